Source: an optimization exercise on an open RTL-to-GDS flow (aim: a short achievable clock period and few clock cycles per item). Production flows keep margins and buffers that such runs may drop. The RTL was checked by simulation tests, not by an equivalence proof against the original design. Order is by start time. A run may have started before the one above it ended, and the first run may already hold edits. Some runs may be left out. An edit can pass the tests and still lose a function that they never use.

## flow/run.sh

```bash
#!/bin/bash
# synth_recipe.tcl (not shown) runs the flow's synth.tcl, then flattens the netlist and writes it again
# the make line also repeats each setting of config.mk as NAME=value (left out here)
make -C /OpenROAD-flow-scripts/flow DESIGN_CONFIG=/design/flow/config.mk WORK_HOME=/design/flow/orfs CLKGATE_MAP_FILE= SYNTH_SCRIPT=/design/flow/synth_recipe.tcl finish
```

## flow/design.v

```verilog
module wav12_expander (
    input  wire        clk,
    input  wire        rst,
    input  wire        start,
    input  wire        cfg_fmt,
    input  wire [3:0]  cfg_shift,
    input  wire [15:0] cfg_nsamples,
    input  wire [16:0] cfg_vol,
    output wire        idle,
    output wire        done,
    output wire [1:0]  status,
    input  wire        in_valid,
    input  wire [7:0]  in_data,
    input  wire        in_last,
    output wire        in_ready,
    output wire        out_valid,
    input  wire        out_ready,
    output wire [15:0] out_sample,
    output wire [31:0] out_scaled
);
    localparam [1:0] ST_OK        = 2'd0;
    localparam [1:0] ST_EXHAUSTED = 2'd1;
    localparam [1:0] ST_RANGE     = 2'd2;
    localparam [3:0] S_IDLE  = 4'd0;
    localparam [3:0] S_CODE  = 4'd1;    
    localparam [3:0] S_SIGN  = 4'd2;    
    localparam [3:0] S_MAG   = 4'd3;    
    localparam [3:0] S_RAW   = 4'd4;    
    localparam [3:0] S_CALC  = 4'd5;    
    localparam [3:0] S_OUT   = 4'd6;    
    localparam [3:0] S_DRAIN = 4'd7;    
    localparam [3:0] S_DONE  = 4'd8;
    reg [3:0]  state;
    reg        fmt;
    reg [3:0]  shift;
    reg [15:0] remaining;
    reg [16:0] vol;
    reg [7:0]  bbuf;
    reg [3:0]  bcnt;         
    reg        last_seen;    
    reg [15:0] field;
    reg [4:0]  fcnt;         
    reg [3:0]  code;
    reg        sign;
    reg        escape;
    reg signed [15:0] prev1, prev2, prev3;
    reg [15:0] y_out;
    reg [1:0]  status_r;
    wire reading   = (state == S_CODE) || (state == S_SIGN) ||
                     (state == S_MAG)  || (state == S_RAW);
    wire have_bit  = (bcnt != 4'd0);
    wire bit_in    = bbuf[7];
    wire take_bit  = reading && have_bit;
    wire need_byte = reading && !have_bit && !last_seen;
    wire exhausted = reading && !have_bit &&  last_seen;
    assign in_ready = need_byte || (state == S_DRAIN && !last_seen);
    wire   byte_fire = in_valid && in_ready;
    wire [15:0] field_next = {field[14:0], bit_in};
    wire signed [19:0] p1 = prev1;
    wire signed [19:0] p2 = prev2;
    wire signed [19:0] p3 = prev3;
    wire signed [19:0] guess = 20'sd3 * p1 - 20'sd3 * p2 + p3;
    wire signed [19:0] mag   = {4'd0, field};
    wire signed [19:0] raw_x = {{4{field[15]}}, field};
    wire signed [19:0] x     = escape ? raw_x : (sign ? guess + mag : guess - mag);
    wire signed [19:0] x_sh  = x >>> (5'd15 - {1'b0, shift});
    wire in_range = (x_sh == 20'sd0) || (x_sh == -20'sd1);
    wire [15:0] y = x[15:0] << shift;
    wire [15:0] raw_le = {field[7:0], field[15:8]};
    wire        last_sample = (remaining == 16'd1);
    always @(posedge clk) begin
        if (rst) begin
            state     <= S_IDLE;
            status_r  <= ST_OK;
            bcnt      <= 4'd0;
            last_seen <= 1'b0;
            prev1     <= 16'sd0;
            prev2     <= 16'sd0;
            prev3     <= 16'sd0;
        end else begin
            if (byte_fire) begin
                bbuf      <= in_data;
                bcnt      <= 4'd8;
                last_seen <= in_last;
            end else if (take_bit) begin
                bbuf <= {bbuf[6:0], 1'b0};
                bcnt <= bcnt - 4'd1;
            end
            if (take_bit) begin
                field <= field_next;
                fcnt  <= fcnt - 5'd1;
            end
            case (state)
                S_IDLE, S_DONE: begin
                    if (start) begin
                        fmt       <= cfg_fmt;
                        shift     <= cfg_shift;
                        remaining <= cfg_nsamples;
                        vol       <= cfg_vol;
                        status_r  <= ST_OK;
                        bcnt      <= 4'd0;
                        last_seen <= 1'b0;
                        prev1     <= 16'sd0;
                        prev2     <= 16'sd0;
                        prev3     <= 16'sd0;
                        field     <= 16'd0;
                        if (cfg_nsamples == 16'd0) begin
                            state <= S_DRAIN;
                        end else if (cfg_fmt) begin
                            state <= S_CODE;
                            fcnt  <= 5'd4;
                        end else begin
                            state <= S_RAW;
                            fcnt  <= 5'd16;
                        end
                    end else begin
                        state <= S_IDLE;
                    end
                end
                S_CODE: begin
                    if (exhausted) begin
                        status_r <= ST_EXHAUSTED;
                        state    <= S_DONE;
                    end else if (take_bit && fcnt == 5'd1) begin
                        code <= field_next[3:0];
                        if (field_next[3:0] == 4'd15) begin
                            escape <= 1'b1;
                            fcnt   <= 5'd16;
                            state  <= S_RAW;
                        end else begin
                            escape <= 1'b0;
                            state  <= S_SIGN;
                        end
                    end
                end
                S_SIGN: begin
                    if (exhausted) begin
                        status_r <= ST_EXHAUSTED;
                        state    <= S_DONE;
                    end else if (take_bit) begin
                        sign  <= bit_in;
                        field <= 16'd0;
                        fcnt  <= {1'b0, code} + 5'd1;
                        state <= S_MAG;
                    end
                end
                S_MAG, S_RAW: begin
                    if (exhausted) begin
                        status_r <= ST_EXHAUSTED;
                        state    <= S_DONE;
                    end else if (take_bit && fcnt == 5'd1) begin
                        state <= S_CALC;
                    end
                end
                S_CALC: begin
                    if (!fmt) begin
                        y_out <= raw_le;
                        state <= S_OUT;
                    end else if (!in_range) begin
                        status_r <= ST_RANGE;
                        state    <= S_DRAIN;
                    end else begin
                        y_out <= y;
                        prev3 <= prev2;
                        prev2 <= prev1;
                        prev1 <= x[15:0];
                        state <= S_OUT;
                    end
                end
                S_OUT: begin
                    if (out_ready) begin
                        remaining <= remaining - 16'd1;
                        field     <= 16'd0;
                        if (last_sample) begin
                            state <= S_DRAIN;
                        end else if (fmt) begin
                            fcnt  <= 5'd4;
                            state <= S_CODE;
                        end else begin
                            fcnt  <= 5'd16;
                            state <= S_RAW;
                        end
                    end
                end
                S_DRAIN: begin
                    if (last_seen || (byte_fire && in_last))
                        state <= S_DONE;
                end
                default: state <= S_IDLE;
            endcase
        end
    end
    assign idle       = (state == S_IDLE) || (state == S_DONE);
    assign done       = (state == S_DONE);
    assign status     = status_r;
    assign out_valid  = (state == S_OUT);
    assign out_sample = y_out;
    assign out_scaled = $signed(y_out) * $signed({1'b0, vol});
endmodule
```

## flow/constraint.sdc

```tcl
create_clock -name core_clock -period 10.0 [get_ports {clk}]
set_input_delay 2.0000 -clock core_clock [delete_from_list [all_inputs] [get_ports {clk}]]
set_output_delay 2.0000 -clock core_clock [all_outputs]
set_load 0.01 [all_outputs]
```

## flow/config.mk

```make
export PLATFORM = sky130hd
export DESIGN_NAME = wav12_expander
export DESIGN_NICKNAME = wav12_expander
export VERILOG_FILES = /design/flow/design.v
export SDC_FILE = /design/flow/constraint.sdc
export NUM_CORES = 4
export LEC_CHECK = 0
export CAP_MARGIN = 20
export CORE_MARGIN = 2
export CORE_UTILIZATION = 40
export PLACE_DENSITY = 0.6
export SLEW_MARGIN = 20
```

==> flow_metrics.py, run 1 <==
metrics = {
    "status": {
        "status": "no timing/DRC/antenna violations",
    },
    "final_layout": {
        "area_growth_syn_to_layout_pct": 11.9,
        "multi_input_area_um2": 15500,
        "seq_area_um2": 3850,
        "diodes": 0,
        "fillCellCount": 5121,
        "finish.utilization_pct": 45.4,
        "drive_above_1_share_pct": 7.50,
        "nNetsFinal": 2985,
    },
    "grt": {
        "gr-total-overflow": 0,
        "gr-max-usage-layer": "met2",
        "grt_max_degree": 75,
        "grt_first_pass_wirelength_um": 93900,
        "use_met1_pct": 28.2,
        "grt_pass1_vias": 17600,
        "use_met2_pct": 34.9,
        "grt_usage_pct": 21.1,
        "use_met3_pct": 3.92,
        "antenna_found_initial": 1,
    },
    "timing": {
        "post-route-period-util_pct": 96.8,
        "maxSlewHeadroom_pct": 26.9,
        "finalSetupTns_ps": 0,
        "setup_viol": 0,
        "period_needed_ps": 9680,
        "finClkSkew_ps": 13.0,
        "tightest_slew_ps": 1070,
        "max_freq_mhz": 103,
        "maxSlewViolCount": 0,
        "hold_viol_final": 0,
        "worst_slack_ps": 318,
    },
    "cts": {
        "htreeDepth": 4,
        "cts_tree": "built",
        "clk_latency_ps": 470,
        "clk_pin_slew_worst_paths_ps": 80,
        "cts.sink_count": 148,
        "numCtsBuffers": 17,
        "hold_buffers": 0,
        "cts_root_buffer": "clkbuf_16",
        "ctsLongestPathBuffers": 2,
    },
    "synthesis": {
        "synth_top_cell_by_area": "fa_1",
        "seq_area_frac_synth_pct": 18.0,
        "synth_top_area_share_pct": 24.3,
        "yosys.cell_types.count": 83,
        "synth_nets": 2913,
        "ys_warn_count": 1,
        "yosysMostFrequentCell": "inv_1",
        "synth_area_per_cell_um2": 8.87,
        "syn_inst": 2408,
        "yosys-top-cells-count": "inv_1, nand2_1, fa_1",
        "synth_edf_count": 89,
        "netlist_top_cells_area": "fa_1, edfxtp_1, ha_1",
        "ys_async_sr_fraction_pct": 0,
        "synth_area_um2": 21400,
        "ys_seq_elements": 148,
        "synth-main-ff-cell": "edfxtp_1",
    },
    "placed_design": {
        "place_congestion": 0.904,
        "place_ws_ps": 522,
        "dp_hpwl_um": 45900,
        "io_buffers": 105,
    },
    "setup_path": {
        "start_kind": "register",
        "slowest_delay_ps": 630,
        "reg2reg_setup_slack_ps": 730,
        "crit_path_end": "out_scaled[30]",
        "cp_cell_sequence": "buf_4 -> and2_1 -> fa_1 -> inv_1 -> fa_1 -> fa_1 -> fa_1 -> fa_1 -> inv_1 -> fa_1 -> ha_1 -> and2_1 -> o21ai_0 -> a31oi_1 -> or2_2 -> a41o_1 -> nand2b_1 -> a21o_1 -> a21oi_1 -> xnor2_1 -> clkdlybuf4s50_1",
        "startpoint": "y_out[10]",
        "crit_family": "adder cells",
        "path_depth": 21,
        "crit_fanout": 10,
        "worstReg2RegEnd": "prev1[0]",
        "r2r_start": "prev1[0]",
        "path_class": "reg -> out",
        "cpMostUsedCell": "fa_1",
        "path_buf_inv": 4,
        "slowest_stage": "edfxtp_1",
        "cp.required_ps": 8000,
        "crit_path_end_kind": "output pin",
        "worstPathArrival_ps": 7680,
        "rr_worst_depth": 38,
    },
    "flow_run": {
        "drv_cap": 0,
    },
    "die": {
        "die_w_um": 235,
        "start_util_pct": 40.6,
        "die_h_um": 235,
        "ios": 106,
        "row_count": 84,
        "die_area_um2": 55300,
        "core_um2": 52700,
    },
    "min_path": {
        "hold_class": "reg -> reg",
        "hold_depth": 2,
        "min_from": "bcnt[2]",
    },
    "route": {
        "first_pass_iters": 6,
        "viasPerCell": 5.45,
        "drc": 0,
        "routed_wl_um": 57600,
        "antenna_left": 0,
        "via_count": 17300,
        "post_drt_wl_per_cell_um": 18.1,
        "drt-initial-drc-count": 1288,
    },
}
==> cells by family after synthesis <==
group	Yosys count	synth area share [%]
DFF	148	18.0
muxes	50	2.58
adders and majority gates	453	35.6
AOI/OAI and AO/OA	416	14.1
and+or+nand+nor	723	16.5
buffers and inverters	533	9.68
xor gates and xnor gates	85	3.52
==> per-stage QoR <==
stage,hold slack [ps],area [um^2],cells
after floorplan,424,21400,2408
after global placement,472,23200,3136
after detailed placement,491,23200,3136
after CTS,509,23800,3168
after global routing,520,23900,3181
final,503,23900,3181
==> layout by cell type, fill, tap and decap left out, types with 9 or more instances in the layout <==
| master | n |
|---|---|
| a211oi_1 | 19 |
| a21o_1 | 29 |
| a21oi_1 | 84 |
| a22o_1 | 13 |
| a31oi_1 | 16 |
| a32o_2 | 37 |
| and2_1 | 113 |
| and3_1 | 17 |
| buf_4 | 51 |
| clkbuf_16 | 17 |
| clkdlybuf4s50_1 | 105 |
| dfxtp_1 | 59 |
| edfxtp_1 | 89 |
| fa_1 | 259 |
| ha_1 | 194 |
| inv_1 | 421 |
| mux2_2 | 21 |
| mux2i_1 | 27 |
| nand2_1 | 288 |
| nand2b_1 | 32 |
| nand3_1 | 37 |
| nor2_1 | 115 |
| nor2b_1 | 14 |
| nor3_1 | 27 |
| nor4_1 | 16 |
| o211ai_1 | 14 |
| o21a_1 | 11 |
| o21ai_0 | 70 |
| o221ai_1 | 13 |
| o2bb2ai_1 | 9 |
| or2_2 | 13 |
| xnor2_1 | 51 |
| xor2_1 | 32 |
==> worst min-delay path: stages (launching register included) <==
cell and delay, ps:
dfxtp_1 340, nand2_1 60, a21oi_1 60
==> sequential cells by signal, indices dropped and copies added (netlist names), 2 cells and up <==
signal / cells
bbuf: 8
field: 16
prev2: 16
state: 4
bcnt: 4
code: 4
prev1: 16
vol: 17
prev3: 16
y_out: 16
status_r: 2
shift: 4
fcnt: 5
remaining: 16
==> what timing repair did <==
item,4_1_cts,5_1_grt
endpoints found under the setup margin,0,67
gates resized for setup,0,5
setup buffers,0,13
==> cell type report <==
| type | count | area share [%] |
|---|---|---|
| sequential | 148 | 16.1 |
| tap | 688 | 3.60 |
| clock inverter | 15 | 0.738 |
| inverter | 426 | 6.69 |
| clock buffer | 17 | 1.78 |
| multi-input combinational | 1727 | 64.8 |
| timing repair buffer | 160 | 6.29 |
==> worst min-delay path by stage <==
stage / end
3_5_place_dp: prev3[9]
2_1_floorplan: code[3]
3_3_place_gp: bcnt[2]
5_1_grt: prev3[9]
4_1_cts: bcnt[2]
6_report: bcnt[2]
==> routing by layer <==
layer / wire length, um / share of wire [%]
met5: 0 / 0
met2: 27700 / 48
met4: 1200 / 2.1
met3: 3310 / 5.7
met1: 25400 / 44
Testbench counts, summed over its fixed seeds: cycles 786,410, samples 56,206.
Power of run 1 is not shown: the default activity estimate is doubtful for this run.
==> run 2: changes to the inputs <==
==> flow/design.v (replaced) <==
module wav12_expander (
    input  wire        clk,
    input  wire        rst,
    input  wire        start,
    input  wire        cfg_fmt,
    input  wire [3:0]  cfg_shift,
    input  wire [15:0] cfg_nsamples,
    input  wire [16:0] cfg_vol,
    output wire        idle,
    output wire        done,
    output wire [1:0]  status,
    input  wire        in_valid,
    input  wire [7:0]  in_data,
    input  wire        in_last,
    output wire        in_ready,
    output wire        out_valid,
    input  wire        out_ready,
    output wire [15:0] out_sample,
    output wire [31:0] out_scaled
);
    localparam [1:0] ST_OK        = 2'd0;
    localparam [1:0] ST_EXHAUSTED = 2'd1;
    localparam [1:0] ST_RANGE     = 2'd2;
    localparam integer AW  = 40;     
    localparam integer QD  = 8;      
    localparam integer CAP = QD + 1;
    reg        busy;
    reg        idle_r;
    reg        done_r;
    reg [1:0]  status_r;
    reg        fmt;
    reg [3:0]  shift;         
    reg [16:0] vol;
    reg [31:0] vs;            
    reg [31:0] nvs;           
    reg [19:0] rmask;         
    reg        dec_go;        
    reg [15:0] rem;           
    reg        rem_is1;
    reg        last_in;       
    reg        exh_f;
    reg        rng_f;
    wire start_take = start & idle_r;
    reg [AW-1:0] acc;
    reg [AW:1]   T;           
    reg          in_ready_r;
    wire [AW+1:0] Tx = {1'b0, T, 1'b1};      
    wire [AW:0]   OH;                        
    genvar gj;
    generate
        for (gj = 0; gj <= AW; gj = gj + 1) begin : g_oh
            assign OH[gj] = Tx[gj] & ~Tx[gj+1];
        end
    endgenerate
    reg [19:0] Unext;
    integer i, j, k;
    always @(*) begin
        Unext = 20'd0;
        for (i = 0; i < 20; i = i + 1)
            for (j = 1; j <= AW; j = j + 1)
                if (j - 1 - i >= 0)
                    Unext[19-i] = Unext[19-i] | (OH[j] & acc[j-1-i]);
    end
    wire [3:0] code = Unext[19:16];
    reg [20:6] L;
    always @(*) begin
        L = 15'd0;
        if (!fmt)
            L[16] = 1'b1;
        else if (code == 4'd15)
            L[20] = 1'b1;
        else
            for (k = 0; k < 15; k = k + 1)
                if (code == k) L[k+6] = 1'b1;
    end
    reg have;
    reg [AW:1] Tc;
    always @(*) begin
        have = 1'b0;
        for (k = 6; k <= 20; k = k + 1)
            have = have | (L[k] & Tx[k]);
        for (j = 1; j <= AW; j = j + 1) begin
            Tc[j] = 1'b0;
            for (k = 6; k <= 20; k = k + 1)
                if (j + k <= AW)
                    Tc[j] = Tc[j] | (L[k] & Tx[j+k]);
        end
    end
    reg        credit_ok;
    wire       issue = busy & dec_go & credit_ok & have;
    wire       exh_now = busy & dec_go & ~have & last_in;
    wire       take = in_valid & in_ready_r;
    wire [AW:1] Ti = issue ? Tc : T;
    wire [AW:1] Tn = take ? {Ti[AW-8:1], 8'hff} : Ti;
    reg        vU;
    reg [19:0] U;
    wire [3:0]  cU   = U[19:16];
    wire        escU = ~fmt | (cU == 4'd15);
    wire [15:0] rawU = fmt ? U[15:0] : {U[11:4], U[19:12]};
    wire [14:0] mU   = U[14:0] >> (4'd14 - cU);
    wire        gU   = U[15];
    reg         vM;
    reg         escM;
    reg  [15:0] rawM;
    reg  [16:0] mmM;        
    reg         cinM;
    reg  [19:0] p1;         
    reg  [15:0] p2;
    reg  [19:0] E;          
    reg         vP;
    wire signed [19:0] p1s  = {{4{p1[15]}}, p1[15:0]};
    wire signed [19:0] p2s  = {{4{p2[15]}}, p2};
    wire signed [19:0] mms  = {{3{mmM[16]}}, mmM};
    wire signed [19:0] sumP = p1s + (p1s <<< 1) + $signed(E) + mms + {19'd0, cinM};
    wire signed [19:0] xP   = escM ? {{4{rawM[15]}}, rawM} : sumP;
    wire signed [19:0] Enx  = p2s - p1s - (p1s <<< 1);
    wire [19:0] rdiff = p1 ^ {20{p1[19]}};
    wire        in_range = ~|(rdiff & rmask);
    wire        kill = vP & ~in_range;
    wire [15:0] yR_n = p1[15:0] << shift;
    wire [31:0] pv1 = vs;
    wire [31:0] pv2 = {vs[30:0], 1'b0};
    wire [31:0] nv1 = nvs;
    wire [31:0] nv2 = {nvs[30:0], 1'b0};
    reg [31:0] brow [0:7];
    reg [2:0]  bd;
    reg [31:0] bsel;
    always @(*) begin
        for (i = 0; i < 8; i = i + 1) begin
            bd = {p1[2*i+1], p1[2*i], (i == 0) ? 1'b0 : p1[2*i-1]};
            case (bd)
                3'b001, 3'b010: bsel = pv1;
                3'b011:         bsel = pv2;
                3'b100:         bsel = nv2;
                3'b101, 3'b110: bsel = nv1;
                default:        bsel = 32'd0;
            endcase
            brow[i] = bsel << (2 * i);
        end
    end
    function [63:0] csa;
        input [31:0] a, b, c;
        reg [31:0] s, cy;
        begin
            s  = a ^ b ^ c;
            cy = (a & b) | (a & c) | (b & c);
            csa = {cy[30:0], 1'b0, s};
        end
    endfunction
    wire [63:0] c1a = csa(brow[0], brow[1], brow[2]);
    wire [63:0] c1b = csa(brow[3], brow[4], brow[5]);
    wire [63:0] c2a = csa(c1a[31:0], c1a[63:32], c1b[31:0]);
    wire [63:0] c2b = csa(c1b[63:32], brow[6], brow[7]);
    wire [63:0] c3a = csa(c2a[31:0], c2a[63:32], c2b[31:0]);
    wire [63:0] c4a = csa(c3a[31:0], c3a[63:32], c2b[63:32]);
    reg         vR;
    reg  [15:0] yR;
    reg  [31:0] sR, cR;
    reg         vS;
    reg  [15:0] yS;
    reg  [31:0] zS;
    reg         ov;
    reg  [15:0] oy;
    reg  [31:0] oz;
    reg  [47:0] q [0:QD-1];
    reg  [2:0]  qw, qr;
    reg  [3:0]  qn;
    reg  [3:0]  occ;
    wire pop    = ov & out_ready;
    wire oload  = pop | ~ov;
    wire qempty = (qn == 4'd0);
    wire [47:0] qhead = q[qr];
    wire q_push = vS & ~(oload & qempty);
    wire q_pop  = oload & ~qempty;
    wire pipe_empty = ~vU & ~vM & ~vP & ~vR & ~vS & qempty;
    wire fin = busy & ~dec_go & pipe_empty & (~ov | pop) & last_in & ~done_r;
    wire [3:0] occ_i = occ + {3'd0, issue};
    wire [3:0] occ_n = occ_i - {3'd0, pop};
    always @(posedge clk) begin
        if (take) acc <= {acc[AW-9:0], in_data};
        U <= Unext;
        escM <= escU;
        rawM <= rawU;
        mmM  <= gU ? {2'b00, mU} : ~{2'b00, mU};
        cinM <= ~gU;
        if (vM) begin
            p1 <= xP;
            p2 <= p1[15:0];
            E  <= Enx;
        end
        yR <= yR_n;
        sR <= c4a[31:0];
        cR <= c4a[63:32];
        yS <= yR;
        zS <= sR + cR;
        if (oload) begin
            if (!qempty) begin
                oy <= qhead[47:32];
                oz <= qhead[31:0];
            end else begin
                oy <= yS;
                oz <= zS;
            end
        end
        if (q_push) q[qw] <= {yS, zS};
        vs  <= {15'd0, vol} << shift;
        nvs <= 32'd0 - vs;
        if (rst) begin
            busy       <= 1'b0;
            idle_r     <= 1'b1;
            done_r     <= 1'b0;
            status_r   <= ST_OK;
            dec_go     <= 1'b0;
            in_ready_r <= 1'b0;
            vU <= 1'b0; vM <= 1'b0; vP <= 1'b0; vR <= 1'b0; vS <= 1'b0;
            ov <= 1'b0;
            qw <= 3'd0; qr <= 3'd0; qn <= 4'd0;
            occ <= 4'd0;
            credit_ok <= 1'b1;
            T <= {AW{1'b0}};
            last_in <= 1'b0;
            exh_f <= 1'b0;
            rng_f <= 1'b0;
        end else begin
            T <= Tn;
            in_ready_r <= ~Tn[AW-7] | ~dec_go;
            if (take & in_last) last_in <= 1'b1;
            vU <= issue & ~kill;
            vM <= vU & ~kill;
            vP <= vM & ~kill;
            vR <= vP & ~kill;
            vS <= vR;
            if (issue) begin
                rem     <= rem - 16'd1;
                rem_is1 <= (rem == 16'd2);
                if (rem_is1) dec_go <= 1'b0;
            end
            if (exh_now) begin
                exh_f  <= 1'b1;
                dec_go <= 1'b0;
            end
            if (kill) begin
                rng_f  <= 1'b1;
                dec_go <= 1'b0;
            end
            occ       <= occ_n;
            credit_ok <= pop ? (occ_i < CAP + 1) : (occ_i < CAP);
            if (oload) ov <= ~qempty | vS;
            if (q_push) qw <= qw + 3'd1;
            if (q_pop)  qr <= qr + 3'd1;
            qn <= qn + {3'd0, q_push} - {3'd0, q_pop};
            done_r <= 1'b0;
            if (fin) begin
                busy     <= 1'b0;
                idle_r   <= 1'b1;
                done_r   <= 1'b1;
                status_r <= rng_f ? ST_RANGE : exh_f ? ST_EXHAUSTED : ST_OK;
            end
            if (start_take) begin
                busy       <= 1'b1;
                idle_r     <= 1'b0;
                fmt        <= cfg_fmt;
                shift      <= cfg_fmt ? cfg_shift : 4'd0;
                vol        <= cfg_vol;
                rem        <= cfg_nsamples;
                rem_is1    <= (cfg_nsamples == 16'd1);
                dec_go     <= (cfg_nsamples != 16'd0);
                T          <= {AW{1'b0}};
                in_ready_r <= 1'b1;
                last_in    <= 1'b0;
                exh_f      <= 1'b0;
                rng_f      <= 1'b0;
                occ        <= 4'd0;
                credit_ok  <= 1'b1;
                p1 <= 20'd0;
                p2 <= 16'd0;
                E  <= 20'd0;
            end
        end
    end
    always @(posedge clk) begin
        for (i = 0; i < 20; i = i + 1)
            rmask[i] <= fmt && (i >= 15 - shift);
    end
    assign idle       = idle_r;
    assign done       = done_r;
    assign status     = status_r;
    assign in_ready   = in_ready_r;
    assign out_valid  = ov;
    assign out_sample = oy;
    assign out_scaled = oz;
endmodule
==> run 2 against run 1 <==
Hold slack worse by 190 ps. Synthesized cell count is 100% higher. Sequential share of layout area is 24 points higher. Global-route usage is 3.6 points higher. First-iteration DRC count grew to 5.5 times the previous value.
==> flow_metrics.py, run 2 <==
metrics = {
    "route": {
        "drc": 0,
        "via_count": 40700,
        "drt-initial-drc-count": 7078,
        "antenna_left": 0,
        "viasPerCell": 6.32,
        "first_pass_iters": 13,
        "post_drt_wl_per_cell_um": 25.9,
        "routed_wl_um": 167000,
    },
    "grt": {
        "grt_max_degree": 68,
        "grt_pass1_vias": 39900,
        "grt_usage_pct": 24.7,
        "gr-total-overflow": 0,
        "grt_first_pass_wirelength_um": 253000,
        "antenna_found_initial": 4,
    },
    "setup_path": {
        "path_class": "reg -> reg",
        "cp.required_ps": 10590,
        "worstPathArrival_ps": 6870,
        "crit_fanout": 33,
        "rr_worst_depth": 18,
        "r2r_start": "T[13]",
        "worstReg2RegEnd": "credit_ok",
        "reg2reg_setup_slack_ps": 3720,
        "crit_path_end_kind": "register",
        "start_kind": "register",
    },
    "final_layout": {
        "largest_register_ffs": 384,
        "finish.utilization_pct": 45.1,
        "drive_above_1_share_pct": 10.9,
        "seq_area_um2": 23100,
        "nNetsFinal": 5057,
        "layout_common_cells": "edfxtp_1, nand2_1, dfxtp_1",
        "area_growth_syn_to_layout_pct": 11.5,
        "reg_top3": "q x384, T x40, acc x40",
        "final_common_cell": "edfxtp_1",
        "top_register": "q",
        "fillCellCount": 11900,
        "multi_input_area_um2": 25900,
    },
    "cts": {
        "ctsLongestPathBuffers": 3,
        "cts_tree": "built",
        "cts_setup_buffers": 0,
        "cts_root_buffer": "clkbuf_16",
        "clk_pin_slew_worst_paths_ps": 60,
        "clk_latency_ps": 740,
        "htreeDepth": 3,
        "numCtsBuffers": 96,
        "hold_buffers": 0,
        "cts.sink_count": 897,
        "cts_resized": 0,
    },
    "timing": {
        "finClkSkew_ps": 48.0,
        "post-route-period-util_pct": 62.8,
        "max_freq_mhz": 159,
        "tightest_slew_ps": 1240,
        "finalSetupTns_ps": 0,
        "maxSlewHeadroom_pct": 17.2,
        "grt_setup_unrepaired": "no",
        "period_needed_ps": 6280,
        "setup_viol": 0,
        "maxSlewViolCount": 0,
        "hold_viol_final": 0,
    },
    "die": {
        "core_um2": 128000,
        "row_count": 131,
        "die_area_um2": 132000,
        "start_util_pct": 40.4,
        "ios": 106,
        "die_h_um": 363,
        "die_w_um": 363,
    },
    "synthesis": {
        "synth-main-ff-cell": "edfxtp_1",
        "ys_warn_count": 2,
        "synth_area_um2": 51700,
        "netlist_top_cells_area": "edfxtp_1, dfxtp_1, fa_1",
        "yosys.cell_types.count": 85,
        "synth_top_cell_by_area": "edfxtp_1",
        "ys_async_sr_fraction_pct": 0,
        "syn_inst": 4831,
        "synth_edf_count": 511,
        "yosysMostFrequentCell": "edfxtp_1",
        "synth_nets": 5195,
        "seq_area_frac_synth_pct": 44.7,
        "ys_seq_elements": 897,
        "synth_top_area_share_pct": 29.7,
        "yosys-top-cells-count": "edfxtp_1, nand2_1, clkbuf_1",
        "synth_area_per_cell_um2": 10.7,
    },
    "placed_design": {
        "dp_hpwl_um": 105000,
        "io_buffers": 105,
        "place_congestion": 0.924,
    },
    "flow_run": {
        "drv_cap": 0,
    },
    "min_path": {
        "hold_depth": 0,
        "hold_class": "reg -> reg",
        "min_from": "yR[2]",
        "hold_path_end": "yS[2]",
    },
    "status": {
        "status": "no timing/DRC/antenna violations",
    },
}
[run 2: cell count changes after synthesis, sizes merged, moves of 71 or more]
cell    before  now
a22oi        4  303
fa         259  168
inv        423  272
nand2      288  487
a222oi       0  189
clkbuf      85  405
and2       113   29
dfxtp       59  386
mux4         2  101
a22o        13  105
edfxtp      89  511
mux2i       27  140
nor2       116  265
a221oi       3   74
[run 2: stage by stage]
step | cells | area, um^2 | hold WS, ps | setup slack [ps]
3_3_place_gp | 6256 | 54200 | 311 | 4080
3_5_place_dp | 6256 | 54200 | 312 | 3940
2_1_floorplan | 4831 | 51700 | 310 | 2360
5_1_grt | 6439 | 57600 | 329 | 3280
4_1_cts | 6438 | 57600 | 316 | 3890
6_report | 6440 | 57600 | 311 | 3720
[run 2: layout make-up]
type,instances,share of cell area [%]
multi-input combinational,3178,45.0
inverter,275,1.80
clock inverter,49,1.13
antenna,1,0.00434
clock buffer,133,4.73
sequential,897,40.1
timing repair buffer,245,3.66
tap,1662,3.61
[run 2: logic make-up (layout without fill, tap and decap cells)]
| kind of cell | after synthesis | after routing | synth area share, % |
|---|---|---|---|
| AOI/OAI and AO/OA | 1155 | 1155 | 17.0 |
| xor gates and xnor gates | 144 | 144 | 2.44 |
| adders and majority gates | 312 | 312 | 10.0 |
| buffers and inverters | 756 | 702 | 5.62 |
| DFF | 897 | 897 | 44.7 |
| muxes | 285 | 285 | 8.07 |
| other | 0 | 1 | 0 |
| and+or+nand+nor | 1282 | 1282 | 12.2 |
[run 2: worst max-delay path, cell delays in order (launching register included)]
cell	delay (ps)
dfxtp_1	820
nor2b_1	890
a221o_1	360
or4_1	320
nor3_4	70
buf_4	230
inv_2	480
o41ai_4	130
buf_4	270
a221oi_1	390
nand4_2	460
nand2_4	270
inv_4	200
ha_1	270
ha_1	190
xor2_1	240
nor2_1	90
o21a_1	100
or3_1	300
[run 2: worst max-delay path by stage]
stage                     startpoint   endpoint  slack, ps  depth (start not counted)
after global routing         acc[16]  credit_ok       3280                         17
after CTS                    acc[16]  credit_ok       3890                         17
after detailed placement     acc[16]  credit_ok       3940                         17
after floorplan            out_ready    q[0][0]       2360                          6
final                          T[13]  credit_ok       3720                         18
after global placement         T[13]  credit_ok       4080                         18
[run 2: metal layers]
metal	GRT usage [%]	wire length, um	vias to the layer above
li1	-	-	17800
met4	10.6	7230	2
met2	38.3	74600	2516
met5	0.0363	11	-
met3	4.62	15300	539
met1	33.9	69800	19900
Testbench counts for the RTL of run 2, summed over its fixed seeds: cycles 79,402, samples 56,206.
Power of run 2 is not shown: the default activity estimate is doubtful for this run.
==> run 3: changes to the inputs <==
--- a/flow/design.v
+++ b/flow/design.v
@@ -25,4 +25,33 @@
     localparam integer QD  = 8;      
     localparam integer CAP = QD + 1;
+    integer i, j, k;
+    function [31:0] ks32;
+        input [31:0] a, b;
+        input        cin;
+        reg   [31:0] g, p, gg, pp;
+        integer      d, n;
+        begin
+            g  = a & b;
+            p  = a ^ b;
+            gg = g;
+            pp = p;
+            gg[0] = g[0] | (p[0] & cin);
+            for (d = 1; d < 32; d = d * 2)
+                for (n = 31; n >= d; n = n - 1) begin
+                    gg[n] = gg[n] | (pp[n] & gg[n-d]);
+                    pp[n] = pp[n] & pp[n-d];
+                end
+            ks32 = p ^ {gg[30:0], cin};
+        end
+    endfunction
+    function [63:0] csa;
+        input [31:0] a, b, c;
+        reg   [31:0] s, cy;
+        begin
+            s   = a ^ b ^ c;
+            cy  = (a & b) | (a & c) | (b & c);
+            csa = {cy[30:0], 1'b0, s};
+        end
+    endfunction
     reg        busy;
     reg        idle_r;
@@ -36,4 +65,5 @@
     reg [19:0] rmask;         
     reg        dec_go;        
+    reg        go;            
     reg [15:0] rem;           
     reg        rem_is1;
@@ -42,17 +72,13 @@
     reg        rng_f;
     wire start_take = start & idle_r;
-    reg [AW-1:0] acc;
+    reg [AW-1:0] acc;         
     reg [AW:1]   T;           
     reg          in_ready_r;
     wire [AW+1:0] Tx = {1'b0, T, 1'b1};      
-    wire [AW:0]   OH;                        
-    genvar gj;
-    generate
-        for (gj = 0; gj <= AW; gj = gj + 1) begin : g_oh
-            assign OH[gj] = Tx[gj] & ~Tx[gj+1];
-        end
-    endgenerate
+    reg  [AW:0]   OH;                        
+    always @(*)
+        for (j = 0; j <= AW; j = j + 1)
+            OH[j] = Tx[j] & ~Tx[j+1];
     reg [19:0] Unext;
-    integer i, j, k;
     always @(*) begin
         Unext = 20'd0;
@@ -62,34 +88,54 @@
                     Unext[19-i] = Unext[19-i] | (OH[j] & acc[j-1-i]);
     end
-    wire [3:0] code = Unext[19:16];
-    reg [20:6] L;
+    reg [3:0]  cj;
+    reg [20:6] Lj;
+    reg [AW:1] H;
+    reg [AW:1] N [1:AW];
+    reg        tk;
     always @(*) begin
-        L = 15'd0;
-        if (!fmt)
-            L[16] = 1'b1;
-        else if (code == 4'd15)
-            L[20] = 1'b1;
-        else
-            for (k = 0; k < 15; k = k + 1)
-                if (code == k) L[k+6] = 1'b1;
+        for (j = 1; j <= AW; j = j + 1) begin
+            cj[3] = acc[j-1];
+            cj[2] = (j >= 2) ? acc[j-2] : 1'b0;
+            cj[1] = (j >= 3) ? acc[j-3] : 1'b0;
+            cj[0] = (j >= 4) ? acc[j-4] : 1'b0;
+            Lj = 15'd0;
+            if (!fmt)
+                Lj[16] = 1'b1;
+            else if (cj == 4'd15)
+                Lj[20] = 1'b1;
+            else
+                for (k = 0; k < 15; k = k + 1)
+                    if (cj == k) Lj[k+6] = 1'b1;
+            H[j] = 1'b0;
+            for (k = 6; k <= 20; k = k + 1)
+                if (k <= j) H[j] = H[j] | Lj[k];
+            for (i = 1; i <= AW; i = i + 1) begin
+                if (i > j)
+                    N[j][i] = 1'b0;
+                else begin
+                    tk = 1'b0;
+                    for (k = 6; k <= 20; k = k + 1)
+                        if (j - k >= i) tk = tk | Lj[k];
+                    N[j][i] = ~H[j] | tk;
+                end
+            end
+        end
     end
-    reg have;
-    reg [AW:1] Tc;
+    reg          have;
+    reg [AW:1]   Tc;
     always @(*) begin
         have = 1'b0;
-        for (k = 6; k <= 20; k = k + 1)
-            have = have | (L[k] & Tx[k]);
-        for (j = 1; j <= AW; j = j + 1) begin
-            Tc[j] = 1'b0;
-            for (k = 6; k <= 20; k = k + 1)
-                if (j + k <= AW)
-                    Tc[j] = Tc[j] | (L[k] & Tx[j+k]);
+        for (j = 1; j <= AW; j = j + 1)
+            have = have | (OH[j] & H[j]);
+        for (i = 1; i <= AW; i = i + 1) begin
+            Tc[i] = 1'b0;
+            for (j = i; j <= AW; j = j + 1)
+                Tc[i] = Tc[i] | (OH[j] & N[j][i]);
         end
     end
-    reg        credit_ok;
-    wire       issue = busy & dec_go & credit_ok & have;
+    wire       issue   = go & have;
     wire       exh_now = busy & dec_go & ~have & last_in;
-    wire       take = in_valid & in_ready_r;
-    wire [AW:1] Ti = issue ? Tc : T;
+    wire       take    = in_valid & in_ready_r;
+    wire [AW:1] Ti = go ? Tc : T;
     wire [AW:1] Tn = take ? {Ti[AW-8:1], 8'hff} : Ti;
     reg        vU;
@@ -98,5 +144,6 @@
     wire        escU = ~fmt | (cU == 4'd15);
     wire [15:0] rawU = fmt ? U[15:0] : {U[11:4], U[19:12]};
-    wire [14:0] mU   = U[14:0] >> (4'd14 - cU);
+    wire [15:0] mU16 = {U[14:0], 1'b0} >> (~cU);     
+    wire [14:0] mU   = mU16[14:0];
     wire        gU   = U[15];
     reg         vM;
@@ -109,10 +156,14 @@
     reg  [19:0] E;          
     reg         vP;
-    wire signed [19:0] p1s  = {{4{p1[15]}}, p1[15:0]};
-    wire signed [19:0] p2s  = {{4{p2[15]}}, p2};
-    wire signed [19:0] mms  = {{3{mmM[16]}}, mmM};
-    wire signed [19:0] sumP = p1s + (p1s <<< 1) + $signed(E) + mms + {19'd0, cinM};
-    wire signed [19:0] xP   = escM ? {{4{rawM[15]}}, rawM} : sumP;
-    wire signed [19:0] Enx  = p2s - p1s - (p1s <<< 1);
+    wire [31:0] p1w  = {{16{p1[15]}}, p1[15:0]};
+    wire [31:0] p2w  = {{16{p2[15]}}, p2};
+    wire [31:0] Ew   = {{12{E[19]}}, E};
+    wire [31:0] mmw  = {{15{mmM[16]}}, mmM};
+    wire [63:0] px1  = csa(p1w, {p1w[30:0], 1'b0}, Ew);
+    wire [63:0] px2  = csa(px1[31:0], px1[63:32], mmw);
+    wire [31:0] sumP = ks32(px2[31:0], px2[63:32], cinM);
+    wire [19:0] xP   = escM ? {{4{rawM[15]}}, rawM} : sumP[19:0];
+    wire [63:0] pe1  = csa(p2w, ~p1w, ~{p1w[30:0], 1'b0});
+    wire [31:0] Enx  = ks32(pe1[31:0], {pe1[63:33], 1'b1}, 1'b1);
     wire [19:0] rdiff = p1 ^ {20{p1[19]}};
     wire        in_range = ~|(rdiff & rmask);
@@ -139,13 +190,4 @@
         end
     end
-    function [63:0] csa;
-        input [31:0] a, b, c;
-        reg [31:0] s, cy;
-        begin
-            s  = a ^ b ^ c;
-            cy = (a & b) | (a & c) | (b & c);
-            csa = {cy[30:0], 1'b0, s};
-        end
-    endfunction
     wire [63:0] c1a = csa(brow[0], brow[1], brow[2]);
     wire [63:0] c1b = csa(brow[3], brow[4], brow[5]);
@@ -153,8 +195,8 @@
     wire [63:0] c2b = csa(c1b[63:32], brow[6], brow[7]);
     wire [63:0] c3a = csa(c2a[31:0], c2a[63:32], c2b[31:0]);
-    wire [63:0] c4a = csa(c3a[31:0], c3a[63:32], c2b[63:32]);
     reg         vR;
     reg  [15:0] yR;
-    reg  [31:0] sR, cR;
+    reg  [31:0] r0, r1, r2;
+    wire [63:0] c4a = csa(r0, r1, r2);
     reg         vS;
     reg  [15:0] yS;
@@ -166,5 +208,5 @@
     reg  [2:0]  qw, qr;
     reg  [3:0]  qn;
-    reg  [3:0]  occ;
+    reg  [CAP:1] occ;       
     wire pop    = ov & out_ready;
     wire oload  = pop | ~ov;
@@ -175,6 +217,9 @@
     wire pipe_empty = ~vU & ~vM & ~vP & ~vR & ~vS & qempty;
     wire fin = busy & ~dec_go & pipe_empty & (~ov | pop) & last_in & ~done_r;
-    wire [3:0] occ_i = occ + {3'd0, issue};
-    wire [3:0] occ_n = occ_i - {3'd0, pop};
+    wire [CAP+1:0] occx = {1'b0, occ, 1'b1};
+    wire [CAP:1]   occ_up = occx[CAP-1:0];
+    wire [CAP:1]   occ_dn = occx[CAP+1:2];
+    wire [CAP:1]   occ_n  = (issue & ~pop) ? occ_up : (pop & ~issue) ? occ_dn : occ;
+    wire dec_go_n = dec_go & ~(issue & rem_is1) & ~exh_now & ~kill;
     always @(posedge clk) begin
         if (take) acc <= {acc[AW-9:0], in_data};
@@ -187,11 +232,12 @@
             p1 <= xP;
             p2 <= p1[15:0];
-            E  <= Enx;
+            E  <= Enx[19:0];
         end
         yR <= yR_n;
-        sR <= c4a[31:0];
-        cR <= c4a[63:32];
+        r0 <= c3a[31:0];
+        r1 <= c3a[63:32];
+        r2 <= c2b[63:32];
         yS <= yR;
-        zS <= sR + cR;
+        zS <= ks32(c4a[31:0], c4a[63:32], 1'b0);
         if (oload) begin
             if (!qempty) begin
@@ -206,4 +252,8 @@
         vs  <= {15'd0, vol} << shift;
         nvs <= 32'd0 - vs;
+        if (issue) begin
+            rem     <= rem - 16'd1;
+            rem_is1 <= (rem == 16'd2);
+        end
         if (rst) begin
             busy       <= 1'b0;
@@ -212,10 +262,10 @@
             status_r   <= ST_OK;
             dec_go     <= 1'b0;
+            go         <= 1'b0;
             in_ready_r <= 1'b0;
             vU <= 1'b0; vM <= 1'b0; vP <= 1'b0; vR <= 1'b0; vS <= 1'b0;
             ov <= 1'b0;
             qw <= 3'd0; qr <= 3'd0; qn <= 4'd0;
-            occ <= 4'd0;
-            credit_ok <= 1'b1;
+            occ <= {CAP{1'b0}};
             T <= {AW{1'b0}};
             last_in <= 1'b0;
@@ -231,19 +281,9 @@
             vR <= vP & ~kill;
             vS <= vR;
-            if (issue) begin
-                rem     <= rem - 16'd1;
-                rem_is1 <= (rem == 16'd2);
-                if (rem_is1) dec_go <= 1'b0;
-            end
-            if (exh_now) begin
-                exh_f  <= 1'b1;
-                dec_go <= 1'b0;
-            end
-            if (kill) begin
-                rng_f  <= 1'b1;
-                dec_go <= 1'b0;
-            end
-            occ       <= occ_n;
-            credit_ok <= pop ? (occ_i < CAP + 1) : (occ_i < CAP);
+            dec_go <= dec_go_n;
+            go     <= dec_go_n & ~occ_n[CAP];
+            if (exh_now) exh_f <= 1'b1;
+            if (kill)    rng_f <= 1'b1;
+            occ <= occ_n;
             if (oload) ov <= ~qempty | vS;
             if (q_push) qw <= qw + 3'd1;
@@ -266,4 +306,5 @@
                 rem_is1    <= (cfg_nsamples == 16'd1);
                 dec_go     <= (cfg_nsamples != 16'd0);
+                go         <= (cfg_nsamples != 16'd0);
                 T          <= {AW{1'b0}};
                 in_ready_r <= 1'b1;
@@ -271,6 +312,5 @@
                 exh_f      <= 1'b0;
                 rng_f      <= 1'b0;
-                occ        <= 4'd0;
-                credit_ok  <= 1'b1;
+                occ        <= {CAP{1'b0}};
                 p1 <= 20'd0;
                 p2 <= 16'd0;
==> flow/flow/run.sh (new file) <==
#!/bin/bash
set -euo pipefail
MARGIN=${MARGIN:-6.5}
sed "s/CLKGATE_MAP_FILE= /CLKGATE_MAP_FILE= SETUP_SLACK_MARGIN=${MARGIN} /" standard.sh > standard_margin.sh
grep -q "SETUP_SLACK_MARGIN=${MARGIN}" standard_margin.sh
bash standard_margin.sh > flow_make.log 2>&1
==> flow/standard.sh (new file) <==
#!/bin/bash
# synth_recipe.tcl (not shown) runs the flow's synth.tcl, then flattens the netlist and writes it again
# the make line also repeats each setting of config.mk as NAME=value (left out here)
make -C /OpenROAD-flow-scripts/flow DESIGN_CONFIG=/design/flow/config.mk WORK_HOME=/design/flow/orfs CLKGATE_MAP_FILE= SYNTH_SCRIPT=/design/flow/synth_recipe.tcl "${@:-finish}"
removed: flow/run.sh
==> run 3 against run 2 <==
Global-route usage rose by 3.2 points. Setup slack improved by 2700 ps. Utilization rose by 1.5 points. Highest routed layer unchanged. Final cell count rose by 11%. Sequential share of layout area fell by 2.3 points. Clock-buffer cell count rose by 2. Die area rose by 4.1%. Critical path depth fell by 5. Synthesized cell count rose by 9.9%. Non-clock buffer count rose by 133. First-iteration DRC count rose by 19%.
==> flow_metrics.py, run 3 <==
metrics = {
    "die": {
        "ios": 106,
        "core_um2": 133000,
        "die_h_um": 371,
        "row_count": 134,
        "die_w_um": 371,
        "start_util_pct": 40.3,
        "die_area_um2": 137000,
    },
    "timing": {
        "max_freq_mhz": 278,
        "post-route-period-util_pct": 35.9,
        "finClkSkew_ps": 68.2,
        "worst_slack_ps": 6410,
        "setup_viol": 0,
        "hold_viol_final": 0,
        "tightest_slew_ps": 1220,
        "finalSetupTns_ps": 0,
        "maxSlewHeadroom_pct": 18.4,
        "period_needed_ps": 3590,
        "grt_setup_unrepaired": "yes",
        "maxSlewViolCount": 0,
    },
    "setup_path": {
        "worstPathArrival_ps": 4210,
        "crit_fanout": 4,
        "reg2reg_setup_slack_ps": 6410,
        "crit_path_end_kind": "register",
        "worstReg2RegEnd": "p1[18]",
        "rr_worst_depth": 13,
        "r2r_start": "p1[0]",
        "path_class": "reg -> reg",
        "cp.required_ps": 10620,
        "start_kind": "register",
    },
    "min_path": {
        "hold_depth": 0,
        "hold_path_end": "yS[4]",
        "min_from": "yR[4]",
        "hold_class": "reg -> reg",
    },
    "grt": {
        "antenna_found_initial": 4,
        "grt_max_degree": 98,
        "grt_usage_pct": 27.9,
        "gr-total-overflow": 0,
        "grt_first_pass_wirelength_um": 293000,
        "grt_pass1_vias": 44700,
    },
    "placed_design": {
        "place_congestion": 0.977,
        "io_buffers": 105,
        "dp_hpwl_um": 122000,
        "post-place-cells": 6779,
        "postPlaceCellArea_um2": 56500,
        "place_ws_ps": 4820,
    },
    "synthesis": {
        "synth_top_cell_by_area": "edfxtp_1",
        "yosysMostFrequentCell": "nand2_1",
        "yosys-top-cells-count": "nand2_1, edfxtp_1, clkbuf_1",
        "synth-main-ff-cell": "edfxtp_1",
        "synth_edf_count": 494,
        "yosys.cell_types.count": 79,
        "synth_area_per_cell_um2": 10.1,
        "netlist_top_cells_area": "edfxtp_1, dfxtp_1, fa_1",
        "synth_area_um2": 53800,
        "ys_warn_count": 3,
        "synth_nets": 5673,
        "ys_async_sr_fraction_pct": 0,
        "ys_seq_elements": 922,
        "syn_inst": 5308,
        "seq_area_frac_synth_pct": 43.5,
        "synth_top_area_share_pct": 27.6,
    },
    "final_layout": {
        "drive_above_1_share_pct": 15.4,
        "top_register": "q",
        "largest_register_ffs": 384,
        "area_growth_syn_to_layout_pct": 15.6,
        "final_area_um2": 62200,
        "nNetsFinal": 5623,
        "layout_common_cells": "nand2_1, edfxtp_1, dfxtp_1",
        "final_common_cell": "nand2_1",
        "fillCellCount": 12400,
        "reg_top3": "q x384, T x40, acc x40",
        "stdcell_count": 7117,
    },
    "cts": {
        "cts_tree": "built",
        "ctsLongestPathBuffers": 3,
        "htreeDepth": 3,
        "clk_latency_ps": 750,
        "clk_pin_slew_worst_paths_ps": 60,
        "cts_root_buffer": "clkbuf_16",
        "cts.sink_count": 922,
        "numCtsBuffers": 101,
    },
    "flow_run": {
        "drv_cap": 0,
    },
    "route": {
        "routed_wl_um": 201000,
        "viasPerCell": 6.48,
        "antenna_left": 0,
        "first_pass_iters": 15,
        "post_drt_wl_per_cell_um": 28.2,
        "drc": 0,
        "via_count": 46100,
        "drt-initial-drc-count": 8395,
    },
    "status": {
        "status": "no timing/DRC/antenna violations",
    },
}
==> run 3: final cells by class <==
cell class	instances	area [um^2]	share of cell area (%)
antenna	5	12.5	0.0201
clock buffer	135	2790	4.49
clock inverter	54	543	0.873
inverter	219	867	1.39
multi-input combinational	3636	28500	45.8
sequential	922	23500	37.8
tap	1768	2210	3.56
timing repair buffer	378	3760	6.04
==> run 3: routing by layer <==
metal / global-route usage, % / wire (um)
met5: 0 / 7
met1: 38.8 / 82700
met3: 7.74 / 23100
met2: 40.5 / 83600
met4: 12.2 / 11100
==> run 3: critical path, stage by stage, from the launching register on <==
cell,delay (ps)
dfxtp_4,370
fa_1,500
inv_1,50
fa_1,490
fa_2,390
nor2b_4,140
o2111ai_2,120
and3_4,220
o31a_1,330
o21ai_2,180
a21o_1,170
a31oi_1,90
o211ai_1,210
nor3b_2,180
==> run 3: cells by family after synthesis <==
family	share of synthesized area [%]
and+or+nand+nor	13.1
AOI/OAI and AO/OA	18.5
DFF	43.5
buffers and inverters	5.30
adders and majority gates	9.79
muxes	7.63
xor gates and xnor gates	2.17
==> run 3: metrics by stage <==
step	utilization (%)	hold slack [ps]
3_5_place_dp	42.3	312
3_3_place_gp	42.3	313
5_1_grt	46.6	330
6_report	46.6	327
2_1_floorplan	-	310
4_1_cts	45.7	321
==> run 3: timing repair <==
item                                   CTS  global route
cloned                                  10            12
endpoints found under the hold margin    0             0
setup buffers                           65            56
setup endpoints to repair              652           192
pin swaps                               86           163
resized for setup                      229           132
hold buffers                             0             0
==> run 3: how the worst max path moves through the flow <==
stage          startpoint       end  slack [ps]
3_3_place_gp    out_ready  q[2][19]        4840
2_1_floorplan   out_ready   q[0][0]        5550
5_1_grt              E[1]    p1[18]        6300
6_report            p1[0]    p1[18]        6410
4_1_cts             p1[3]    r0[31]        6400
3_5_place_dp    out_ready  q[2][23]        4820
Testbench counts for the RTL of run 3, summed over its fixed seeds: cycles 79,402, samples 56,206.
Power of run 3 is not shown: the default activity estimate is doubtful for this run.
==> run 4: changes to the inputs <==
--- a/flow/design.v
+++ b/flow/design.v
@@ -22,7 +22,5 @@
     localparam [1:0] ST_EXHAUSTED = 2'd1;
     localparam [1:0] ST_RANGE     = 2'd2;
-    localparam integer AW  = 40;     
-    localparam integer QD  = 8;      
-    localparam integer CAP = QD + 1;
+    localparam integer AW = 40;      
     integer i, j, k;
     function [31:0] ks32;
@@ -66,4 +64,5 @@
     reg        dec_go;        
     reg        go;            
+    reg [1:0]  hold;          
     reg [15:0] rem;           
     reg        rem_is1;
@@ -72,4 +71,13 @@
     reg        rng_f;
     wire start_take = start & idle_r;
+    reg         ov;
+    reg  [15:0] oy;
+    reg  [31:0] oz;
+    reg         kv;             
+    reg  [15:0] ky;
+    reg  [31:0] kz;
+    wire        adv = ~kv;      
+    wire        pop = ov & out_ready;
+    wire        oload = ~ov | out_ready;
     reg [AW-1:0] acc;         
     reg [AW:1]   T;           
@@ -90,6 +98,7 @@
     reg [3:0]  cj;
     reg [20:6] Lj;
-    reg [AW:1] H;
-    reg [AW:1] N [1:AW];
+    reg [AW:1] H1;
+    reg [AW:1] E1;           
+    reg [AW:1] N1 [1:AW];
     reg        tk;
     always @(*) begin
@@ -100,41 +109,49 @@
             cj[0] = (j >= 4) ? acc[j-4] : 1'b0;
             Lj = 15'd0;
-            if (!fmt)
-                Lj[16] = 1'b1;
-            else if (cj == 4'd15)
+            E1[j] = (j >= 4) && (cj == 4'd15);
+            if (cj == 4'd15)
                 Lj[20] = 1'b1;
             else
                 for (k = 0; k < 15; k = k + 1)
                     if (cj == k) Lj[k+6] = 1'b1;
-            H[j] = 1'b0;
+            H1[j] = 1'b0;
             for (k = 6; k <= 20; k = k + 1)
-                if (k <= j) H[j] = H[j] | Lj[k];
+                if (k <= j) H1[j] = H1[j] | Lj[k];
             for (i = 1; i <= AW; i = i + 1) begin
                 if (i > j)
-                    N[j][i] = 1'b0;
+                    N1[j][i] = 1'b0;
                 else begin
                     tk = 1'b0;
                     for (k = 6; k <= 20; k = k + 1)
                         if (j - k >= i) tk = tk | Lj[k];
-                    N[j][i] = ~H[j] | tk;
+                    N1[j][i] = ~H1[j] | tk;
                 end
             end
         end
     end
-    reg          have;
-    reg [AW:1]   Tc;
+    reg          have1, have0, esc1;
+    reg [AW:1]   Tc1, Tc0;
     always @(*) begin
-        have = 1'b0;
-        for (j = 1; j <= AW; j = j + 1)
-            have = have | (OH[j] & H[j]);
+        have1 = 1'b0;
+        esc1  = 1'b0;
+        for (j = 1; j <= AW; j = j + 1) begin
+            have1 = have1 | (OH[j] & H1[j]);
+            esc1  = esc1 | (OH[j] & E1[j]);
+        end
         for (i = 1; i <= AW; i = i + 1) begin
-            Tc[i] = 1'b0;
+            Tc1[i] = 1'b0;
             for (j = i; j <= AW; j = j + 1)
-                Tc[i] = Tc[i] | (OH[j] & N[j][i]);
+                Tc1[i] = Tc1[i] | (OH[j] & N1[j][i]);
         end
+        have0 = T[16];
+        for (i = 1; i <= AW; i = i + 1)
+            Tc0[i] = (i + 16 <= AW) ? (T[16] ? T[i+16] : T[i]) : (T[16] ? 1'b0 : T[i]);
     end
+    wire       have    = fmt ? have1 : have0;
+    wire [AW:1] Tc     = fmt ? Tc1 : Tc0;
     wire       issue   = go & have;
     wire       exh_now = busy & dec_go & ~have & last_in;
     wire       take    = in_valid & in_ready_r;
+    wire       esc_iss = issue & fmt & esc1;
     wire [AW:1] Ti = go ? Tc : T;
     wire [AW:1] Tn = take ? {Ti[AW-8:1], 8'hff} : Ti;
@@ -150,24 +167,20 @@
     reg         escM;
     reg  [15:0] rawM;
-    reg  [16:0] mmM;        
+    reg  [19:0] mmM;        
     reg         cinM;
-    reg  [19:0] p1;         
-    reg  [15:0] p2;
-    reg  [19:0] E;          
-    reg         vP;
-    wire [31:0] p1w  = {{16{p1[15]}}, p1[15:0]};
-    wire [31:0] p2w  = {{16{p2[15]}}, p2};
-    wire [31:0] Ew   = {{12{E[19]}}, E};
-    wire [31:0] mmw  = {{15{mmM[16]}}, mmM};
-    wire [63:0] px1  = csa(p1w, {p1w[30:0], 1'b0}, Ew);
-    wire [63:0] px2  = csa(px1[31:0], px1[63:32], mmw);
-    wire [31:0] sumP = ks32(px2[31:0], px2[63:32], cinM);
-    wire [19:0] xP   = escM ? {{4{rawM[15]}}, rawM} : sumP[19:0];
-    wire [63:0] pe1  = csa(p2w, ~p1w, ~{p1w[30:0], 1'b0});
-    wire [31:0] Enx  = ks32(pe1[31:0], {pe1[63:33], 1'b1}, 1'b1);
-    wire [19:0] rdiff = p1 ^ {20{p1[19]}};
+    reg  [19:0] Cr, Br, Ar, Bsv;
+    reg         vC, vB, vA;
+    reg         escC, escB, escA;
+    reg  [15:0] rawC, rawB;
+    wire [31:0] c_sum = ks32({12'd0, Cr}, {12'd0, mmM}, cinM);
+    wire [31:0] b_sum = ks32({12'd0, Br}, {12'd0, Cr}, 1'b0);
+    wire [31:0] a_sum = ks32({12'd0, Ar}, {12'd0, Br}, 1'b0);
+    wire [19:0] rawBx = {{4{rawB[15]}}, rawB};
+    wire [31:0] b_esc = ks32({12'd0, rawBx}, {12'd0, ~Ar}, 1'b1);
+    wire [31:0] c_esc = ks32({12'd0, Br}, {12'd0, ~Bsv}, 1'b1);
+    wire [19:0] rdiff = Ar ^ {20{Ar[19]}};
     wire        in_range = ~|(rdiff & rmask);
-    wire        kill = vP & ~in_range;
-    wire [15:0] yR_n = p1[15:0] << shift;
+    wire        kill = vA & ~in_range;
+    wire [15:0] yR_n = Ar[15:0] << shift;
     wire [31:0] pv1 = vs;
     wire [31:0] pv2 = {vs[30:0], 1'b0};
@@ -179,5 +192,5 @@
     always @(*) begin
         for (i = 0; i < 8; i = i + 1) begin
-            bd = {p1[2*i+1], p1[2*i], (i == 0) ? 1'b0 : p1[2*i-1]};
+            bd = {Ar[2*i+1], Ar[2*i], (i == 0) ? 1'b0 : Ar[2*i-1]};
             case (bd)
                 3'b001, 3'b010: bsel = pv1;
@@ -194,62 +207,66 @@
     wire [63:0] c2a = csa(c1a[31:0], c1a[63:32], c1b[31:0]);
     wire [63:0] c2b = csa(c1b[63:32], brow[6], brow[7]);
-    wire [63:0] c3a = csa(c2a[31:0], c2a[63:32], c2b[31:0]);
     reg         vR;
     reg  [15:0] yR;
-    reg  [31:0] r0, r1, r2;
-    wire [63:0] c4a = csa(r0, r1, r2);
+    reg  [31:0] r0, r1, r2, r3;
+    wire [63:0] c3a = csa(r0, r1, r2);
+    wire [63:0] c4a = csa(c3a[31:0], c3a[63:32], r3);
     reg         vS;
     reg  [15:0] yS;
-    reg  [31:0] zS;
-    reg         ov;
-    reg  [15:0] oy;
-    reg  [31:0] oz;
-    reg  [47:0] q [0:QD-1];
-    reg  [2:0]  qw, qr;
-    reg  [3:0]  qn;
-    reg  [CAP:1] occ;       
-    wire pop    = ov & out_ready;
-    wire oload  = pop | ~ov;
-    wire qempty = (qn == 4'd0);
-    wire [47:0] qhead = q[qr];
-    wire q_push = vS & ~(oload & qempty);
-    wire q_pop  = oload & ~qempty;
-    wire pipe_empty = ~vU & ~vM & ~vP & ~vR & ~vS & qempty;
-    wire fin = busy & ~dec_go & pipe_empty & (~ov | pop) & last_in & ~done_r;
-    wire [CAP+1:0] occx = {1'b0, occ, 1'b1};
-    wire [CAP:1]   occ_up = occx[CAP-1:0];
-    wire [CAP:1]   occ_dn = occx[CAP+1:2];
-    wire [CAP:1]   occ_n  = (issue & ~pop) ? occ_up : (pop & ~issue) ? occ_dn : occ;
+    reg  [31:0] s0, s1;
+    reg         vZ;
+    reg  [15:0] yZ;
+    reg  [31:0] zZ;
+    wire pipe_empty = ~vU & ~vM & ~vC & ~vB & ~vA & ~vR & ~vS & ~vZ;
+    wire fin = busy & ~dec_go & pipe_empty & ~kv & oload & last_in & ~done_r;
     wire dec_go_n = dec_go & ~(issue & rem_is1) & ~exh_now & ~kill;
+    wire [1:0] hold_n = esc_iss ? 2'd3 : (adv && hold != 2'd0) ? hold - 2'd1 : hold;
+    wire       kv_n = oload ? 1'b0 : (kv | vZ);
     always @(posedge clk) begin
         if (take) acc <= {acc[AW-9:0], in_data};
-        U <= Unext;
-        escM <= escU;
-        rawM <= rawU;
-        mmM  <= gU ? {2'b00, mU} : ~{2'b00, mU};
-        cinM <= ~gU;
-        if (vM) begin
-            p1 <= xP;
-            p2 <= p1[15:0];
-            E  <= Enx[19:0];
-        end
-        yR <= yR_n;
-        r0 <= c3a[31:0];
-        r1 <= c3a[63:32];
-        r2 <= c2b[63:32];
-        yS <= yR;
-        zS <= ks32(c4a[31:0], c4a[63:32], 1'b0);
-        if (oload) begin
-            if (!qempty) begin
-                oy <= qhead[47:32];
-                oz <= qhead[31:0];
-            end else begin
-                oy <= yS;
-                oz <= zS;
+        if (adv) begin
+            U <= Unext;
+            escM <= escU;
+            rawM <= rawU;
+            mmM  <= gU ? {5'b00000, mU} : ~{5'b00000, mU};
+            cinM <= ~gU;
+            escC <= escM;
+            rawC <= rawM;
+            if (vM && !escM) Cr <= c_sum[19:0];
+            escB <= escC;
+            rawB <= rawC;
+            if (vC && !escC) Br <= b_sum[19:0];
+            escA <= escB;
+            if (vB) begin
+                if (escB) begin
+                    Ar  <= rawBx;
+                    Br  <= b_esc[19:0];
+                    Bsv <= Br;
+                end else begin
+                    Ar  <= a_sum[19:0];
+                end
             end
+            if (vA && escA) Cr <= c_esc[19:0];
+            yR <= yR_n;
+            r0 <= c2a[31:0];
+            r1 <= c2a[63:32];
+            r2 <= c2b[31:0];
+            r3 <= c2b[63:32];
+            yS <= yR;
+            s0 <= c4a[31:0];
+            s1 <= c4a[63:32];
+            yZ <= yS;
+            zZ <= ks32(s0, s1, 1'b0);
+        end
+        if (oload) begin
+            oy <= kv ? ky : yZ;
+            oz <= kv ? kz : zZ;
+        end
+        if (!kv) begin
+            ky <= yZ;
+            kz <= zZ;
         end
-        if (q_push) q[qw] <= {yS, zS};
         vs  <= {15'd0, vol} << shift;
-        nvs <= 32'd0 - vs;
+        nvs  <= ks32(~vs, 32'd0, 1'b1);
         if (issue) begin
             rem     <= rem - 16'd1;
@@ -263,9 +280,10 @@
             dec_go     <= 1'b0;
             go         <= 1'b0;
+            hold       <= 2'd0;
             in_ready_r <= 1'b0;
-            vU <= 1'b0; vM <= 1'b0; vP <= 1'b0; vR <= 1'b0; vS <= 1'b0;
+            vU <= 1'b0; vM <= 1'b0; vC <= 1'b0; vB <= 1'b0; vA <= 1'b0;
+            vR <= 1'b0; vS <= 1'b0; vZ <= 1'b0;
             ov <= 1'b0;
-            qw <= 3'd0; qr <= 3'd0; qn <= 4'd0;
-            occ <= {CAP{1'b0}};
+            kv <= 1'b0;
             T <= {AW{1'b0}};
             last_in <= 1'b0;
@@ -276,18 +294,23 @@
             in_ready_r <= ~Tn[AW-7] | ~dec_go;
             if (take & in_last) last_in <= 1'b1;
-            vU <= issue & ~kill;
-            vM <= vU & ~kill;
-            vP <= vM & ~kill;
-            vR <= vP & ~kill;
-            vS <= vR;
+            if (adv) begin
+                vU <= issue & ~kill;
+                vM <= vU & ~kill;
+                vC <= vM & ~kill;
+                vB <= vC & ~kill;
+                vA <= vB & ~kill;
+                vR <= vA & ~kill;
+                vS <= vR;
+                vZ <= vS;
+            end else if (kill) begin
+                vU <= 1'b0; vM <= 1'b0; vC <= 1'b0; vB <= 1'b0; vA <= 1'b0;
+            end
+            if (oload) ov <= kv | vZ;
+            kv <= kv_n;
             dec_go <= dec_go_n;
-            go     <= dec_go_n & ~occ_n[CAP];
+            hold   <= hold_n;
+            go     <= dec_go_n & (hold_n == 2'd0) & ~kv_n;
             if (exh_now) exh_f <= 1'b1;
             if (kill)    rng_f <= 1'b1;
-            occ <= occ_n;
-            if (oload) ov <= ~qempty | vS;
-            if (q_push) qw <= qw + 3'd1;
-            if (q_pop)  qr <= qr + 3'd1;
-            qn <= qn + {3'd0, q_push} - {3'd0, q_pop};
             done_r <= 1'b0;
             if (fin) begin
@@ -307,4 +330,5 @@
                 dec_go     <= (cfg_nsamples != 16'd0);
                 go         <= (cfg_nsamples != 16'd0);
+                hold       <= 2'd0;
                 T          <= {AW{1'b0}};
                 in_ready_r <= 1'b1;
@@ -312,8 +336,7 @@
                 exh_f      <= 1'b0;
                 rng_f      <= 1'b0;
-                occ        <= {CAP{1'b0}};
-                p1 <= 20'd0;
-                p2 <= 16'd0;
-                E  <= 20'd0;
+                Ar <= 20'd0;
+                Br <= 20'd0;
+                Cr <= 20'd0;
             end
         end
==> flow/flow/run.sh (replaced) <==
#!/bin/bash
set -euo pipefail
MARGIN=${MARGIN:-6.9}
sed "s/CLKGATE_MAP_FILE= /CLKGATE_MAP_FILE= SETUP_SLACK_MARGIN=${MARGIN} /" standard.sh > standard_margin.sh
grep -q "SETUP_SLACK_MARGIN=${MARGIN}" standard_margin.sh
bash standard_margin.sh > flow_make.log 2>&1
==> run 4 against run 3 <==
Highest routed layer unchanged. Synthesized cell count up 9.8%. First-iteration DRC count is 9.5% lower. Final cell count grew 5.8%. Area after synthesis shrank 3.6%. Maximum frequency up 9.2%. Non-clock buffer count is 21 lower. Hold slack improved by 87 ps. Clock-buffer cell count shrank 21. Critical path depth shrank 12. Via count rose by 7.5%. Register-to-register slack better by 330 ps.
==> flow_metrics.py, run 4 <==
metrics = {
    "status": {
        "status": "no timing/DRC/antenna violations",
    },
    "setup_path": {
        "reg2reg_setup_slack_ps": 6740,
        "path_class": "reg -> out",
        "cp.required_ps": 8000,
        "path_buf_inv": 1,
        "worstPathArrival_ps": 1290,
        "crit_family": "flip-flops",
        "crit_path_end_kind": "output pin",
        "cp_cell_sequence": "buf_2",
        "crit_fanout": 1,
        "start_kind": "register",
        "slowest_delay_ps": 410,
        "slowest_stage": "edfxtp_1",
    },
    "timing": {
        "maxSlewViolCount": 0,
        "tightest_slew_ps": 1270,
        "setup_viol": 0,
        "finalSetupTns_ps": 0,
        "period_needed_ps": 3290,
        "max_freq_mhz": 304,
        "hold_slack_ps": 413,
        "maxSlewHeadroom_pct": 14.7,
        "worst_slack_ps": 6710,
        "finClkSkew_ps": 49.3,
        "grt_setup_unrepaired": "yes",
        "post-route-period-util_pct": 32.9,
        "hold_viol_final": 0,
    },
    "cts": {
        "hold_buffers": 0,
        "clk_latency_ps": 730,
        "cts.sink_count": 727,
        "ctsLongestPathBuffers": 3,
        "htreeDepth": 3,
        "numCtsBuffers": 82,
        "cts_tree": "built",
        "clk_pin_slew_worst_paths_ps": 60,
        "cts_root_buffer": "clkbuf_16",
    },
    "placed_design": {
        "dp_hpwl_um": 134000,
        "place_congestion": 1.02,
        "place_ws_ps": 5270,
        "io_buffers": 105,
    },
    "synthesis": {
        "yosys.cell_types.count": 86,
        "synth_nets": 6168,
        "yosysMostFrequentCell": "a21oi_1",
        "netlist_top_cells_area": "edfxtp_1, dfxtp_1, a21oi_1",
        "ys_warn_count": 3,
        "synth_area_um2": 51900,
        "synth-main-ff-cell": "edfxtp_1",
        "ys_async_sr_fraction_pct": 0,
        "synth_top_cell_by_area": "edfxtp_1",
        "synth_area_per_cell_um2": 8.90,
        "ys_seq_elements": 727,
        "yosys-top-cells-count": "a21oi_1, nand2_1, nor2_1",
        "syn_inst": 5829,
        "synth_top_area_share_pct": 26.6,
        "synth_edf_count": 459,
        "seq_area_frac_synth_pct": 36.9,
    },
    "route": {
        "post_drt_wl_per_cell_um": 28.1,
        "via_count": 49600,
        "drc": 0,
        "antenna_left": 0,
        "viasPerCell": 6.58,
        "routed_wl_um": 212000,
        "drt-initial-drc-count": 7596,
        "first_pass_iters": 13,
    },
    "grt": {
        "antenna_found_initial": 7,
        "gr-total-overflow": 0,
        "grt_first_pass_wirelength_um": 307000,
        "grt_max_degree": 159,
        "grt_pass1_vias": 46400,
        "grt_usage_pct": 30.5,
    },
    "final_layout": {
        "drive_above_1_share_pct": 14.3,
        "nNetsFinal": 6053,
        "reg_top3": "T x40, acc x40",
        "area_growth_syn_to_layout_pct": 14.4,
        "layout_common_cells": "a21oi_1, nand2_1, edfxtp_1",
        "final_common_cell": "a21oi_1",
    },
    "die": {
        "ios": 106,
        "die_area_um2": 133000,
        "start_util_pct": 40.2,
        "row_count": 132,
        "die_h_um": 364,
        "die_w_um": 364,
        "core_um2": 129000,
    },
    "flow_run": {
        "drv_cap": 0,
    },
    "min_path": {
        "hold_class": "reg -> reg",
    },
}
run 4: cell types whose count changed in the layout (fill, tap and decap cells not counted), moves of 47 or more:
cell and change:
a21oi_1 +350, dfxtp_1 -168, a22o_1 -110, o21ai_0 +106, a222oi_1 -99, mux2_2 +78, mux4_2 -74, nor2_1 +61
mux2i_1 +59, a211oi_1 +58, a31oi_1 +51, buf_2 +47
run 4: kinds of logic after synthesis:
group,after synthesis,share of synthesized area [%]
flops,727,36.9
simple gates,1623,14.5
buf+inv,761,5.52
mux,340,7.53
fa+ha+maj,287,8.91
xor+xnor,174,2.94
compound gates,1917,23.7
run 4: routing by layer:
layer	wire length (um)	GRT usage (%)	vias up
met3	23600	7.71	1046
li1	-	-	21400
met1	82600	39.9	23800
met5	98	0	-
met2	91100	46.7	3383
met4	14300	15.3	6
run 4: metrics by stage:
stage | utilization [%] | instances | instance area, um^2
floorplan | - | 5829 | 52000
global placement | 42.0 | 7268 | 54300
detailed placement | 42.0 | 7268 | 54300
CTS | 44.9 | 7464 | 58000
global route | 45.9 | 7526 | 59300
finish | 45.9 | 7527 | 59300
run 4: area by class of cell:
type,count,area [um^2]
fill,12400,69800
multi-input combinational,4344,30900
sequential,727,19200
timing repair buffer,357,3370
clock buffer,114,2330
tap,1742,2180
inverter,201,821
clock inverter,40,477
timing repair inverter,1,5.00
antenna,1,2.50
run 4: path summary, 6_finish.rpt:
kind	startpoint	end	cells past startpoint
hold / removal	rawM[6]	rawC[6]	0
setup reg to reg	T[36]	T[12]	9
hold reg to reg	rawM[6]	rawC[6]	0
setup / recovery	oz[31]	out_scaled[31]	1
run 4: repair_timing:
item / in CTS / in global routing
pin swaps: 20 / 46
setup buffers: 34 / 53
gates resized for setup: 378 / 177
gates cloned: 8 / 9
setup endpoints to repair: 323 / 190
run 4: worst register-to-register path: cells and delay by family, from the launching register on:
kind / cells / cell delay [ps]
DFF: 1 / 450
AOI/OAI and AO/OA: 2 / 130
and+or+nand+nor: 7 / 2550
Testbench counts for the RTL of run 4, summed over its fixed seeds: cycles 80,233, samples 56,206.
Power of run 4 is not shown: the default activity estimate is doubtful for this run.
==> run 5: changes to the inputs <==
--- a/flow/design.v
+++ b/flow/design.v
@@ -259,5 +259,8 @@
             zZ <= ks32(s0, s1, 1'b0);
         end
-        if (oload) begin
+        if (rst) begin
+            oy <= 16'd0;
+            oz <= 32'd0;
+        end else if (oload) begin
             oy <= kv ? ky : yZ;
             oz <= kv ? kz : zZ;
==> flow/flow/run.sh (replaced) <==
#!/bin/bash
set -euo pipefail
MARGIN=${MARGIN:-7.3}
sed "s/CLKGATE_MAP_FILE= /CLKGATE_MAP_FILE= SETUP_SLACK_MARGIN=${MARGIN} /" standard.sh > standard_margin.sh
grep -q "SETUP_SLACK_MARGIN=${MARGIN}" standard_margin.sh
bash standard_margin.sh > flow_make.log 2>&1
==> run 5 against run 4 <==
Still clean on timing, DRC and antenna. Setup slack improved by 120 ps. Sequential share of layout area decreased by 4.2 points. Wire length increased by 13%. Synthesized cell count up 3.9%. Die area is 1.1% higher. Final cell count grew 6.9%. Hold slack got worse by 5.4 ps. Global-route usage rose by 2.8 points. Critical path type unchanged. Critical endpoint is now in_ready.
==> flow_metrics.py, run 5 <==
metrics = {
    "status": {
        "status": "no timing/DRC/antenna violations",
    },
    "synthesis": {
        "synth_area_per_cell_um2": 8.66,
        "yosysMostFrequentCell": "nand2_1",
        "synth-main-ff-cell": "edfxtp_1",
        "synth_top_cell_by_area": "edfxtp_1",
        "seq_area_frac_synth_pct": 35.6,
        "synth_top_area_share_pct": 23.5,
        "synth_edf_count": 411,
        "ys_warn_count": 3,
        "synth_nets": 6395,
        "ys_async_sr_fraction_pct": 0,
        "yosys.cell_types.count": 90,
        "yosys-top-cells-count": "nand2_1, nor2_1, a21oi_1",
        "synth_area_um2": 52400,
        "netlist_top_cells_area": "edfxtp_1, dfxtp_1, fa_1",
        "ys_seq_elements": 727,
        "syn_inst": 6056,
    },
    "setup_path": {
        "crit_path_end_kind": "output pin",
        "cp.required_ps": 8000,
        "worstPathArrival_ps": 1170,
        "path_buf_inv": 1,
        "crit_fanout": 2,
        "start_kind": "register",
        "crit_family": "flip-flops",
        "slowest_stage": "dfxtp_4",
        "slowest_delay_ps": 360,
        "path_class": "reg -> out",
        "cp_cell_sequence": "buf_6",
    },
    "placed_design": {
        "place_congestion": 0.993,
        "io_buffers": 105,
        "postPlaceCellArea_um2": 54900,
        "dp_hpwl_um": 138000,
    },
    "grt": {
        "grt_pass1_vias": 49800,
        "grt_usage_pct": 33.3,
        "grt_max_degree": 88,
        "antenna_found_initial": 14,
        "grt_first_pass_wirelength_um": 340000,
        "gr-total-overflow": 0,
    },
    "cts": {
        "clk_pin_slew_worst_paths_ps": 60,
        "htreeDepth": 3,
        "ctsLongestPathBuffers": 3,
        "clk_latency_ps": 730,
        "cts.sink_count": 727,
        "cts_root_buffer": "clkbuf_16",
        "numCtsBuffers": 85,
        "hold_buffers": 0,
        "cts_tree": "built",
    },
    "final_layout": {
        "seq_area_um2": 18900,
        "drive_above_1_share_pct": 25.3,
        "final_common_cell": "nand2_1",
        "multi_input_area_um2": 34000,
        "final_area_um2": 67100,
        "nNetsFinal": 6565,
        "reg_top3": "T x40, acc x40",
        "area_growth_syn_to_layout_pct": 27.9,
        "layout_common_cells": "nand2_1, nor2_1, a21oi_1",
        "fillCellCount": 11700,
        "finish.utilization_pct": 51.7,
    },
    "route": {
        "drc": 0,
        "antenna_left": 0,
        "drt-initial-drc-count": 9529,
        "routed_wl_um": 238000,
        "via_count": 54000,
        "first_pass_iters": 15,
        "post_drt_wl_per_cell_um": 29.6,
        "viasPerCell": 6.71,
    },
    "timing": {
        "post-route-period-util_pct": 31.7,
        "maxSlewViolCount": 0,
        "max_freq_mhz": 315,
        "finalSetupTns_ps": 0,
        "hold_viol_final": 0,
        "setup_viol": 0,
        "finClkSkew_ps": 36.4,
        "maxSlewHeadroom_pct": 19.8,
        "period_needed_ps": 3170,
        "tightest_slew_ps": 1190,
        "hold_slack_ps": 408,
        "grt_setup_unrepaired": "yes",
    },
    "die": {
        "core_um2": 130000,
        "row_count": 132,
        "start_util_pct": 40.4,
        "ios": 106,
        "die_h_um": 366,
        "die_w_um": 366,
        "die_area_um2": 134000,
    },
    "flow_run": {
        "drv_cap": 0,
    },
    "min_path": {
        "hold_class": "reg -> reg",
    },
}
==> run 5: final timing paths <==
check / start / to / slack [ps] / cells past startpoint
max reg2reg: Cr[0] / Cr[18] / 6990 / 12
min: rawM[15] / rawC[15] / 410 / 0
max: in_ready_r / in_ready / 6830 / 1
min reg2reg: rawM[15] / rawC[15] / 410 / 0
==> run 5: cell type report <==
type	instances	area share (%)
Antenna cell	6	0.0224
Clock buffer	108	3.59
Clock inverter	51	0.837
Inverter	195	1.34
Multi-Input combinational cell	4569	50.7
Sequential cell	727	28.2
Tap cell	1742	3.25
Timing Repair Buffer	646	12.0
Timing Repair inverter	2	0.0261
==> run 5: cell families (layout without fill, tap and decap cells) <==
logic type	after synthesis	after routing	share of synthesized area [%]
buffers and inverters	766	1002	5.50
DFF	727	727	35.6
and+or+nand+nor	1837	1843	16.0
adders and majority gates	287	287	8.81
xor gates and xnor gates	176	176	2.95
AOI/OAI and AO/OA	1948	1948	24.0
other	0	6	0
muxes	315	315	7.12
==> run 5: routing by layer <==
metal	track usage (%)	vias up	wire, um
li1	-	22700	-
met3	13.0	1208	35900
met1	44.9	25700	92300
met2	46.7	4315	94800
met4	15.2	8	15200
met5	0	-	185
==> run 5: metrics by stage <==
stage	setup WS (ps)	instances
floorplan	6930	6056
global placement	5230	7467
detailed placement	5250	7467
CTS	6790	7917
global route	6790	8042
finish	6830	8046
==> run 5: what timing repair did <==
action	CTS	global route
setup buffers	238	107
setup endpoints to repair	605	315
resized for setup	1013	469
pin swaps	159	216
gates cloned	53	16
Testbench counts for the RTL of run 5, summed over its fixed seeds: cycles 80,233, samples 56,206.
Power of run 5 is not shown: the default activity estimate is doubtful for this run.
==> run 6: changes to the inputs <==
--- a/flow/design.v
+++ b/flow/design.v
@@ -133,13 +133,13 @@
     reg [AW:1]   Tc1, Tc0;
     always @(*) begin
-        have1 = 1'b0;
+        have1 = T[20];
         esc1  = 1'b0;
         for (j = 1; j <= AW; j = j + 1) begin
-            have1 = have1 | (OH[j] & H1[j]);
+            if (j < 20) have1 = have1 | (OH[j] & H1[j]);
             esc1  = esc1 | (OH[j] & E1[j]);
         end
         for (i = 1; i <= AW; i = i + 1) begin
-            Tc1[i] = 1'b0;
-            for (j = i; j <= AW; j = j + 1)
+            Tc1[i] = (i + 20 <= AW) ? T[i+20] : 1'b0;
+            for (j = i; j <= AW && j < i + 20; j = j + 1)
                 Tc1[i] = Tc1[i] | (OH[j] & N1[j][i]);
         end
==> run 6 against run 5 <==
First-iteration DRC count fell by 4.7%. Cell area fell by 1.0%. Sequential share of layout area rose by 0.29 points. Via count fell by 2.3%. Critical path type unchanged. Setup slack got worse by 34 ps. Global-route usage fell by 0.44 points. Utilization fell by 0.47 points. Die area fell by 0.26%. Critical path depth did not move. Still clean. Register-to-register slack got worse by 30 ps.
==> flow_metrics.py, run 6 <==
metrics = {
    "status": {
        "status": "no timing/DRC/antenna violations",
    },
    "timing": {
        "tightest_slew_ps": 1210,
        "setup_viol": 0,
        "maxSlewViolCount": 0,
        "finalSetupTns_ps": 0,
        "finClkSkew_ps": 61.8,
        "grt_setup_unrepaired": "yes",
        "max_freq_mhz": 312,
        "period_needed_ps": 3210,
        "maxSlewHeadroom_pct": 18.4,
        "post-route-period-util_pct": 32.1,
        "hold_viol_final": 0,
    },
    "synthesis": {
        "yosys-top-cells-count": "nand2_1, a21oi_1, nor2_1",
        "yosys.cell_types.count": 89,
        "yosysMostFrequentCell": "nand2_1",
        "ys_warn_count": 3,
        "synth_edf_count": 411,
        "netlist_top_cells_area": "edfxtp_1, dfxtp_1, fa_1",
        "synth-main-ff-cell": "edfxtp_1",
        "synth_area_um2": 52300,
        "synth_area_per_cell_um2": 8.84,
        "synth_nets": 6252,
        "ys_seq_elements": 727,
        "seq_area_frac_synth_pct": 35.7,
        "synth_top_cell_by_area": "edfxtp_1",
        "syn_inst": 5913,
        "ys_async_sr_fraction_pct": 0,
        "synth_top_area_share_pct": 23.6,
    },
    "die": {
        "row_count": 132,
        "ios": 106,
        "core_um2": 130000,
        "die_h_um": 366,
        "die_area_um2": 134000,
        "die_w_um": 366,
        "start_util_pct": 40.3,
    },
    "final_layout": {
        "final_area_um2": 66400,
        "nNetsFinal": 6416,
        "layout_common_cells": "nand2_1, a21oi_1, nor2_1",
        "stdcell_count": 7893,
        "final_common_cell": "nand2_1",
        "drive_above_1_share_pct": 25.7,
        "fillCellCount": 11600,
        "multi_input_area_um2": 33900,
        "reg_top3": "T x40, acc x40",
        "area_growth_syn_to_layout_pct": 27.0,
        "seq_area_um2": 18900,
    },
    "flow_run": {
        "drv_cap": 0,
    },
    "grt": {
        "antenna_found_initial": 9,
        "grt_usage_pct": 32.9,
        "grt_max_degree": 109,
        "grt_first_pass_wirelength_um": 329000,
        "gr-total-overflow": 0,
        "grt_pass1_vias": 48900,
    },
    "setup_path": {
        "cp.required_ps": 8000,
        "path_depth": 1,
        "slowest_stage": "dfxtp_2",
        "crit_fanout": 2,
        "cp_cell_sequence": "buf_6",
        "start_kind": "register",
        "crit_path_end_kind": "output pin",
        "crit_family": "flip-flops",
        "path_class": "reg -> out",
        "slowest_delay_ps": 350,
        "reg2reg_setup_slack_ps": 6960,
        "path_buf_inv": 1,
        "worstPathArrival_ps": 1210,
        "rr_worst_depth": 11,
    },
    "placed_design": {
        "post-place-cells": 7330,
        "place_congestion": 0.990,
        "dp_hpwl_um": 134000,
        "postPlaceCellArea_um2": 54700,
        "io_buffers": 105,
    },
    "cts": {
        "cts_tree": "built",
        "cts_root_buffer": "clkbuf_16",
        "ctsLongestPathBuffers": 3,
        "cts.sink_count": 727,
        "numCtsBuffers": 84,
        "htreeDepth": 3,
        "clk_pin_slew_worst_paths_ps": 60,
        "clk_latency_ps": 760,
        "hold_buffers": 0,
    },
    "route": {
        "first_pass_iters": 14,
        "routed_wl_um": 233000,
        "drc": 0,
        "via_count": 52700,
        "post_drt_wl_per_cell_um": 29.5,
        "antenna_left": 0,
        "viasPerCell": 6.68,
        "drt-initial-drc-count": 9081,
    },
    "min_path": {
        "hold_class": "reg -> reg",
        "hold_depth": 0,
    },
}
run 6: timing repair:
action	4_1_cts	5_1_grt
pin swaps	133	225
endpoints found under the setup margin	497	406
setup buffers	177	162
resized for setup	934	539
cloned	50	14
run 6: cells by family (layout without fill, tap and decap cells):
group,count (synthesis),count (layout),share of synthesized area [%]
buf+inv,723,952,5.21
flops,727,727,35.7
simple gates,1720,1726,15.1
other cells,0,3,0
mux,362,362,8.35
xor+xnor,179,179,3.00
compound gates,1914,1914,23.8
fa+ha+maj,288,288,8.85
run 6: path summary, 6_finish.rpt:
check                        end    start
setup / recovery  out_scaled[22]   oz[22]
setup reg to reg          Ar[18]    Br[0]
hold reg to reg          rawC[6]  rawM[6]
hold / removal           rawC[6]  rawM[6]
run 6: routing by layer:
layer	wire (um)	vias up	track usage, %
li1	-	22200	-
met2	95800	4092	47.9
met5	318	-	0
met4	16900	16	17.6
met1	88600	25100	42.6
met3	31000	1288	11.5
run 6: layout make-up:
| type | count | share of cell area, % |
|---|---|---|
| antenna | 3 | 0.0113 |
| inverter | 160 | 1.27 |
| timing repair buffer | 627 | 11.4 |
| sequential | 727 | 28.5 |
| tap | 1742 | 3.28 |
| multi-input combinational | 4469 | 51.1 |
| clock buffer | 111 | 3.49 |
| clock inverter | 46 | 0.803 |
| timing repair inverter | 8 | 0.136 |
run 6: stage by stage:
stage	setup WS [ps]	hold WS [ps]	utilization, %
floorplan	6860	346	-
global placement	4990	401	42.2
detailed placement	4910	405	42.2
CTS	6750	413	48.4
global route	6750	416	51.2
finish	6790	409	51.2
Testbench counts for the RTL of run 6, summed over its fixed seeds: cycles 80,233, samples 56,206.
Power of run 6 is not shown: the default activity estimate is doubtful for this run.

-- static timing again, ports no longer ideal --
How much do the figures lean on ideal ports? The routed layouts below were timed once more, with nothing changed but the port constraints. Step 1 assumes that a clkbuf_16 drives the clock port and a buf_2 every other input. Step 2, shift: input delay + t, output delay - t, t = (earliest + latest rising clock arrival at the registers) / 2. This alone moves slack from input paths to output paths. Three values: no drivers, after step 1, after step 2; two values: the first two.
| run | shift t [ns] | setup slack, ns | clock arrival spread, ns |
|---|---|---|---|
| run 1 | 0.520 | 0.318 / 0.260 / 0.730 | 0.013 / 0.013 |
| run 2 | 0.796 | 3.720 / 3.720 / 3.720 | 0.050 / 0.050 |
| run 3 | 0.802 | 6.406 / 6.406 / 5.816 | 0.087 / 0.087 |
| run 4 | 0.782 | 6.709 / 6.630 / 6.218 | 0.053 / 0.053 |
| run 5 | 0.784 | 6.826 / 6.754 / 6.479 | 0.041 / 0.041 |
| run 6 | 0.800 | 6.792 / 6.717 / 6.557 | 0.073 / 0.073 |
After both steps setup and hold are still met in every run listed. The setup slack of run 3, which loses most, moves by 0.000 ns with the drivers and by -0.590 ns with both steps.
